From an optimization exercise on the open Yosys and OpenROAD flow, aimed at a short achievable clock period and few clock cycles; shortcuts taken in it are not production practice. At most, simulation tests tie the RTL to the original design; equivalence was not proved. Runs are listed by start time; runs that overlapped did not see each other's results, and the first one shown may already differ from the original design. Not every run is shown, and edits may drop behaviour that the tests do not exercise. No functional check of the RTL was part of run 2. No activity file was given, so power comes from the tool's default toggle rates.

==> design.v <==
module kt8_core (
    input  wire        clk,
    input  wire        rst,           
    input  wire        start,         
    input  wire [15:0] start_addr,    
    input  wire        suspend,       
    output reg         mem_req,
    output reg         mem_we,
    output reg  [15:0] mem_addr,
    output reg  [7:0]  mem_wdata,
    input  wire [7:0]  mem_rdata,
    input  wire        mem_ready,
    output wire        busy,
    output wire        halted,
    output wire        faulted,
    output wire [2:0]  fault_code,
    output wire        retire,
    output wire [15:0] pc,
    output wire [7:0]  a,
    output wire [7:0]  w,
    output wire [7:0]  x,
    output wire [7:0]  y,
    output wire [7:0]  z,
    output wire [7:0]  sp,
    output wire [7:0]  flags
);
    localparam [15:0] PROG_LO    = 16'h4000;
    localparam [7:0]  HDR_MARK   = 8'h7F;
    localparam [7:0]  STACK_PAGE = 8'h01;     
    localparam [7:0]  SP_TOP     = 8'hFF;
    localparam [7:0]  SP_MIN     = 8'h00;     
    localparam [2:0] F_SEGMENT = 3'd1;
    localparam [2:0] F_HEADER  = 3'd2;
    localparam [2:0] F_ILLEGAL = 3'd3;
    localparam [2:0] F_STACK   = 3'd4;
    localparam [2:0] F_ADDRESS = 3'd5;
    localparam [4:0] S_IDLE  = 5'd0,
                     S_HDR0  = 5'd1,
                     S_HDR1  = 5'd2,
                     S_HDR2  = 5'd3,
                     S_CHECK = 5'd4,
                     S_F0    = 5'd5,
                     S_F1    = 5'd6,
                     S_F2    = 5'd7,
                     S_EXEC  = 5'd8,
                     S_MRD   = 5'd9,
                     S_OPER  = 5'd10,
                     S_MWR   = 5'd11,
                     S_PUSHH = 5'd12,
                     S_PUSHL = 5'd13,
                     S_POPR  = 5'd14,
                     S_POPW  = 5'd15,
                     S_IND0  = 5'd16,
                     S_IND1  = 5'd17;
    localparam [4:0] K_NOP = 5'd0,  K_MOV = 5'd1,  K_LD  = 5'd2,  K_ST  = 5'd3,
                     K_JMP = 5'd4,  K_JMPI= 5'd5,  K_JFN = 5'd6,  K_RET = 5'd7,
                     K_BR  = 5'd8,  K_CLC = 5'd9,  K_SEC = 5'd10, K_CLO = 5'd11,
                     K_PHS = 5'd12, K_POS = 5'd13, K_PHA = 5'd14, K_POA = 5'd15,
                     K_CMP = 5'd16, K_AND = 5'd17, K_ORA = 5'd18, K_XOR = 5'd19,
                     K_ROL = 5'd20, K_ROR = 5'd21, K_BSR = 5'd22, K_BSL = 5'd23,
                     K_ADD = 5'd24, K_SUB = 5'd25, K_INC = 5'd26, K_DEC = 5'd27,
                     K_INR = 5'd28, K_DER = 5'd29;
    localparam [1:0] M_IMP = 2'd0, M_IMM = 2'd1, M_ABS = 2'd2, M_IDX = 2'd3;
    localparam [2:0] R_A = 3'd1, R_W = 3'd2, R_X = 3'd3, R_Y = 3'd4, R_Z = 3'd5;
    reg [4:0]  state;
    reg        st_busy, st_halted, st_faulted;
    reg [2:0]  st_fault;
    reg        retire_r;
    reg [15:0] start_r;
    reg [16:0] end_r;
    reg [15:0] pc_r;
    reg [7:0]  ra, rw, rx, ry, rz, rsp, rfl;
    reg [7:0]  op, a1, a2;
    reg [7:0]  tmp;           
    reg [7:0]  tmp2;          
    reg [7:0]  wbuf;          
    reg        second;        
    assign busy       = st_busy;
    assign halted     = st_halted;
    assign faulted    = st_faulted;
    assign fault_code = st_fault;
    assign retire     = retire_r;
    assign pc         = pc_r;
    assign a          = ra;
    assign w          = rw;
    assign x          = rx;
    assign y          = ry;
    assign z          = rz;
    assign sp         = rsp;
    assign flags      = rfl;
    wire fl_n = rfl[7];
    wire fl_z = rfl[1];
    wire fl_c = rfl[0];
    reg [4:0] kind;
    reg [1:0] mode;
    reg [2:0] rsel;      
    reg       bad_op;
    always @(*) begin
        kind   = K_NOP;
        mode   = M_IMP;
        rsel   = R_A;
        bad_op = 1'b0;
        case (op)
            8'd0:  kind = K_NOP;
            8'd1:  kind = K_MOV;
            8'd2:  begin kind = K_LD;  mode = M_ABS; rsel = R_A; end
            8'd3:  begin kind = K_LD;  mode = M_IDX; rsel = R_A; end
            8'd4:  begin kind = K_LD;  mode = M_IMM; rsel = R_A; end
            8'd5:  begin kind = K_LD;  mode = M_ABS; rsel = R_W; end
            8'd6:  begin kind = K_LD;  mode = M_IDX; rsel = R_W; end
            8'd7:  begin kind = K_LD;  mode = M_IMM; rsel = R_W; end
            8'd8:  begin kind = K_LD;  mode = M_ABS; rsel = R_X; end
            8'd9:  begin kind = K_LD;  mode = M_IDX; rsel = R_X; end
            8'd10: begin kind = K_LD;  mode = M_IMM; rsel = R_X; end
            8'd11: begin kind = K_LD;  mode = M_ABS; rsel = R_Y; end
            8'd12: begin kind = K_LD;  mode = M_IDX; rsel = R_Y; end
            8'd13: begin kind = K_LD;  mode = M_IMM; rsel = R_Y; end
            8'd14: begin kind = K_LD;  mode = M_ABS; rsel = R_Z; end
            8'd15: begin kind = K_LD;  mode = M_IDX; rsel = R_Z; end
            8'd16: begin kind = K_LD;  mode = M_IMM; rsel = R_Z; end
            8'd17: begin kind = K_ST;  mode = M_ABS; rsel = R_A; end
            8'd18: begin kind = K_ST;  mode = M_IDX; rsel = R_A; end
            8'd19: begin kind = K_ST;  mode = M_ABS; rsel = R_W; end
            8'd20: begin kind = K_ST;  mode = M_IDX; rsel = R_W; end
            8'd21: begin kind = K_ST;  mode = M_ABS; rsel = R_X; end
            8'd22: begin kind = K_ST;  mode = M_IDX; rsel = R_X; end
            8'd23: begin kind = K_ST;  mode = M_ABS; rsel = R_Y; end
            8'd24: begin kind = K_ST;  mode = M_IDX; rsel = R_Y; end
            8'd25: begin kind = K_ST;  mode = M_ABS; rsel = R_Z; end
            8'd26: begin kind = K_ST;  mode = M_IDX; rsel = R_Z; end
            8'd27: kind = K_JMP;
            8'd28: kind = K_JMPI;
            8'd29: kind = K_JFN;
            8'd30: kind = K_RET;
            8'd31, 8'd32, 8'd33, 8'd34, 8'd35, 8'd36: kind = K_BR;
            8'd37: kind = K_CLC;
            8'd38: kind = K_SEC;
            8'd39: kind = K_CLO;
            8'd40: kind = K_PHS;
            8'd41: kind = K_POS;
            8'd42: kind = K_PHA;
            8'd43: kind = K_POA;
            8'd44: begin kind = K_CMP; mode = M_ABS; rsel = R_A; end
            8'd45: begin kind = K_CMP; mode = M_IDX; rsel = R_A; end
            8'd46: begin kind = K_CMP; mode = M_IMM; rsel = R_A; end
            8'd47: begin kind = K_CMP; mode = M_ABS; rsel = R_W; end
            8'd48: begin kind = K_CMP; mode = M_IDX; rsel = R_W; end
            8'd49: begin kind = K_CMP; mode = M_IMM; rsel = R_W; end
            8'd50: begin kind = K_CMP; mode = M_ABS; rsel = R_X; end
            8'd51: begin kind = K_CMP; mode = M_IDX; rsel = R_X; end
            8'd52: begin kind = K_CMP; mode = M_IMM; rsel = R_X; end
            8'd53: begin kind = K_AND; mode = M_ABS; end
            8'd54: begin kind = K_AND; mode = M_IDX; end
            8'd55: begin kind = K_AND; mode = M_IMM; end
            8'd56: begin kind = K_ORA; mode = M_ABS; end
            8'd57: begin kind = K_ORA; mode = M_IDX; end
            8'd58: begin kind = K_ORA; mode = M_IMM; end
            8'd59: begin kind = K_XOR; mode = M_ABS; end
            8'd60: begin kind = K_XOR; mode = M_IDX; end
            8'd61: begin kind = K_XOR; mode = M_IMM; end
            8'd62: begin kind = K_ROL; mode = M_ABS; end
            8'd63: begin kind = K_ROL; mode = M_IMP; end
            8'd64: begin kind = K_ROR; mode = M_ABS; end
            8'd65: begin kind = K_ROR; mode = M_IMP; end
            8'd66: kind = K_BSR;
            8'd67: kind = K_BSL;
            8'd69: begin kind = K_ADD; mode = M_ABS; end
            8'd70: begin kind = K_ADD; mode = M_IDX; end
            8'd71: begin kind = K_ADD; mode = M_IMM; end
            8'd72: begin kind = K_SUB; mode = M_ABS; end
            8'd73: begin kind = K_SUB; mode = M_IDX; end
            8'd74: begin kind = K_SUB; mode = M_IMM; end
            8'd75: begin kind = K_INC; mode = M_ABS; end
            8'd76: begin kind = K_INC; mode = M_IDX; end
            8'd77: begin kind = K_DEC; mode = M_ABS; end
            8'd78: begin kind = K_DEC; mode = M_IDX; end
            8'd79: begin kind = K_INR; rsel = R_W; end
            8'd80: begin kind = K_DER; rsel = R_W; end
            8'd81: begin kind = K_INR; rsel = R_X; end
            8'd82: begin kind = K_DER; rsel = R_X; end
            default: bad_op = 1'b1;
        endcase
    end
    wire mov_ok = (a1 >= 8'd1) && (a1 <= 8'd5) && (a2 >= 8'd1) && (a2 <= 8'd5);
    wire illegal = bad_op || (kind == K_MOV && !mov_ok);
    wire [7:0]  idx_lo = a2 + rw;
    wire [15:0] ea     = (mode == M_IDX) ? {8'h00, idx_lo} : {a1, a2};
    function [7:0] reg_rd;
        input [2:0] sel;
        begin
            case (sel)
                R_A:     reg_rd = ra;
                R_W:     reg_rd = rw;
                R_X:     reg_rd = rx;
                R_Y:     reg_rd = ry;
                default: reg_rd = rz;
            endcase
        end
    endfunction
    reg br_taken;
    always @(*) begin
        case (op)
            8'd31:   br_taken = !fl_c;   
            8'd32:   br_taken =  fl_c;   
            8'd33:   br_taken = !fl_z;   
            8'd34:   br_taken =  fl_z;   
            8'd35:   br_taken = !fl_n;   
            default: br_taken =  fl_n;   
        endcase
    end
    wire [15:0] pc_plus3 = pc_r + 16'd3;
    wire [15:0] br_next  = pc_r + {{8{a1[7]}}, a1};
    wire [7:0] opnd = (state == S_OPER) ? tmp : a1;
    wire [7:0] rot_in = (state == S_OPER) ? tmp : ra;    
    wire [8:0] add_sum = {1'b0, ra} + {1'b0, opnd} + {8'd0, fl_c};
    wire       add_v   = (ra[7] == opnd[7]) && (add_sum[7] != ra[7]);
    wire [7:0] nopnd   = ~opnd;
    wire [8:0] sub_sum = {1'b0, ra} + {1'b0, nopnd} + {8'd0, fl_c};
    wire       sub_v   = (ra[7] == nopnd[7]) && (sub_sum[7] != ra[7]);
    wire [7:0] cmp_reg = reg_rd(rsel);
    wire       cmp_lt  = cmp_reg < opnd;
    wire       cmp_eq  = cmp_reg == opnd;
    wire [7:0] rol_r   = {rot_in[6:0], fl_c};
    wire [7:0] ror_r   = {fl_c, rot_in[7:1]};
    wire [7:0] inc_r   = opnd + 8'd1;
    wire [7:0] dec_r   = opnd - 8'd1;
    always @(*) begin
        mem_req   = 1'b0;
        mem_we    = 1'b0;
        mem_addr  = 16'h0000;
        mem_wdata = 8'h00;
        case (state)
            S_HDR0: begin mem_req = 1'b1; mem_addr = start_r; end
            S_HDR1: begin mem_req = (start_r != 16'hFFFF); mem_addr = start_r + 16'd1; end
            S_HDR2: begin mem_req = (start_r < 16'hFFFE);  mem_addr = start_r + 16'd2; end
            S_F0:   begin mem_req = 1'b1; mem_addr = pc_r; end
            S_F1:   begin mem_req = (pc_r != 16'hFFFF); mem_addr = pc_r + 16'd1; end
            S_F2:   begin mem_req = (pc_r < 16'hFFFE);  mem_addr = pc_r + 16'd2; end
            S_MRD:  begin mem_req = 1'b1; mem_addr = ea; end
            S_MWR:  begin mem_req = 1'b1; mem_we = 1'b1; mem_addr = ea; mem_wdata = wbuf; end
            S_PUSHH: begin
                mem_req = (rsp != SP_MIN); mem_we = 1'b1;
                mem_addr = {STACK_PAGE, rsp}; mem_wdata = pc_r[15:8];
            end
            S_PUSHL: begin
                mem_req = (rsp != SP_MIN); mem_we = 1'b1;
                mem_addr = {STACK_PAGE, rsp}; mem_wdata = wbuf;
            end
            S_POPR: begin mem_req = (rsp != SP_TOP); mem_addr = {STACK_PAGE, rsp + 8'd1}; end
            S_POPW: begin mem_req = 1'b1; mem_we = 1'b1; mem_addr = {STACK_PAGE, rsp}; end
            S_IND0: begin mem_req = 1'b1; mem_addr = {a1, a2}; end
            S_IND1: begin mem_req = ({a1, a2} != 16'hFFFF); mem_addr = {a1, a2} + 16'd1; end
            default: ;
        endcase
    end
    wire xfer = mem_req && mem_ready;
    task write_reg;
        input [2:0] sel;
        input [7:0] v;
        begin
            case (sel)
                R_A:     ra <= v;
                R_W:     rw <= v;
                R_X:     rx <= v;
                R_Y:     ry <= v;
                default: rz <= v;
            endcase
        end
    endtask
    task set_nz;
        input [7:0] v;
        begin
            rfl[7] <= v[7];
            rfl[1] <= (v == 8'h00);
        end
    endtask
    task finish;
        input [15:0] next_pc;
        begin
            pc_r     <= next_pc;
            retire_r <= 1'b1;
            state    <= S_CHECK;
        end
    endtask
    task fault;
        input [2:0] code;
        begin
            st_busy    <= 1'b0;
            st_faulted <= 1'b1;
            st_fault   <= code;
            state      <= S_IDLE;
        end
    endtask
    always @(posedge clk) begin
        if (rst) begin
            state      <= S_IDLE;
            st_busy    <= 1'b0;
            st_halted  <= 1'b0;
            st_faulted <= 1'b0;
            st_fault   <= 3'd0;
            retire_r   <= 1'b0;
            start_r    <= 16'h0000;
            end_r      <= 17'd0;
            pc_r       <= 16'h0000;
            ra <= 8'h00; rw <= 8'h00; rx <= 8'h00; ry <= 8'h00; rz <= 8'h00;
            rsp        <= SP_TOP;
            rfl        <= 8'h24;
            op <= 8'h00; a1 <= 8'h00; a2 <= 8'h00;
            tmp <= 8'h00; tmp2 <= 8'h00; wbuf <= 8'h00;
            second     <= 1'b0;
        end else begin
            retire_r <= 1'b0;
            case (state)
                S_IDLE: begin
                    if (start) begin
                        st_busy    <= 1'b1;
                        st_halted  <= 1'b0;
                        st_faulted <= 1'b0;
                        st_fault   <= 3'd0;
                        start_r    <= start_addr;
                        end_r      <= 17'd0;
                        pc_r       <= 16'h0000;
                        ra <= 8'h00; rw <= 8'h00; rx <= 8'h00; ry <= 8'h00; rz <= 8'h00;
                        rsp        <= SP_TOP;
                        rfl        <= 8'h24;
                        if (start_addr < PROG_LO) begin
                            st_busy    <= 1'b0;
                            st_faulted <= 1'b1;
                            st_fault   <= F_SEGMENT;
                        end else begin
                            state <= S_HDR0;
                        end
                    end
                end
                S_HDR0: if (xfer) begin tmp <= mem_rdata; state <= S_HDR1; end
                S_HDR1: begin
                    if (start_r == 16'hFFFF) fault(F_ADDRESS);
                    else if (xfer) begin tmp2 <= mem_rdata; state <= S_HDR2; end
                end
                S_HDR2: begin
                    if (start_r >= 16'hFFFE) fault(F_ADDRESS);
                    else if (xfer) begin
                        if (tmp != HDR_MARK) fault(F_HEADER);
                        else begin
                            end_r <= {1'b0, start_r} + 17'd3 + {1'b0, tmp2, mem_rdata};
                            pc_r  <= start_r + 16'd3;
                            state <= S_CHECK;
                        end
                    end
                end
                S_CHECK: begin
                    if ({1'b0, pc_r} >= end_r) begin
                        st_busy   <= 1'b0;
                        st_halted <= 1'b1;
                        state     <= S_IDLE;
                    end else if (!suspend) begin
                        state <= S_F0;
                    end
                end
                S_F0: if (xfer) begin op <= mem_rdata; state <= S_F1; end
                S_F1: begin
                    if (pc_r == 16'hFFFF) fault(F_ADDRESS);
                    else if (xfer) begin a1 <= mem_rdata; state <= S_F2; end
                end
                S_F2: begin
                    if (pc_r >= 16'hFFFE) fault(F_ADDRESS);
                    else if (xfer) begin a2 <= mem_rdata; state <= S_EXEC; end
                end
                S_EXEC: begin
                    second <= 1'b0;
                    if (illegal) begin
                        fault(F_ILLEGAL);
                    end else if (mode == M_ABS || mode == M_IDX) begin
                        if (kind == K_ST) begin
                            wbuf  <= reg_rd(rsel);
                            state <= S_MWR;
                        end else begin
                            state <= S_MRD;
                        end
                    end else begin
                        case (kind)
                            K_NOP: finish(pc_plus3);
                            K_MOV: begin
                                write_reg(a2[2:0], reg_rd(a1[2:0]));
                                set_nz(reg_rd(a1[2:0]));
                                finish(pc_plus3);
                            end
                            K_LD: begin
                                write_reg(rsel, a1);
                                set_nz(a1);
                                finish(pc_plus3);
                            end
                            K_JMP:  finish({a1, a2} + 16'd3);
                            K_JMPI: state <= S_IND0;
                            K_JFN:  state <= S_PUSHH;
                            K_RET:  state <= S_POPR;
                            K_BR:   finish(br_taken ? br_next : pc_plus3);
                            K_CLC:  begin rfl[0] <= 1'b0; finish(pc_plus3); end
                            K_SEC:  begin rfl[0] <= 1'b1; finish(pc_plus3); end
                            K_CLO:  begin rfl[6] <= 1'b0; finish(pc_plus3); end
                            K_PHS:  begin wbuf <= rfl; state <= S_PUSHL; end
                            K_PHA:  begin wbuf <= ra;  state <= S_PUSHL; end
                            K_POS, K_POA: state <= S_POPR;
                            K_CMP: begin
                                rfl[0] <= !cmp_lt;
                                rfl[1] <= cmp_eq;
                                rfl[7] <= cmp_lt;
                                finish(pc_plus3);
                            end
                            K_AND: begin ra <= ra & opnd; set_nz(ra & opnd); finish(pc_plus3); end
                            K_ORA: begin ra <= ra | opnd; set_nz(ra | opnd); finish(pc_plus3); end
                            K_XOR: begin ra <= ra ^ opnd; set_nz(ra ^ opnd); finish(pc_plus3); end
                            K_ROL: begin
                                ra <= rol_r; rfl[0] <= ra[7]; set_nz(rol_r);
                                finish(pc_plus3);
                            end
                            K_ROR: begin
                                ra <= ror_r; rfl[0] <= ra[0]; set_nz(ror_r);
                                finish(pc_plus3);
                            end
                            K_BSR: begin
                                ra <= {1'b0, ra[7:1]}; rfl[0] <= ra[0]; rfl[7] <= 1'b0;
                                finish(pc_plus3);
                            end
                            K_BSL: begin
                                ra <= {ra[6:0], 1'b0}; rfl[0] <= ra[7]; rfl[7] <= ra[6];
                                finish(pc_plus3);
                            end
                            K_ADD: begin
                                ra <= add_sum[7:0]; rfl[0] <= add_sum[8]; rfl[6] <= add_v;
                                set_nz(add_sum[7:0]);
                                finish(pc_plus3);
                            end
                            K_SUB: begin
                                ra <= sub_sum[7:0]; rfl[0] <= sub_sum[8]; rfl[6] <= sub_v;
                                set_nz(sub_sum[7:0]);
                                finish(pc_plus3);
                            end
                            K_INR: begin
                                write_reg(rsel, reg_rd(rsel) + 8'd1);
                                set_nz(reg_rd(rsel) + 8'd1);
                                finish(pc_plus3);
                            end
                            K_DER: begin
                                write_reg(rsel, reg_rd(rsel) - 8'd1);
                                set_nz(reg_rd(rsel) - 8'd1);
                                finish(pc_plus3);
                            end
                            default: finish(pc_plus3);
                        endcase
                    end
                end
                S_MRD: if (xfer) begin tmp <= mem_rdata; state <= S_OPER; end
                S_OPER: begin
                    case (kind)
                        K_LD: begin
                            write_reg(rsel, tmp); set_nz(tmp); finish(pc_plus3);
                        end
                        K_CMP: begin
                            rfl[0] <= !cmp_lt;
                            rfl[1] <= cmp_eq;
                            rfl[7] <= cmp_lt;
                            finish(pc_plus3);
                        end
                        K_AND: begin ra <= ra & opnd; set_nz(ra & opnd); finish(pc_plus3); end
                        K_ORA: begin ra <= ra | opnd; set_nz(ra | opnd); finish(pc_plus3); end
                        K_XOR: begin ra <= ra ^ opnd; set_nz(ra ^ opnd); finish(pc_plus3); end
                        K_ADD: begin
                            ra <= add_sum[7:0]; rfl[0] <= add_sum[8]; rfl[6] <= add_v;
                            set_nz(add_sum[7:0]);
                            finish(pc_plus3);
                        end
                        K_SUB: begin
                            ra <= sub_sum[7:0]; rfl[0] <= sub_sum[8]; rfl[6] <= sub_v;
                            set_nz(sub_sum[7:0]);
                            finish(pc_plus3);
                        end
                        K_ROL: begin
                            wbuf <= rol_r; rfl[0] <= tmp[7]; rfl[7] <= rol_r[7];
                            state <= S_MWR;
                        end
                        K_ROR: begin
                            wbuf <= ror_r; rfl[0] <= tmp[0]; rfl[7] <= ror_r[7];
                            state <= S_MWR;
                        end
                        K_INC: begin wbuf <= inc_r; set_nz(inc_r); state <= S_MWR; end
                        default: begin wbuf <= dec_r; set_nz(dec_r); state <= S_MWR; end   
                    endcase
                end
                S_MWR: if (xfer) finish(pc_plus3);
                S_PUSHH: begin
                    if (rsp == SP_MIN) fault(F_STACK);
                    else if (xfer) begin
                        rsp   <= rsp - 8'd1;
                        wbuf  <= pc_r[7:0];
                        state <= S_PUSHL;
                    end
                end
                S_PUSHL: begin
                    if (rsp == SP_MIN) fault(F_STACK);
                    else if (xfer) begin
                        rsp <= rsp - 8'd1;
                        if (kind == K_JFN) finish({a1, a2} + 16'd3);
                        else               finish(pc_plus3);
                    end
                end
                S_POPR: begin
                    if (rsp == SP_TOP) fault(F_STACK);
                    else if (xfer) begin
                        rsp   <= rsp + 8'd1;
                        tmp   <= mem_rdata;
                        state <= S_POPW;
                    end
                end
                S_POPW: begin
                    if (xfer) begin
                        case (kind)
                            K_POA: begin ra <= tmp; set_nz(tmp); finish(pc_plus3); end
                            K_POS: begin rfl <= tmp | 8'h20; finish(pc_plus3); end
                            default: begin   
                                if (!second) begin
                                    tmp2   <= tmp;
                                    second <= 1'b1;
                                    state  <= S_POPR;
                                end else begin
                                    finish({tmp, tmp2} + 16'd3);
                                end
                            end
                        endcase
                    end
                end
                S_IND0: if (xfer) begin tmp <= mem_rdata; state <= S_IND1; end
                S_IND1: begin
                    if ({a1, a2} == 16'hFFFF) fault(F_ADDRESS);
                    else if (xfer) finish({tmp, mem_rdata} + 16'd3);
                end
                default: state <= S_IDLE;
            endcase
        end
    end
endmodule
==> run.sh <==
#!/bin/bash
# synth_recipe.tcl (not shown) runs the flow's synth.tcl, then flattens the netlist and writes it again
# the make line also repeats each setting of config.mk as NAME=value (left out here)
make -C /OpenROAD-flow-scripts/flow DESIGN_CONFIG=/design/flow/config.mk WORK_HOME=/design/flow/orfs CLKGATE_MAP_FILE= SYNTH_SCRIPT=/design/flow/synth_recipe.tcl finish
==> config.mk <==
export PLATFORM = sky130hd
export DESIGN_NAME = kt8_core
export DESIGN_NICKNAME = kt8_core
export VERILOG_FILES = /design/flow/design.v
export SDC_FILE = /design/flow/constraint.sdc
export NUM_CORES = 4
export LEC_CHECK = 0
export CAP_MARGIN = 20
export CORE_MARGIN = 2
export CORE_UTILIZATION = 40
export SLEW_MARGIN = 20
==> constraint.sdc <==
create_clock -name core_clock -period 8.0 [get_ports {clk}]
set_input_delay 1.6000 -clock core_clock [delete_from_list [all_inputs] [get_ports {clk}]]
set_output_delay 1.6000 -clock core_clock [all_outputs]
set_load 0.01 [all_outputs]
==> results of run 1 <==
-- cell usage after synthesis, drive strengths merged, types with 25 or more instances --
cell type  instances  area [µm²]
nor2             312        1180
nand2            288        1080
a21oi            257        1290
dfxtp            176        3520
o21ai            164         825
clkbuf           161         606
ha               122        1530
nand3            118         596
inv               99         372
xnor2             98         858
nor3              72         365
xor2              69         604
buf               64         378
mux2i             60         601
o22ai             55         344
nand4             43         269
a31oi             40         280
a22oi             38         285
and3              38         238
o221ai            36         339
nand2b            35         219
a22o              32         280
nor2b             32         203
a21o              29         218
o211ai            27         208
a211oi            25         188
a221oi            25         257
-- worst max-delay path, cell delays in order (launching register included) --
cell and delay, ns:
dfxtp_1 0.97, or3b_1 0.52, nor2_2 0.70, o311ai_0 0.43, ha_1 0.37, nand4_1 0.17, nor3b_1 0.11, xor2_1 0.15
a221oi_1 0.35, o21ai_0 0.21, clkdlybuf4s50_1 0.52
-- layer usage --
| metal | vias to the layer above | wire length [µm] | share of wire, % |
|---|---|---|---|
| li1 | 10645 | - | - |
| met1 | 11620 | 44500 | 43 |
| met2 | 1644 | 43400 | 42 |
| met3 | 254 | 12300 | 12 |
| met4 | 0 | 3720 | 3.6 |
| met5 | - | 0 | 0 |
-- stage by stage --
step / setup WS (ns) / utilization [%] / cell area [µm²]
2_1_floorplan: 3.56 / - / 20200
3_3_place_gp: 2.27 / 44.0 / 22000
3_5_place_dp: 2.13 / 44.1 / 22000
4_1_cts: 1.55 / 45.3 / 22600
5_1_grt: 1.32 / 45.3 / 22600
6_report: 1.39 / 45.3 / 22700
-- state kept, by name, indices dropped and copies added, names as in the netlist, named ones only --
register	flops
ra	8
ry	8
op	8
rsp	8
st_halted	1
start_r	16
st_fault	3
rfl	7
a2	8
wbuf	8
rz	8
st_faulted	1
rx	8
pc_r	16
st_busy	1
tmp2	8
retire_r	1
a1	8
tmp	8
rw	8
end_r	17
second	1
state	5
-- final timing paths --
check	depth (start not counted)	start	to	slack [ns]
worst min register to register	2	end_r[1]$_SDFFE_PP0P_	end_r[1]$_SDFFE_PP0P_	0.46
worst min-delay path	2	end_r[1]$_SDFFE_PP0P_	end_r[1]$_SDFFE_PP0P_	0.46
worst max-delay path	10	state[4]$_SDFFE_PP0P_	mem_addr[8]	1.39
worst max register to register	17	state[4]$_SDFFE_PP0P_	ra[4]$_SDFFE_PP0P_	2.32
-- layout make-up --
class                   count  area share, %
well taps                 672           3.71
inverters                 104           1.72
repair buffers            220           8.73
clock inverters            15          0.806
clock buffers              17           1.88
multi-input cells        2365           67.6
diodes                      4         0.0442
flip-flops and latches    176           15.6
-- cells by family after synthesis --
family,Yosys count,share of synthesized area (%)
buffers and inverters,329,6.81
and+or+nand+nor,1070,25.6
DFF,176,17.5
muxes,64,3.26
other,1,0.0186
AOI/OAI and AO/OA,936,31.5
adders and majority gates,127,8.07
xor gates and xnor gates,167,7.25
-- power by group through the flow --
stage          Sequential, mW  Combinational, mW  Clock (mW)
3_5_place_dp             1.30               2.62           0
2_1_floorplan            1.18               1.71           0
5_1_grt                  1.30               2.89       0.957
4_1_cts                  1.28               2.63       0.938
6_report                 1.29               2.72       0.924
3_3_place_gp             1.29               2.61           0
==> impl_metrics.csv, run 1 <==
group,metric,value,unit
clock_network,clk_pin_slew,0.08,ns
clock_network,insertion_delay,0.53,ns
timing,hold_violations,0,
placement,post-dp-hpwl,78600,µm
die,coreArea,0.0500,mm²
detailed_routing,ant_nets,0,
critical_path,critPathMaxFanout,26,
timing,fmax,151,MHz
clock_network,clkSinkCount,176,
global_routing,use_met1,53.8,%
pwr,p_seq_share,26.1,%
die,dieArea,0.0522,mm²
pwr,p_leak,8.38,nW
clock_network,cts_resized,0,
cells_and_area,final_common_cell,"nor2_1",
global_routing,grt_usage,38.2,%
placement,routabilityCongestion,1.03,
logic_synthesis,syn_area,0.0202,mm²
clock_network,post_cts.repair.setup_buffers,0,
clock_network,cts_tree,"built",
critical_path,criticalPathCategory,"reg -> out",
timing,hold_ws,0.460,ns
cells_and_area,drive_gt1_share,6.83,%
logic_synthesis,synth_seq_cells,176,
logic_synthesis,synth_cell_types,106,
cells_and_area,seq_area,0.00352,mm²
cells_and_area,layout_common_cells,"305 x nor2_1, 287 x nand2_1, 255 x a21oi_1",
global_routing,grt_overflow,0,
pwr,power.switching,2.48,mW
die,ioPinCount,134,
timing,fin_tns_setup,0,ns
critical_path,critPathLaunchType,"flip-flop",
cells_and_area,area_delta_synth_final,12.4,%
die,num_rows,82,
global_routing,grt_most_used_layer,"met2",
timing,finalMaxSlewViolations,0,
timing,finalCriticalPeriod,6.61,ns
die,die_w,229,µm
pwr,swShare,50.3,%
logic_synthesis,yosys_warnings,1,
critical_path,end_kind,"output port",
global_routing,grt_use_met3,9.39,%
detailed_routing,via_per_inst,6.76,
global_routing,grt_max_degree,78,
detailed_routing,drtPass1Iterations,9,
timing,fin_skew,0.0289,ns
cells_and_area,layoutNonFillerInstCount,3573,
detailed_routing,vias,24163,
critical_path,critPathRequiredTime,6.40,ns
clock_network,cts_made_buffers,17,
timing,maxSlewHeadroom,18.6,%
detailed_routing,wl_per_cell,29.1,µm
cells_and_area,final_nets,3040,
logic_synthesis,avgSynthCellArea,7.03,µm²
min_path,min_path_type,"reg -> reg",
cells_and_area,multi_input_area,0.0153,mm²
logic_synthesis,async_flop_share,0,%
global_routing,grt_pass1_vias,22155,
detailed_routing,routed_wl,104000,µm
timing,rsz0062_at_grt,"false",
timing,finalSetupViolCount,0,
pwr,clkPwrFrac,18.7,%
logic_synthesis,netlist_instances,2870,
global_routing,grt_pass1_wl,151000,µm
logic_synthesis,synth-main-ff-cell,"dfxtp_1",
pwr,power_frac_comb,55.2,%
clock_network,cts_root_buf,"clkbuf_16",
pwr,ir_drop,185,µV
clock_network,clockBufferDepth,2,
placement,portBuffers,132,
job,drv_cap,0,
pwr,p_int,2.46,mW
global_routing,globalRouteMet2Util,56.1,%
timing,tightest_slew,1.22,ns
pwr,power_density,218,mW/mm²
die,die_h,229,µm
timing,fin_crit_sh,82.6,%
critical_path,cp.arrival,5.01,ns
logic_synthesis,synth-edff-count,0,
clock_network,cts-htree-levels,4,
global_routing,grt_antenna_before_repair,2,
logic_synthesis,yosysSeqAreaShare,17.5,%
detailed_routing,drt_iter0_drc,3271,
placement,placedCellCount,3535,
clock_network,cts.hold.buffers_added,0,
pwr,power,4.94,mW
logic_synthesis,syn_nets,3026,
run_status,outcome,"timing/DRC/antenna clean",
die,start_util,40.4,%
detailed_routing,drc,0,
cells_and_area,fillerInstances,5214,
==> inputs of run 2 (changes only) <==
==> design.v (replaced) <==
module kt8_core (
    input  wire        clk,
    input  wire        rst,           
    input  wire        start,         
    input  wire [15:0] start_addr,    
    input  wire        suspend,       
    output wire        mem_req,
    output wire        mem_we,
    output wire [15:0] mem_addr,
    output wire [7:0]  mem_wdata,
    input  wire [7:0]  mem_rdata,
    input  wire        mem_ready,
    output wire        busy,
    output wire        halted,
    output wire        faulted,
    output wire [2:0]  fault_code,
    output wire        retire,
    output wire [15:0] pc,
    output wire [7:0]  a,
    output wire [7:0]  w,
    output wire [7:0]  x,
    output wire [7:0]  y,
    output wire [7:0]  z,
    output wire [7:0]  sp,
    output wire [7:0]  flags
);
    localparam [15:0] PROG_LO  = 16'h4000;
    localparam [7:0]  HDR_MARK = 8'h7F;
    localparam [2:0] F_SEGMENT = 3'd1;
    localparam [2:0] F_HEADER  = 3'd2;
    localparam [2:0] F_ILLEGAL = 3'd3;
    localparam [2:0] F_STACK   = 3'd4;
    localparam [2:0] F_ADDRESS = 3'd5;
    localparam [1:0] C_SEQ = 2'd0, C_BR = 2'd1, C_JMP = 2'd2, C_STOP = 2'd3;
    reg        st_busy, st_halted, st_faulted;
    reg [2:0]  st_fault;
    reg        retire_r;
    reg [15:0] pc_r;
    reg [7:0]  ra, rw, rx, ry, rz, rsp, rfl;
    reg [16:0] end_r;
    reg [15:0] start_r;
    reg        in_hdr;
    reg [1:0]  hstep;
    reg [7:0]  hdr0, hdr1;
    assign busy       = st_busy;
    assign halted     = st_halted;
    assign faulted    = st_faulted;
    assign fault_code = st_fault;
    assign retire     = retire_r;
    assign pc         = pc_r;
    assign a          = ra;
    assign w          = rw;
    assign x          = rx;
    assign y          = ry;
    assign z          = rz;
    assign sp         = rsp;
    assign flags      = rfl;
    reg        p_req, p_we, p_own_e;
    reg [15:0] p_addr;
    reg [7:0]  p_wdata;
    assign mem_req   = p_req;
    assign mem_we    = p_we;
    assign mem_addr  = p_addr;
    assign mem_wdata = p_wdata;
    wire p_rd_now = p_req && !p_we && mem_ready;    
    wire wb_busy  = p_req && p_we && !mem_ready;    
    function [1:0] need_of;
        input [7:0] o;
        begin
            need_of = 2'b00;
            if (o == 8'd1) need_of = 2'b11;
            else if (o >= 8'd2 && o <= 8'd16)
                need_of = (o == 8'd2 || o == 8'd5 || o == 8'd8 || o == 8'd11 || o == 8'd14) ? 2'b11 :
                          (o == 8'd3 || o == 8'd6 || o == 8'd9 || o == 8'd12 || o == 8'd15) ? 2'b01 : 2'b10;
            else if (o >= 8'd17 && o <= 8'd26) need_of = o[0] ? 2'b11 : 2'b01;
            else if (o >= 8'd27 && o <= 8'd29) need_of = 2'b11;
            else if (o >= 8'd31 && o <= 8'd36) need_of = 2'b10;
            else if (o >= 8'd44 && o <= 8'd61)
                need_of = (o == 8'd44 || o == 8'd47 || o == 8'd50 || o == 8'd53 || o == 8'd56 || o == 8'd59) ? 2'b11 :
                          (o == 8'd45 || o == 8'd48 || o == 8'd51 || o == 8'd54 || o == 8'd57 || o == 8'd60) ? 2'b01 : 2'b10;
            else if (o == 8'd62 || o == 8'd64) need_of = 2'b11;
            else if (o >= 8'd69 && o <= 8'd74)
                need_of = (o == 8'd69 || o == 8'd72) ? 2'b11 : (o == 8'd70 || o == 8'd73) ? 2'b01 : 2'b10;
            else if (o == 8'd75 || o == 8'd77) need_of = 2'b11;
            else if (o == 8'd76 || o == 8'd78) need_of = 2'b01;
        end
    endfunction
    function [1:0] cls_of;
        input [7:0] o;
        begin
            if (o >= 8'd31 && o <= 8'd36)      cls_of = C_BR;
            else if (o == 8'd27 || o == 8'd29) cls_of = C_JMP;
            else if (o == 8'd28 || o == 8'd30) cls_of = C_STOP;
            else                               cls_of = C_SEQ;
        end
    endfunction
    reg [63:0] c_val;
    reg [63:0] c_pred;
    reg [9:0]  c_tag [0:63];
    reg [7:0]  c_op  [0:63];
    reg [7:0]  c_b1  [0:63];
    reg [7:0]  c_b2  [0:63];
    reg [1:0]  c_cls [0:63];
    reg [15:0] lo_r;         
    reg [16:0] hi2_r;        
    reg        f_on;
    reg [15:0] pc_f;
    reg [1:0]  fk;           
    reg [15:0] faddr;        
    reg [7:0]  fop, fa1, fa2;
    wire [5:0] fi    = pc_f[5:0];
    wire       f_hit = f_on && c_val[fi] && (c_tag[fi] == pc_f[15:6]);
    wire [7:0] h_op  = c_op[fi];
    wire [7:0] h_b1  = c_b1[fi];
    wire [7:0] h_b2  = c_b2[fi];
    wire [1:0] h_cls = c_cls[fi];
    wire       h_pr  = c_pred[fi];
    wire [15:0] pc_f3   = pc_f + 16'd3;
    wire [15:0] faddr1  = faddr + 16'd1;
    wire [15:0] faddr2  = faddr + 16'd2;
    wire [15:0] faddr3  = faddr + 16'd3;
    wire       f_fill  = f_on && !f_hit;
    wire       f_cap   = f_fill && (fk != 2'd3) && p_rd_now && (p_addr == faddr);
    wire       f_commit = f_fill && (fk == 2'd3);
    wire [1:0] need_rd = need_of(mem_rdata);
    wire       f_cap_next = p_rd_now && (p_addr == pc_f3);
    wire [1:0] need_fo = need_of(fop);
    wire [1:0]  n_cls  = cls_of(fop);
    wire [15:0] n_brt  = pc_f + {{8{fa1[7]}}, fa1};
    wire [15:0] n_jt   = {fa1, fa2} + 16'd3;
    wire [15:0] n_tgt  = (n_cls == C_BR) ? n_brt : n_jt;
    wire [7:0]  n_b1   = (n_cls == C_BR || n_cls == C_JMP) ? n_tgt[15:8] : fa1;
    wire [7:0]  n_b2   = (n_cls == C_BR || n_cls == C_JMP) ? n_tgt[7:0]  : fa2;
    wire        n_pr   = fa1[7];       
    wire        f_give = f_hit || f_commit;
    wire [7:0]  g_op   = f_hit ? h_op  : fop;
    wire [7:0]  g_b1   = f_hit ? h_b1  : n_b1;
    wire [7:0]  g_b2   = f_hit ? h_b2  : n_b2;
    wire [1:0]  g_cls  = f_hit ? h_cls : n_cls;
    wire        g_pr   = f_hit ? h_pr  : n_pr;
    wire        g_tk   = (g_cls == C_JMP) || (g_cls == C_BR && g_pr);
    wire [15:0] g_next = g_tk ? {g_b1, g_b2} : pc_f3;
    reg        dv;
    reg [7:0]  dop, db1, db2;
    reg        dpr;
    reg k_nop, k_mov, k_ld, k_st, k_jmp, k_jmpi, k_jfn, k_ret, k_br;
    reg k_clc, k_sec, k_clo, k_phs, k_pos, k_pha, k_poa, k_cmp;
    reg k_and, k_ora, k_xor, k_rol, k_ror, k_bsr, k_bsl, k_add, k_sub;
    reg k_inc, k_dec, k_inr, k_der, k_ill;
    reg d_mem, d_idx;
    reg [2:0] d_rsel;
    always @(*) begin
        k_nop = 0; k_mov = 0; k_ld = 0; k_st = 0; k_jmp = 0; k_jmpi = 0; k_jfn = 0;
        k_ret = 0; k_br = 0; k_clc = 0; k_sec = 0; k_clo = 0; k_phs = 0; k_pos = 0;
        k_pha = 0; k_poa = 0; k_cmp = 0; k_and = 0; k_ora = 0; k_xor = 0; k_rol = 0;
        k_ror = 0; k_bsr = 0; k_bsl = 0; k_add = 0; k_sub = 0; k_inc = 0; k_dec = 0;
        k_inr = 0; k_der = 0; k_ill = 0;
        d_mem = 0; d_idx = 0; d_rsel = 3'd1;
        case (dop)
            8'd0:  k_nop = 1;
            8'd1:  k_mov = 1;
            8'd2:  begin k_ld = 1; d_mem = 1; d_rsel = 3'd1; end
            8'd3:  begin k_ld = 1; d_mem = 1; d_idx = 1; d_rsel = 3'd1; end
            8'd4:  begin k_ld = 1; d_rsel = 3'd1; end
            8'd5:  begin k_ld = 1; d_mem = 1; d_rsel = 3'd2; end
            8'd6:  begin k_ld = 1; d_mem = 1; d_idx = 1; d_rsel = 3'd2; end
            8'd7:  begin k_ld = 1; d_rsel = 3'd2; end
            8'd8:  begin k_ld = 1; d_mem = 1; d_rsel = 3'd3; end
            8'd9:  begin k_ld = 1; d_mem = 1; d_idx = 1; d_rsel = 3'd3; end
            8'd10: begin k_ld = 1; d_rsel = 3'd3; end
            8'd11: begin k_ld = 1; d_mem = 1; d_rsel = 3'd4; end
            8'd12: begin k_ld = 1; d_mem = 1; d_idx = 1; d_rsel = 3'd4; end
            8'd13: begin k_ld = 1; d_rsel = 3'd4; end
            8'd14: begin k_ld = 1; d_mem = 1; d_rsel = 3'd5; end
            8'd15: begin k_ld = 1; d_mem = 1; d_idx = 1; d_rsel = 3'd5; end
            8'd16: begin k_ld = 1; d_rsel = 3'd5; end
            8'd17: begin k_st = 1; d_rsel = 3'd1; end
            8'd18: begin k_st = 1; d_idx = 1; d_rsel = 3'd1; end
            8'd19: begin k_st = 1; d_rsel = 3'd2; end
            8'd20: begin k_st = 1; d_idx = 1; d_rsel = 3'd2; end
            8'd21: begin k_st = 1; d_rsel = 3'd3; end
            8'd22: begin k_st = 1; d_idx = 1; d_rsel = 3'd3; end
            8'd23: begin k_st = 1; d_rsel = 3'd4; end
            8'd24: begin k_st = 1; d_idx = 1; d_rsel = 3'd4; end
            8'd25: begin k_st = 1; d_rsel = 3'd5; end
            8'd26: begin k_st = 1; d_idx = 1; d_rsel = 3'd5; end
            8'd27: k_jmp = 1;
            8'd28: k_jmpi = 1;
            8'd29: k_jfn = 1;
            8'd30: k_ret = 1;
            8'd31, 8'd32, 8'd33, 8'd34, 8'd35, 8'd36: k_br = 1;
            8'd37: k_clc = 1;
            8'd38: k_sec = 1;
            8'd39: k_clo = 1;
            8'd40: k_phs = 1;
            8'd41: k_pos = 1;
            8'd42: k_pha = 1;
            8'd43: k_poa = 1;
            8'd44: begin k_cmp = 1; d_mem = 1; d_rsel = 3'd1; end
            8'd45: begin k_cmp = 1; d_mem = 1; d_idx = 1; d_rsel = 3'd1; end
            8'd46: begin k_cmp = 1; d_rsel = 3'd1; end
            8'd47: begin k_cmp = 1; d_mem = 1; d_rsel = 3'd2; end
            8'd48: begin k_cmp = 1; d_mem = 1; d_idx = 1; d_rsel = 3'd2; end
            8'd49: begin k_cmp = 1; d_rsel = 3'd2; end
            8'd50: begin k_cmp = 1; d_mem = 1; d_rsel = 3'd3; end
            8'd51: begin k_cmp = 1; d_mem = 1; d_idx = 1; d_rsel = 3'd3; end
            8'd52: begin k_cmp = 1; d_rsel = 3'd3; end
            8'd53: begin k_and = 1; d_mem = 1; end
            8'd54: begin k_and = 1; d_mem = 1; d_idx = 1; end
            8'd55: k_and = 1;
            8'd56: begin k_ora = 1; d_mem = 1; end
            8'd57: begin k_ora = 1; d_mem = 1; d_idx = 1; end
            8'd58: k_ora = 1;
            8'd59: begin k_xor = 1; d_mem = 1; end
            8'd60: begin k_xor = 1; d_mem = 1; d_idx = 1; end
            8'd61: k_xor = 1;
            8'd62: begin k_rol = 1; d_mem = 1; end
            8'd63: k_rol = 1;
            8'd64: begin k_ror = 1; d_mem = 1; end
            8'd65: k_ror = 1;
            8'd66: k_bsr = 1;
            8'd67: k_bsl = 1;
            8'd69: begin k_add = 1; d_mem = 1; end
            8'd70: begin k_add = 1; d_mem = 1; d_idx = 1; end
            8'd71: k_add = 1;
            8'd72: begin k_sub = 1; d_mem = 1; end
            8'd73: begin k_sub = 1; d_mem = 1; d_idx = 1; end
            8'd74: k_sub = 1;
            8'd75: begin k_inc = 1; d_mem = 1; end
            8'd76: begin k_inc = 1; d_mem = 1; d_idx = 1; end
            8'd77: begin k_dec = 1; d_mem = 1; end
            8'd78: begin k_dec = 1; d_mem = 1; d_idx = 1; end
            8'd79: begin k_inr = 1; d_rsel = 3'd2; end
            8'd80: begin k_der = 1; d_rsel = 3'd2; end
            8'd81: begin k_inr = 1; d_rsel = 3'd3; end
            8'd82: begin k_der = 1; d_rsel = 3'd3; end
            default: k_ill = 1;
        endcase
    end
    wire d_movok = (db1 >= 8'd1) && (db1 <= 8'd5) && (db2 >= 8'd1) && (db2 <= 8'd5);
    wire d_ill   = k_ill || (k_mov && !d_movok);
    wire d_rmw   = k_rol && d_mem || k_ror && d_mem || k_inc || k_dec;
    wire d_pop   = k_pos || k_poa || k_ret;
    wire d_push  = k_phs || k_pha || k_jfn;
    wire d_st    = k_st;
    wire d_rd0   = (d_mem && !d_st) || d_pop || k_jmpi;
    wire [15:0] d_ea   = d_idx ? {8'h00, db2 + rw} : {db1, db2};
    wire [15:0] d_ea2  = {db1, db2} + 16'd1;
    wire [15:0] d_rad0 = d_pop ? {8'h01, rsp + 8'd1} : d_ea;
    wire        d_wrw  = (k_ld && d_rsel == 3'd2) || (k_inr && d_rsel == 3'd2) ||
                         (k_der && d_rsel == 3'd2) || (k_mov && db2[2:0] == 3'd2);
    wire        d_msp  = d_pop || d_push;
    reg        iv;
    reg [1:0]  estep;
    reg e_nop, e_mov, e_ld, e_st, e_jmp, e_jmpi, e_jfn, e_ret, e_br;
    reg e_clc, e_sec, e_clo, e_phs, e_pos, e_pha, e_poa, e_cmp;
    reg e_and, e_ora, e_xor, e_rol, e_ror, e_bsr, e_bsl, e_add, e_sub;
    reg e_inc, e_dec, e_inr, e_der, e_ill;
    reg e_mem, e_rmw, e_pop, e_wrw, e_msp;
    reg [2:0]  e_rsel, e_msrc, e_mdst, e_brc;
    reg [7:0]  e_a1;
    reg [15:0] e_ea, e_ea2, e_tgt;
    reg        e_pred;
    reg [7:0]  tmp, tmp2;
    reg        smc_pend;
    wire fl_n = rfl[7];
    wire fl_z = rfl[1];
    wire fl_c = rfl[0];
    wire at_end  = {1'b0, pc_r} >= end_r;
    wire e_afl   = &pc_r[15:1];
    wire rd_e    = p_rd_now && p_own_e;
    function [7:0] reg_rd;
        input [2:0] sel;
        begin
            case (sel)
                3'd1:    reg_rd = ra;
                3'd2:    reg_rd = rw;
                3'd3:    reg_rd = rx;
                3'd4:    reg_rd = ry;
                default: reg_rd = rz;
            endcase
        end
    endfunction
    reg br_taken;
    always @(*) begin
        case (e_brc)
            3'd0:    br_taken = !fl_c;
            3'd1:    br_taken =  fl_c;
            3'd2:    br_taken = !fl_z;
            3'd3:    br_taken =  fl_z;
            3'd4:    br_taken = !fl_n;
            default: br_taken =  fl_n;
        endcase
    end
    wire [7:0] opnd    = e_mem ? mem_rdata : e_a1;
    wire [7:0] rot_in  = e_mem ? mem_rdata : ra;
    wire [8:0] add_sum = {1'b0, ra} + {1'b0, opnd} + {8'd0, fl_c};
    wire       add_v   = (ra[7] == opnd[7]) && (add_sum[7] != ra[7]);
    wire [7:0] nopnd   = ~opnd;
    wire [8:0] sub_sum = {1'b0, ra} + {1'b0, nopnd} + {8'd0, fl_c};
    wire       sub_v   = (ra[7] == nopnd[7]) && (sub_sum[7] != ra[7]);
    wire [7:0] cmp_reg = reg_rd(e_rsel);
    wire       cmp_lt  = cmp_reg < opnd;
    wire       cmp_eq  = cmp_reg == opnd;
    wire [7:0] rol_r   = {rot_in[6:0], fl_c};
    wire [7:0] ror_r   = {fl_c, rot_in[7:1]};
    wire [7:0] inc_r   = mem_rdata + 8'd1;
    wire [7:0] dec_r   = mem_rdata - 8'd1;
    wire [7:0] ird_r   = reg_rd(e_rsel);
    wire [7:0] inr_v   = ird_r + 8'd1;
    wire [7:0] der_v   = ird_r - 8'd1;
    wire [7:0] mov_v   = reg_rd(e_msrc);
    wire [15:0] pc_r3  = pc_r + 16'd3;
    wire e_s0    = iv && (estep == 2'd0);
    wire e_live  = iv && ((estep != 2'd0) || (!at_end && !suspend));
    reg  e_nrd, e_nwr, e_flt;
    reg  [2:0] e_fcode;
    reg  e_last;             
    always @(*) begin
        e_nrd = 1'b0; e_nwr = 1'b0; e_flt = 1'b0; e_fcode = F_ILLEGAL; e_last = 1'b1;
        if (estep == 2'd0 && e_afl) begin
            e_flt = 1'b1; e_fcode = F_ADDRESS;
        end else if (estep == 2'd0 && e_ill) begin
            e_flt = 1'b1; e_fcode = F_ILLEGAL;
        end else if (e_phs || e_pha || e_jfn) begin
            if (rsp == 8'h00) begin e_flt = 1'b1; e_fcode = F_STACK; end
            e_nwr = 1'b1;
            e_last = !(e_jfn && estep == 2'd0);
        end else if (e_pos || e_poa || e_ret) begin
            if (estep != 2'd2) begin
                if (rsp == 8'hFF) begin e_flt = 1'b1; e_fcode = F_STACK; end
                e_nrd = 1'b1; e_nwr = 1'b1;
            end
            e_last = !(e_ret && estep != 2'd2);
        end else if (e_jmpi) begin
            if (estep == 2'd1 && e_ea == 16'hFFFF) begin e_flt = 1'b1; e_fcode = F_ADDRESS; end
            e_nrd = (estep != 2'd2);
            e_last = (estep == 2'd2);
        end else if (e_rmw) begin
            e_nrd = 1'b1; e_nwr = 1'b1;
        end else if (e_st) begin
            e_nwr = 1'b1;
        end else if (e_mem) begin
            e_nrd = 1'b1;
        end
    end
    wire e_exec  = e_live && !e_flt && (!e_nrd || rd_e) && (!e_nwr || !wb_busy);
    wire e_fault = e_live && e_flt && !wb_busy;
    wire e_halt  = (!iv || estep == 2'd0) && at_end && !wb_busy && st_busy && !in_hdr;
    wire e_done  = e_exec && e_last;        
    wire e_adv   = e_exec && !e_last;       
    wire e_qw    = e_exec && e_nwr;
    wire e_end   = e_fault || e_halt;
    reg [15:0] e_waddr;
    reg [7:0]  e_wdata;
    always @(*) begin
        e_waddr = e_ea;
        e_wdata = reg_rd(e_rsel);
        if (e_phs)      begin e_waddr = {8'h01, rsp}; e_wdata = rfl; end
        else if (e_pha) begin e_waddr = {8'h01, rsp}; e_wdata = ra; end
        else if (e_jfn) begin e_waddr = {8'h01, rsp}; e_wdata = (estep == 2'd0) ? pc_r[15:8] : pc_r[7:0]; end
        else if (e_pop) begin e_waddr = {8'h01, rsp + 8'd1}; e_wdata = 8'h00; end
        else if (e_rol) e_wdata = rol_r;
        else if (e_ror) e_wdata = ror_r;
        else if (e_inc) e_wdata = inc_r;
        else if (e_dec) e_wdata = dec_r;
    end
    wire [15:0] smc_d   = e_waddr - pc_f;
    wire smc_hit = ({1'b0, e_waddr} <= hi2_r && e_waddr >= lo_r) ||
                   (f_on && !f_hit && smc_d < 16'd6);
    wire e_smc   = e_qw && smc_hit;
    reg [15:0] e_npc;
    reg        e_redir;
    always @(*) begin
        e_npc   = pc_r3;
        e_redir = 1'b0;
        if (e_br) begin
            e_npc   = br_taken ? e_tgt : pc_r3;
            e_redir = (br_taken != e_pred);
        end else if (e_jmp || e_jfn) begin
            e_npc = e_tgt;
        end else if (e_ret || e_jmpi) begin
            e_npc   = (e_ret ? {tmp2, tmp} : {tmp, tmp2}) + 16'd3;
            e_redir = 1'b1;
        end
        if (e_smc || smc_pend) e_redir = 1'b1;
    end
    wire e_redirect = e_done && e_redir;
    wire hazard = iv && ((d_idx && e_wrw) || (d_pop && e_msp));
    wire d_adv  = dv && !hazard && (!iv || e_done) && !e_redirect && st_busy && !in_hdr && !e_end;
    wire d_take = !dv || d_adv;      
    reg        en_rd;
    reg [15:0] en_addr;
    always @(*) begin
        en_rd = 1'b0;
        en_addr = e_ea;
        if (d_adv) begin
            en_rd = d_rd0;
            en_addr = d_rad0;
        end else if (iv && !e_done && !e_end) begin
            if (e_adv) begin
                en_rd = (e_ret && estep == 2'd0) || (e_jmpi && estep == 2'd0);
                en_addr = e_ret ? {8'h01, rsp + 8'd2} : e_ea2;
            end else begin
                en_rd = e_nrd;
                en_addr = e_pop ? {8'h01, rsp + 8'd1} : ((e_jmpi && estep == 2'd1) ? e_ea2 : e_ea);
            end
        end
    end
    wire [15:0] f_req = e_redirect ? e_npc : faddr;
    wire start_cmd = start && !st_busy;
    wire hcap = in_hdr && p_rd_now;
    wire [16:0] hdr_end = {1'b0, start_r} + 17'd3 + {1'b0, hdr1, mem_rdata};
    wire [15:0] start3 = start_r + 16'd3;
    wire flush = start_cmd || e_smc;
    integer i;
    always @(posedge clk) begin
        if (f_commit && !rst) begin
            c_tag[fi] <= pc_f[15:6];
            c_op[fi]  <= fop;
            c_b1[fi]  <= n_b1;
            c_b2[fi]  <= n_b2;
            c_cls[fi] <= n_cls;
        end
    end
    always @(posedge clk) begin
        if (rst || flush) begin
            c_val <= 64'd0;
            lo_r  <= 16'hFFFF;
            hi2_r <= 17'd0;
        end else if (f_commit) begin
            c_val[fi] <= 1'b1;
            if (pc_f < lo_r) lo_r <= pc_f;
            if ({1'b0, pc_f} + 17'd2 > hi2_r) hi2_r <= {1'b0, pc_f} + 17'd2;
        end
    end
    always @(posedge clk) begin
        if (f_commit) c_pred[fi] <= n_pr;
        else if (e_done && e_br) c_pred[pc_r[5:0]] <= br_taken;
    end
    always @(posedge clk) begin
        if (rst) begin
            p_req <= 1'b0; p_we <= 1'b0; p_own_e <= 1'b0;
            p_addr <= 16'h0000; p_wdata <= 8'h00;
        end else if (start_cmd) begin
            p_req <= (start_addr >= PROG_LO); p_we <= 1'b0; p_own_e <= 1'b0;
            p_addr <= start_addr;
        end else if (e_qw) begin
            p_req <= 1'b1; p_we <= 1'b1; p_own_e <= 1'b0;
            p_addr <= e_waddr; p_wdata <= e_wdata;
        end else if (wb_busy) begin
        end else if (!st_busy || e_end) begin
            p_req <= 1'b0; p_we <= 1'b0; p_own_e <= 1'b0;
        end else if (in_hdr) begin
            p_req <= 1'b1; p_we <= 1'b0; p_own_e <= 1'b0;
            if (hcap && hstep == 2'd2) p_addr <= start3;
            else if (hcap) p_addr <= p_addr + 16'd1;
        end else if (en_rd) begin
            p_req <= 1'b1; p_we <= 1'b0; p_own_e <= 1'b1;
            p_addr <= en_addr;
        end else begin
            p_req <= 1'b1; p_we <= 1'b0; p_own_e <= 1'b0;
            p_addr <= f_req;
        end
    end
    always @(posedge clk) begin
        if (rst) begin
            st_busy <= 1'b0; st_halted <= 1'b0; st_faulted <= 1'b0; st_fault <= 3'd0;
            retire_r <= 1'b0;
            pc_r <= 16'h0000;
            ra <= 8'h00; rw <= 8'h00; rx <= 8'h00; ry <= 8'h00; rz <= 8'h00;
            rsp <= 8'hFF; rfl <= 8'h24;
            end_r <= 17'd0; start_r <= 16'h0000;
            in_hdr <= 1'b0; hstep <= 2'd0; hdr0 <= 8'h00; hdr1 <= 8'h00;
            iv <= 1'b0; estep <= 2'd0; smc_pend <= 1'b0;
            tmp <= 8'h00; tmp2 <= 8'h00;
        end else begin
            retire_r <= 1'b0;
            if (start_cmd) begin
                st_busy <= 1'b1; st_halted <= 1'b0; st_faulted <= 1'b0; st_fault <= 3'd0;
                start_r <= start_addr;
                end_r <= 17'd0;
                pc_r <= 16'h0000;
                ra <= 8'h00; rw <= 8'h00; rx <= 8'h00; ry <= 8'h00; rz <= 8'h00;
                rsp <= 8'hFF; rfl <= 8'h24;
                iv <= 1'b0; estep <= 2'd0; smc_pend <= 1'b0;
                hstep <= 2'd0;
                if (start_addr < PROG_LO) begin
                    st_busy <= 1'b0; st_faulted <= 1'b1; st_fault <= F_SEGMENT;
                    in_hdr <= 1'b0;
                end else begin
                    in_hdr <= 1'b1;
                end
            end else if (in_hdr) begin
                if (hstep == 2'd1 && start_r == 16'hFFFF) begin
                    st_busy <= 1'b0; st_faulted <= 1'b1; st_fault <= F_ADDRESS; in_hdr <= 1'b0;
                end else if (hstep == 2'd2 && start_r >= 16'hFFFE) begin
                    st_busy <= 1'b0; st_faulted <= 1'b1; st_fault <= F_ADDRESS; in_hdr <= 1'b0;
                end else if (hcap) begin
                    case (hstep)
                        2'd0: begin hdr0 <= mem_rdata; hstep <= 2'd1; end
                        2'd1: begin hdr1 <= mem_rdata; hstep <= 2'd2; end
                        default: begin
                            in_hdr <= 1'b0;
                            if (hdr0 != HDR_MARK) begin
                                st_busy <= 1'b0; st_faulted <= 1'b1; st_fault <= F_HEADER;
                            end else begin
                                end_r <= hdr_end;
                                pc_r  <= start3;
                            end
                        end
                    endcase
                end
            end else if (st_busy) begin
                if (e_halt) begin
                    st_busy <= 1'b0; st_halted <= 1'b1;
                    iv <= 1'b0; estep <= 2'd0;
                end else if (e_fault) begin
                    st_busy <= 1'b0; st_faulted <= 1'b1; st_fault <= e_fcode;
                    iv <= 1'b0; estep <= 2'd0;
                end else begin
                    if (e_exec) begin
                        if (e_mov) begin
                            case (e_mdst)
                                3'd1: ra <= mov_v;
                                3'd2: rw <= mov_v;
                                3'd3: rx <= mov_v;
                                3'd4: ry <= mov_v;
                                default: rz <= mov_v;
                            endcase
                            rfl[7] <= mov_v[7]; rfl[1] <= (mov_v == 8'h00);
                        end
                        if (e_ld) begin
                            case (e_rsel)
                                3'd1: ra <= opnd;
                                3'd2: rw <= opnd;
                                3'd3: rx <= opnd;
                                3'd4: ry <= opnd;
                                default: rz <= opnd;
                            endcase
                            rfl[7] <= opnd[7]; rfl[1] <= (opnd == 8'h00);
                        end
                        if (e_clc) rfl[0] <= 1'b0;
                        if (e_sec) rfl[0] <= 1'b1;
                        if (e_clo) rfl[6] <= 1'b0;
                        if (e_cmp) begin
                            rfl[0] <= !cmp_lt; rfl[1] <= cmp_eq; rfl[7] <= cmp_lt;
                        end
                        if (e_and) begin ra <= ra & opnd; rfl[7] <= ra[7] & opnd[7]; rfl[1] <= ((ra & opnd) == 8'h00); end
                        if (e_ora) begin ra <= ra | opnd; rfl[7] <= ra[7] | opnd[7]; rfl[1] <= ((ra | opnd) == 8'h00); end
                        if (e_xor) begin ra <= ra ^ opnd; rfl[7] <= ra[7] ^ opnd[7]; rfl[1] <= ((ra ^ opnd) == 8'h00); end
                        if (e_rol) begin
                            rfl[0] <= rot_in[7]; rfl[7] <= rol_r[7];
                            if (!e_mem) begin ra <= rol_r; rfl[1] <= (rol_r == 8'h00); end
                        end
                        if (e_ror) begin
                            rfl[0] <= rot_in[0]; rfl[7] <= ror_r[7];
                            if (!e_mem) begin ra <= ror_r; rfl[1] <= (ror_r == 8'h00); end
                        end
                        if (e_bsr) begin ra <= {1'b0, ra[7:1]}; rfl[0] <= ra[0]; rfl[7] <= 1'b0; end
                        if (e_bsl) begin ra <= {ra[6:0], 1'b0}; rfl[0] <= ra[7]; rfl[7] <= ra[6]; end
                        if (e_add) begin
                            ra <= add_sum[7:0]; rfl[0] <= add_sum[8]; rfl[6] <= add_v;
                            rfl[7] <= add_sum[7]; rfl[1] <= (add_sum[7:0] == 8'h00);
                        end
                        if (e_sub) begin
                            ra <= sub_sum[7:0]; rfl[0] <= sub_sum[8]; rfl[6] <= sub_v;
                            rfl[7] <= sub_sum[7]; rfl[1] <= (sub_sum[7:0] == 8'h00);
                        end
                        if (e_inc) begin rfl[7] <= inc_r[7]; rfl[1] <= (inc_r == 8'h00); end
                        if (e_dec) begin rfl[7] <= dec_r[7]; rfl[1] <= (dec_r == 8'h00); end
                        if (e_inr) begin
                            if (e_rsel == 3'd2) rw <= inr_v; else rx <= inr_v;
                            rfl[7] <= inr_v[7]; rfl[1] <= (inr_v == 8'h00);
                        end
                        if (e_der) begin
                            if (e_rsel == 3'd2) rw <= der_v; else rx <= der_v;
                            rfl[7] <= der_v[7]; rfl[1] <= (der_v == 8'h00);
                        end
                        if (e_phs || e_pha || e_jfn) rsp <= rsp - 8'd1;
                        if (e_pop && estep != 2'd2) rsp <= rsp + 8'd1;
                        if (e_poa) begin ra <= mem_rdata; rfl[7] <= mem_rdata[7]; rfl[1] <= (mem_rdata == 8'h00); end
                        if (e_pos) rfl <= mem_rdata | 8'h20;
                        if (e_ret || e_jmpi) begin
                            if (estep == 2'd0) tmp  <= mem_rdata;
                            if (estep == 2'd1) tmp2 <= mem_rdata;
                        end
                        if (e_last) begin
                            retire_r <= 1'b1;
                            pc_r     <= e_npc;
                            estep    <= 2'd0;
                            smc_pend <= 1'b0;
                        end else begin
                            estep    <= estep + 2'd1;
                            if (e_smc) smc_pend <= 1'b1;
                        end
                    end
                    if (d_adv) begin
                        iv <= 1'b1;
                    end else if (e_done) begin
                        iv <= 1'b0;
                    end
                end
            end
        end
    end
    always @(posedge clk) begin
        if (d_adv) begin
            e_nop <= k_nop; e_mov <= k_mov; e_ld <= k_ld; e_st <= k_st; e_jmp <= k_jmp;
            e_jmpi <= k_jmpi; e_jfn <= k_jfn; e_ret <= k_ret; e_br <= k_br;
            e_clc <= k_clc; e_sec <= k_sec; e_clo <= k_clo; e_phs <= k_phs; e_pos <= k_pos;
            e_pha <= k_pha; e_poa <= k_poa; e_cmp <= k_cmp; e_and <= k_and; e_ora <= k_ora;
            e_xor <= k_xor; e_rol <= k_rol; e_ror <= k_ror; e_bsr <= k_bsr; e_bsl <= k_bsl;
            e_add <= k_add; e_sub <= k_sub; e_inc <= k_inc; e_dec <= k_dec; e_inr <= k_inr;
            e_der <= k_der; e_ill <= d_ill;
            e_mem <= d_mem; e_rmw <= d_rmw; e_pop <= d_pop; e_wrw <= d_wrw; e_msp <= d_msp;
            e_rsel <= d_rsel; e_msrc <= db1[2:0]; e_mdst <= db2[2:0];
            e_brc <= dop[2:0] - 3'd7;     
            e_a1 <= db1;
            e_ea <= d_ea; e_ea2 <= d_ea2; e_tgt <= {db1, db2};
            e_pred <= dpr;
        end
    end
    always @(posedge clk) begin
        if (rst || start_cmd || !st_busy || in_hdr || e_end) begin
            dv <= 1'b0;
            f_on <= 1'b0;
            fk <= 2'd0;
            if (in_hdr && hcap && hstep == 2'd2 && !rst && st_busy) begin
                f_on  <= (hdr0 == HDR_MARK) && (start_r < 16'hFFFE);
                pc_f  <= start3;
                faddr <= start3;
            end
        end else if (e_redirect) begin
            dv <= 1'b0;
            f_on <= 1'b1;
            pc_f <= e_npc;
            faddr <= e_npc;
            fk <= 2'd0;
        end else begin
            if (d_adv) dv <= 1'b0;
            if (e_smc) begin
                fk <= 2'd0;
                faddr <= pc_f;
            end else if (f_give && d_take) begin
                dv  <= 1'b1;
                dop <= g_op; db1 <= g_b1; db2 <= g_b2; dpr <= g_pr;
                pc_f <= g_next;
                if (g_cls == C_STOP) f_on <= 1'b0;
                if (f_commit && !g_tk && f_cap_next) begin
                    fop <= mem_rdata;
                    fk <= need_rd[1] ? 2'd1 : need_rd[0] ? 2'd2 : 2'd3;
                    faddr <= need_rd[1] ? pc_f3 + 16'd1 : need_rd[0] ? pc_f3 + 16'd2 : pc_f3 + 16'd3;
                end else begin
                    fk <= 2'd0;
                    faddr <= g_next;
                end
            end else if (f_commit) begin
                fk <= 2'd0;
                faddr <= pc_f;
            end else if (f_cap) begin
                case (fk)
                    2'd0: begin
                        fop <= mem_rdata;
                        fk <= need_rd[1] ? 2'd1 : need_rd[0] ? 2'd2 : 2'd3;
                        faddr <= need_rd[1] ? faddr1 : need_rd[0] ? faddr2 : faddr3;
                    end
                    2'd1: begin
                        fa1 <= mem_rdata;
                        fk <= need_fo[0] ? 2'd2 : 2'd3;
                        faddr <= need_fo[0] ? faddr1 : faddr2;
                    end
                    default: begin
                        fa2 <= mem_rdata;
                        fk <= 2'd3;
                        faddr <= faddr1;
                    end
                endcase
            end
        end
    end
endmodule
==> run 2 against run 1 <==
  * The run now fails in synthesis (1_2_yosys)
==> impl_metrics.csv, run 2 <==
group,metric,value,unit
logic_synthesis,yosys_warnings,1,
run_status,outcome,"aborted with a tool error",
run_status,error_line,"ERROR: TCL interpreter returned an error: Source files actually used in the design:",
run_status,failed_stage,"synthesis (1_2_yosys)",
==> inputs of run 3 (changes only) <==
--- a/design.v
+++ b/design.v
@@ -63,7 +63,12 @@
     assign mem_addr  = p_addr;
     assign mem_wdata = p_wdata;
     wire p_rd_now = p_req && !p_we && mem_ready;    
-    wire wb_busy  = p_req && p_we && !mem_ready;    
+    reg [1:0]  wb_n;
+    reg [15:0] wb_a0, wb_a1;
+    reg [7:0]  wb_d0, wb_d1;
+    wire wb_pop   = p_req && p_we && mem_ready;     
+    wire wb_slot  = (wb_n != 2'd2) || wb_pop;       
+    wire wb_clear = (wb_n == 2'd0) || (wb_n == 2'd1 && wb_pop);    
     function [1:0] need_of;
         input [7:0] o;
         begin
@@ -120,10 +125,10 @@
     wire [15:0] faddr2  = faddr + 16'd2;
     wire [15:0] faddr3  = faddr + 16'd3;
     wire       f_fill  = f_on && !f_hit;
-    wire       f_cap   = f_fill && (fk != 2'd3) && p_rd_now && (p_addr == faddr);
+    wire       f_cap   = f_fill && (fk != 2'd3) && p_rd_now && (wb_n == 2'd0) && (p_addr == faddr);
     wire       f_commit = f_fill && (fk == 2'd3);
     wire [1:0] need_rd = need_of(mem_rdata);
-    wire       f_cap_next = p_rd_now && (p_addr == pc_f3);
+    wire       f_cap_next = p_rd_now && (wb_n == 2'd0) && (p_addr == pc_f3);
     wire [1:0] need_fo = need_of(fop);
     wire [1:0]  n_cls  = cls_of(fop);
     wire [15:0] n_brt  = pc_f + {{8{fa1[7]}}, fa1};
@@ -131,18 +136,22 @@
     wire [15:0] n_tgt  = (n_cls == C_BR) ? n_brt : n_jt;
     wire [7:0]  n_b1   = (n_cls == C_BR || n_cls == C_JMP) ? n_tgt[15:8] : fa1;
     wire [7:0]  n_b2   = (n_cls == C_BR || n_cls == C_JMP) ? n_tgt[7:0]  : fa2;
-    wire        n_pr   = fa1[7];       
+    wire        n_pr   = (n_cls == C_BR) && fa1[7];    
     wire        f_give = f_hit || f_commit;
     wire [7:0]  g_op   = f_hit ? h_op  : fop;
     wire [7:0]  g_b1   = f_hit ? h_b1  : n_b1;
     wire [7:0]  g_b2   = f_hit ? h_b2  : n_b2;
     wire [1:0]  g_cls  = f_hit ? h_cls : n_cls;
     wire        g_pr   = f_hit ? h_pr  : n_pr;
-    wire        g_tk   = (g_cls == C_JMP) || (g_cls == C_BR && g_pr);
-    wire [15:0] g_next = g_tk ? {g_b1, g_b2} : pc_f3;
+    reg  [15:0] jt_r, rt_r;
+    wire        g_tk   = (g_cls == C_JMP) || (g_cls != C_SEQ && g_pr);
+    wire [15:0] g_next = !g_tk ? pc_f3 :
+                         (g_cls != C_STOP) ? {g_b1, g_b2} :
+                         g_op[1] ? rt_r : jt_r;
     reg        dv;
     reg [7:0]  dop, db1, db2;
     reg        dpr;
+    reg [15:0] dnx;          
     reg k_nop, k_mov, k_ld, k_st, k_jmp, k_jmpi, k_jfn, k_ret, k_br;
     reg k_clc, k_sec, k_clo, k_phs, k_pos, k_pha, k_poa, k_cmp;
     reg k_and, k_ora, k_xor, k_rol, k_ror, k_bsr, k_bsl, k_add, k_sub;
@@ -259,16 +268,20 @@
     reg e_mem, e_rmw, e_pop, e_wrw, e_msp;
     reg [2:0]  e_rsel, e_msrc, e_mdst, e_brc;
     reg [7:0]  e_a1;
-    reg [15:0] e_ea, e_ea2, e_tgt;
+    reg [15:0] e_ea, e_ea2, e_tgt, e_pnx;
     reg        e_pred;
     reg [7:0]  tmp, tmp2;
-    reg        smc_pend;
+    reg        smc_pend;      
+    reg        smc_r;         
+    reg        smc_last;      
+    wire       smc_kill = smc_r && smc_last;    
     wire fl_n = rfl[7];
     wire fl_z = rfl[1];
     wire fl_c = rfl[0];
     wire at_end  = {1'b0, pc_r} >= end_r;
     wire e_afl   = &pc_r[15:1];
-    wire rd_e    = p_rd_now && p_own_e;
+    wire e_rd_blk = p_own_e && ((wb_n != 2'd0 && p_addr == wb_a0) || (wb_n == 2'd2 && p_addr == wb_a1));
+    wire rd_e    = p_rd_now && p_own_e && !e_rd_blk;
     function [7:0] reg_rd;
         input [2:0] sel;
         begin
@@ -312,7 +325,7 @@
     wire [7:0] mov_v   = reg_rd(e_msrc);
     wire [15:0] pc_r3  = pc_r + 16'd3;
     wire e_s0    = iv && (estep == 2'd0);
-    wire e_live  = iv && ((estep != 2'd0) || (!at_end && !suspend));
+    wire e_live  = iv && !smc_kill && ((estep != 2'd0) || (!at_end && !suspend));
     reg  e_nrd, e_nwr, e_flt;
     reg  [2:0] e_fcode;
     reg  e_last;             
@@ -344,9 +357,9 @@
             e_nrd = 1'b1;
         end
     end
-    wire e_exec  = e_live && !e_flt && (!e_nrd || rd_e) && (!e_nwr || !wb_busy);
-    wire e_fault = e_live && e_flt && !wb_busy;
-    wire e_halt  = (!iv || estep == 2'd0) && at_end && !wb_busy && st_busy && !in_hdr;
+    wire e_exec  = e_live && !e_flt && (!e_nrd || rd_e) && (!e_nwr || wb_slot);
+    wire e_fault = e_live && e_flt && wb_clear;
+    wire e_halt  = (!iv || estep == 2'd0) && at_end && wb_clear && st_busy && !in_hdr;
     wire e_done  = e_exec && e_last;        
     wire e_adv   = e_exec && !e_last;       
     wire e_qw    = e_exec && e_nwr;
@@ -381,13 +394,13 @@
             e_npc = e_tgt;
         end else if (e_ret || e_jmpi) begin
             e_npc   = (e_ret ? {tmp2, tmp} : {tmp, tmp2}) + 16'd3;
-            e_redir = 1'b1;
+            e_redir = !e_pred || (e_npc != e_pnx);
         end
-        if (e_smc || smc_pend) e_redir = 1'b1;
+        if (smc_pend || (smc_r && !smc_last)) e_redir = 1'b1;
     end
     wire e_redirect = e_done && e_redir;
     wire hazard = iv && ((d_idx && e_wrw) || (d_pop && e_msp));
-    wire d_adv  = dv && !hazard && (!iv || e_done) && !e_redirect && st_busy && !in_hdr && !e_end;
+    wire d_adv  = dv && !hazard && (!iv || e_done) && !e_redirect && !smc_r && st_busy && !in_hdr && !e_end;
     wire d_take = !dv || d_adv;      
     reg        en_rd;
     reg [15:0] en_addr;
@@ -402,17 +415,49 @@
                 en_rd = (e_ret && estep == 2'd0) || (e_jmpi && estep == 2'd0);
                 en_addr = e_ret ? {8'h01, rsp + 8'd2} : e_ea2;
             end else begin
-                en_rd = e_nrd;
+                en_rd = e_nrd && !e_flt && (estep != 2'd0 || !at_end);
                 en_addr = e_pop ? {8'h01, rsp + 8'd1} : ((e_jmpi && estep == 2'd1) ? e_ea2 : e_ea);
             end
         end
     end
     wire [15:0] f_req = e_redirect ? e_npc : faddr;
+    wire [1:0]  wb_n_nx = wb_n - {1'b0, wb_pop} + {1'b0, e_qw};
+    wire [15:0] wh_a = wb_pop ? ((wb_n == 2'd2) ? wb_a1 : e_waddr) : ((wb_n == 2'd0) ? e_waddr : wb_a0);
+    wire [7:0]  wh_d = wb_pop ? ((wb_n == 2'd2) ? wb_d1 : e_wdata) : ((wb_n == 2'd0) ? e_wdata : wb_d0);
+    wire        drain = (wb_n_nx != 2'd0) && (e_rd_blk || !en_rd || wb_n_nx == 2'd2);
+    always @(posedge clk) begin
+        if (rst) begin
+            wb_n <= 2'd0;
+        end else begin
+            wb_n <= wb_n_nx;
+            if (wb_pop) begin
+                if (wb_n == 2'd2) begin
+                    wb_a0 <= wb_a1; wb_d0 <= wb_d1;
+                    if (e_qw) begin wb_a1 <= e_waddr; wb_d1 <= e_wdata; end
+                end else if (e_qw) begin
+                    wb_a0 <= e_waddr; wb_d0 <= e_wdata;
+                end
+            end else if (e_qw) begin
+                if (wb_n == 2'd0) begin wb_a0 <= e_waddr; wb_d0 <= e_wdata; end
+                else begin wb_a1 <= e_waddr; wb_d1 <= e_wdata; end
+            end
+        end
+    end
     wire start_cmd = start && !st_busy;
     wire hcap = in_hdr && p_rd_now;
     wire [16:0] hdr_end = {1'b0, start_r} + 17'd3 + {1'b0, hdr1, mem_rdata};
     wire [15:0] start3 = start_r + 16'd3;
-    wire flush = start_cmd || e_smc;
+    wire flush = start_cmd || smc_r;
+    always @(posedge clk) begin
+        if (rst || start_cmd) begin
+            smc_r <= 1'b0; smc_last <= 1'b0; smc_pend <= 1'b0;
+        end else begin
+            smc_r    <= e_smc && !e_end;
+            smc_last <= e_last;
+            if (e_done || e_end) smc_pend <= 1'b0;
+            else if (smc_r && !smc_last) smc_pend <= 1'b1;
+        end
+    end
     integer i;
     always @(posedge clk) begin
         if (f_commit && !rst) begin
@@ -437,6 +482,13 @@
     always @(posedge clk) begin
         if (f_commit) c_pred[fi] <= n_pr;
         else if (e_done && e_br) c_pred[pc_r[5:0]] <= br_taken;
+        else if (e_done && (e_ret || e_jmpi)) c_pred[pc_r[5:0]] <= 1'b1;
+    end
+    always @(posedge clk) begin
+        if (rst) begin
+            jt_r <= 16'h0000; rt_r <= 16'h0000;
+        end else if (e_done && e_ret) rt_r <= e_npc;
+        else if (e_done && e_jmpi) jt_r <= e_npc;
     end
     always @(posedge clk) begin
         if (rst) begin
@@ -445,16 +497,15 @@
         end else if (start_cmd) begin
             p_req <= (start_addr >= PROG_LO); p_we <= 1'b0; p_own_e <= 1'b0;
             p_addr <= start_addr;
-        end else if (e_qw) begin
-            p_req <= 1'b1; p_we <= 1'b1; p_own_e <= 1'b0;
-            p_addr <= e_waddr; p_wdata <= e_wdata;
-        end else if (wb_busy) begin
         end else if (!st_busy || e_end) begin
             p_req <= 1'b0; p_we <= 1'b0; p_own_e <= 1'b0;
         end else if (in_hdr) begin
             p_req <= 1'b1; p_we <= 1'b0; p_own_e <= 1'b0;
             if (hcap && hstep == 2'd2) p_addr <= start3;
             else if (hcap) p_addr <= p_addr + 16'd1;
+        end else if (drain) begin
+            p_req <= 1'b1; p_we <= 1'b1; p_own_e <= 1'b0;
+            p_addr <= wh_a; p_wdata <= wh_d;
         end else if (en_rd) begin
             p_req <= 1'b1; p_we <= 1'b0; p_own_e <= 1'b1;
             p_addr <= en_addr;
@@ -472,7 +523,7 @@
             rsp <= 8'hFF; rfl <= 8'h24;
             end_r <= 17'd0; start_r <= 16'h0000;
             in_hdr <= 1'b0; hstep <= 2'd0; hdr0 <= 8'h00; hdr1 <= 8'h00;
-            iv <= 1'b0; estep <= 2'd0; smc_pend <= 1'b0;
+            iv <= 1'b0; estep <= 2'd0;
             tmp <= 8'h00; tmp2 <= 8'h00;
         end else begin
             retire_r <= 1'b0;
@@ -483,7 +534,7 @@
                 pc_r <= 16'h0000;
                 ra <= 8'h00; rw <= 8'h00; rx <= 8'h00; ry <= 8'h00; rz <= 8'h00;
                 rsp <= 8'hFF; rfl <= 8'h24;
-                iv <= 1'b0; estep <= 2'd0; smc_pend <= 1'b0;
+                iv <= 1'b0; estep <= 2'd0;
                 hstep <= 2'd0;
                 if (start_addr < PROG_LO) begin
                     st_busy <= 1'b0; st_faulted <= 1'b1; st_fault <= F_SEGMENT;
@@ -589,15 +640,13 @@
                             retire_r <= 1'b1;
                             pc_r     <= e_npc;
                             estep    <= 2'd0;
-                            smc_pend <= 1'b0;
                         end else begin
                             estep    <= estep + 2'd1;
-                            if (e_smc) smc_pend <= 1'b1;
                         end
                     end
                     if (d_adv) begin
                         iv <= 1'b1;
-                    end else if (e_done) begin
+                    end else if (e_done || smc_kill) begin
                         iv <= 1'b0;
                     end
                 end
@@ -619,6 +668,7 @@
             e_a1 <= db1;
             e_ea <= d_ea; e_ea2 <= d_ea2; e_tgt <= {db1, db2};
             e_pred <= dpr;
+            e_pnx <= dnx;
         end
     end
     always @(posedge clk) begin
@@ -637,16 +687,23 @@
             pc_f <= e_npc;
             faddr <= e_npc;
             fk <= 2'd0;
+        end else if (smc_kill) begin
+            dv <= 1'b0;
+            f_on <= 1'b1;
+            pc_f <= pc_r;
+            faddr <= pc_r;
+            fk <= 2'd0;
+        end else if (smc_r) begin
+            dv <= 1'b0;
+            fk <= 2'd0;
+            faddr <= pc_f;
         end else begin
             if (d_adv) dv <= 1'b0;
-            if (e_smc) begin
-                fk <= 2'd0;
-                faddr <= pc_f;
-            end else if (f_give && d_take) begin
+            if (f_give && d_take) begin
                 dv  <= 1'b1;
-                dop <= g_op; db1 <= g_b1; db2 <= g_b2; dpr <= g_pr;
+                dop <= g_op; db1 <= g_b1; db2 <= g_b2; dpr <= g_pr; dnx <= g_next;
                 pc_f <= g_next;
-                if (g_cls == C_STOP) f_on <= 1'b0;
+                if (g_cls == C_STOP && !g_pr) f_on <= 1'b0;
                 if (f_commit && !g_tk && f_cap_next) begin
                     fop <= mem_rdata;
                     fk <= need_rd[1] ? 2'd1 : need_rd[0] ? 2'd2 : 2'd3;
--- a/config.mk
+++ b/config.mk
@@ -5,7 +5,11 @@
 export SDC_FILE = /design/flow/constraint.sdc
 export NUM_CORES = 4
 export LEC_CHECK = 0
+export ABC_CLOCK_PERIOD_IN_PS = 3000
 export CAP_MARGIN = 20
 export CORE_MARGIN = 2
 export CORE_UTILIZATION = 40
+export SETUP_SLACK_MARGIN = 4.5
 export SLEW_MARGIN = 20
+export SYNTH_MEMORY_MAX_BITS = 16384
+export TNS_END_PERCENT = 5
==> run 3 against run 2 <==
  * Now clean on timing, DRC and antenna
==> impl_metrics.csv, run 3 <==
group,metric,value,unit
critical_path,worst-path-buf-inv,6,
detailed_routing,vias,92637,
clock_network,cts.hold.buffers_added,0,
logic_synthesis,avgSynthCellArea,14.4,µm²
placement,dpl-instance-area,0.146,mm²
cells_and_area,multi_input_area,0.0502,mm²
die,dieArea,0.347,mm²
cells_and_area,fillerInstances,28746,
cells_and_area,regMostFlops,"c_tag",
timing,fin_crit_sh,67.0,%
logic_synthesis,yosys_warnings,1,
die,ioPinCount,134,
die,die_h,589,µm
global_routing,grt_max_degree,128,
timing,fin_tns_setup,0,ns
clock_network,insertion_delay,0.99,ns
timing,tightest_slew,1.25,ns
timing,maxSlewHeadroom,16.0,%
critical_path,cp.arrival,6.13,ns
die,die_w,589,µm
placement,routabilityCongestion,0.946,
critical_path,criticalPathCategory,"reg -> reg",
clock_network,clockBufferDepth,4,
detailed_routing,routed_wl,497000,µm
clock_network,cts-htree-levels,5,
timing,finalMaxSlewViolations,0,
clock_network,cts_made_buffers,321,
cells_and_area,layout_common_cells,"2620 x edfxtp_1, 711 x nand2_1, 699 x mux4_2",
logic_synthesis,synth_top_area_share,57.4,%
clock_network,cts_root_buf,"clkbuf_16",
detailed_routing,drtPass1Iterations,8,
placement,placedCellCount,13941,
critical_path,slowest_stage,"dfxtp_4",
critical_path,critPathMaxFanout,34,
timing,finalSetupViolCount,0,
critical_path,critPathLaunchType,"flip-flop",
pwr,p_leak,54.7,nW
logic_synthesis,netlist_instances,9515,
logic_synthesis,syn_area,0.137,mm²
cells_and_area,area_delta_synth_final,19.7,%
logic_synthesis,yosysSeqAreaShare,62.6,%
logic_synthesis,synth_seq_cells,2974,
timing,finalCriticalPeriod,5.36,ns
critical_path,critPathRequiredTime,8.77,ns
clock_network,clkSinkCount,2974,
cells_and_area,seq_area,0.0858,mm²
placement,post-dp-hpwl,298000,µm
die,start_util,40.3,%
logic_synthesis,synth_cell_types,104,
critical_path,end_kind,"flip-flop",
clock_network,cts_tree,"built",
logic_synthesis,synth-edff-count,2620,
logic_synthesis,yosysMostFrequentCell,"edfxtp_1",
job,drv_cap,0,
cells_and_area,layoutNonFillerInstCount,14939,
detailed_routing,drc,0,
cells_and_area,largest_register_ffs,640,
global_routing,grt_overflow,0,
placement,portBuffers,132,
cells_and_area,stdcell_area,0.164,mm²
timing,hold_ws,0.413,ns
detailed_routing,ant_nets,0,
global_routing,grt_pass1_vias,87989,
cells_and_area,final_nets,10403,
global_routing,grt_antenna_before_repair,23,
logic_synthesis,synth_commonest_cells,"2620 x edfxtp_1, 727 x nand2_1, 699 x mux4_2",
critical_path,critPathTopFamily,"compound AO/OA/AOI/OAI gates",
cells_and_area,drive_gt1_share,23.8,%
critical_path,worstPathCellList,"buf_8, nor2_1, a22o_1, o21ai_0, a21oi_1, o21a_1, nor2_4, o2111ai_4, nor3_4, buf_6, nor2_4, buf_12, buf_12, a22o_4, a21oi_4, buf_4, buf_4, ha_4, o2bb2ai_1, a21oi_1, or4_1",
logic_synthesis,synth-main-ff-cell,"edfxtp_1",
critical_path,slowest_delay,0.71,ns
pwr,ir_drop,251,µV
clock_network,clk_pin_slew,0.06,ns
die,num_rows,214,
timing,fin_skew,0.132,ns
logic_synthesis,syn_nets,9787,
global_routing,grt_usage,27.2,%
timing,rsz0062_at_grt,"true",
detailed_routing,wl_per_cell,33.3,µm
logic_synthesis,synth.area.top_cells,"edfxtp_1 57%, mux4_2 11%, dfxtp_1 5.2%",
run_status,outcome,"timing/DRC/antenna clean",
die,coreArea,0.340,mm²
timing,fmax,186,MHz
timing,hold_violations,0,
pwr,power_density,207,mW/mm²
cells_and_area,final_common_cell,"edfxtp_1",
logic_synthesis,async_flop_share,0,%
min_path,min_path_type,"reg -> reg",
detailed_routing,via_per_inst,6.20,
logic_synthesis,yosysTopAreaCell,"edfxtp_1",
detailed_routing,drt_iter0_drc,12460,
global_routing,grt_pass1_wl,677000,µm
==> run 3: path summary, 6_finish.rpt <==
path / cells past startpoint / endpoint / from / slack, ns
worst max-delay path: 21 / flip-flop / flip-flop / 2.64
worst min-delay path: 0 / e_pnx[6]$_DFFE_PN_ / dnx[6]$_DFFE_PN_ / 0.41
worst max register to register: 21 / flip-flop / flip-flop / 2.64
worst min register to register: 0 / e_pnx[6]$_DFFE_PN_ / dnx[6]$_DFFE_PN_ / 0.41
==> run 3: kinds of logic (layout without fill, tap and decap cells) <==
| kind of cell | after synthesis | after routing | synth area share (%) |
|---|---|---|---|
| XOR/XNOR | 328 | 328 | 2.14 |
| flip-flops | 2974 | 2974 | 62.6 |
| AND/OR/NAND/NOR | 2241 | 2241 | 7.54 |
| buffers and inverters | 877 | 1757 | 2.74 |
| AO/OA/AOI/OAI | 1785 | 1785 | 8.52 |
| other | 1 | 7 | 0.00274 |
| adder cells (fa/ha/maj) | 243 | 243 | 2.26 |
| multiplexers | 1066 | 1068 | 14.2 |
==> run 3: per-stage QoR <==
step	utilization (%)	power (mW)	setup WS, ns
2_1_floorplan	-	18.5	2.91
3_3_place_gp	42.8	19.2	1.07
3_5_place_dp	42.8	19.2	1.17
4_1_cts	47.2	34.0	2.72
5_1_grt	48.2	34.8	2.54
6_report	48.2	34.0	2.64
==> run 3: repair_timing <==
item	CTS	global route
gates cloned	39	40
setup buffers	186	134
setup endpoints to repair	3824	4229
pin swaps	54	81
gates resized for setup	343	370
==> run 3: per-layer routing <==
layer	global-route usage (%)	routed length [µm]	vias to the layer above
met5	0	81	-
met4	11.1	24600	12
met3	4.45	47100	1058
met2	44.2	234000	5313
met1	36.6	192000	47764
li1	-	-	38490
==> run 3: final cells by class <==
cell class,instances,share of cell area (%)
timing repair buffer,909,6.66
multi-input combinational,5666,30.6
sequential,2974,52.3
inverter,259,0.633
tap,4536,3.46
antenna,6,0.00915
clock buffer,406,5.32
clock inverter,183,1.06
==> run 3: power by group <==
part	leakage [nW]	internal, mW	switching, mW
Clock	5.09	8.49	6.38
Combinational	23.5	0.965	1.32
Sequential	26.1	16.7	0.0972
Total	54.7	26.2	7.80
Testbench counts for the RTL of run 3, summed over its fixed seeds: cycles 98,025.
==> inputs of run 4 (changes only) <==
--- a/design.v
+++ b/design.v
@@ -106,29 +106,49 @@
     reg [7:0]  c_b1  [0:63];
     reg [7:0]  c_b2  [0:63];
     reg [1:0]  c_cls [0:63];
+    reg [63:0] c_ret;           
     reg [15:0] lo_r;         
     reg [16:0] hi2_r;        
-    reg        f_on;
-    reg [15:0] pc_f;
+    reg        f_on;         
+    reg        f_fm;         
+    reg        miss_r;       
+    reg [15:0] pc_f, pc_prev;
     reg [1:0]  fk;           
     reg [15:0] faddr;        
     reg [7:0]  fop, fa1, fa2;
-    wire [5:0] fi    = pc_f[5:0];
-    wire       f_hit = f_on && c_val[fi] && (c_tag[fi] == pc_f[15:6]);
-    wire [7:0] h_op  = c_op[fi];
-    wire [7:0] h_b1  = c_b1[fi];
-    wire [7:0] h_b2  = c_b2[fi];
-    wire [1:0] h_cls = c_cls[fi];
-    wire       h_pr  = c_pred[fi];
+    wire [5:0]  fi = pc_f[5:0];
+    wire [7:0] h_op    = c_op[fi];
+    wire [7:0] h_b1    = c_b1[fi];
+    wire [7:0] h_b2    = c_b2[fi];
+    wire [1:0] h_cls   = c_cls[fi];
+    wire       h_ret   = c_ret[fi];
+    wire       h_pr    = c_pred[fi];
+    wire       f_tagok = c_val[fi] && (c_tag[fi] == pc_f[15:6]);
     wire [15:0] pc_f3   = pc_f + 16'd3;
     wire [15:0] faddr1  = faddr + 16'd1;
     wire [15:0] faddr2  = faddr + 16'd2;
     wire [15:0] faddr3  = faddr + 16'd3;
-    wire       f_fill  = f_on && !f_hit;
-    wire       f_cap   = f_fill && (fk != 2'd3) && p_rd_now && (wb_n == 2'd0) && (p_addr == faddr);
-    wire       f_commit = f_fill && (fk == 2'd3);
+    wire [15:0] pcp1    = pc_prev + 16'd1;
+    wire [15:0] pcp2    = pc_prev + 16'd2;
+    wire [15:0] pcp3    = pc_prev + 16'd3;
+    reg [7:0]  iq_op [0:3];
+    reg [7:0]  iq_b1 [0:3];
+    reg [7:0]  iq_b2 [0:3];
+    reg [15:0] iq_nx [0:3];
+    reg [3:0]  iq_pr;
+    reg [1:0]  iq_h, iq_t;
+    reg [2:0]  iq_n;
+    wire       iq_sp = (iq_n != 3'd4);
+    wire f_look    = f_on && !f_fm && !miss_r;             
+    wire f_lstep   = f_look && iq_sp;                      
+    wire f_rd_ok   = p_rd_now && (wb_n == 2'd0);           
+    wire f_restore = f_on && !f_fm && miss_r;
+    wire f_cap_rs  = f_restore && f_rd_ok && (p_addr == pc_prev);
+    wire f_fillm   = f_on && f_fm;                         
+    wire f_cap     = f_fillm && (fk != 2'd3) && f_rd_ok && (p_addr == faddr);
+    wire f_commit  = f_fillm && (fk == 2'd3);
     wire [1:0] need_rd = need_of(mem_rdata);
-    wire       f_cap_next = p_rd_now && (wb_n == 2'd0) && (p_addr == pc_f3);
+    wire       f_cap_next = f_rd_ok && (p_addr == pc_f3);
     wire [1:0] need_fo = need_of(fop);
     wire [1:0]  n_cls  = cls_of(fop);
     wire [15:0] n_brt  = pc_f + {{8{fa1[7]}}, fa1};
@@ -137,21 +157,65 @@
     wire [7:0]  n_b1   = (n_cls == C_BR || n_cls == C_JMP) ? n_tgt[15:8] : fa1;
     wire [7:0]  n_b2   = (n_cls == C_BR || n_cls == C_JMP) ? n_tgt[7:0]  : fa2;
     wire        n_pr   = (n_cls == C_BR) && fa1[7];    
-    wire        f_give = f_hit || f_commit;
-    wire [7:0]  g_op   = f_hit ? h_op  : fop;
-    wire [7:0]  g_b1   = f_hit ? h_b1  : n_b1;
-    wire [7:0]  g_b2   = f_hit ? h_b2  : n_b2;
-    wire [1:0]  g_cls  = f_hit ? h_cls : n_cls;
-    wire        g_pr   = f_hit ? h_pr  : n_pr;
+    wire [7:0]  g_op   = f_fm ? fop   : h_op;
+    wire [7:0]  g_b1   = f_fm ? n_b1  : h_b1;
+    wire [7:0]  g_b2   = f_fm ? n_b2  : h_b2;
+    wire [1:0]  g_cls  = f_fm ? n_cls : h_cls;
+    wire        g_pr   = f_fm ? n_pr  : h_pr;
+    wire        g_ret  = f_fm ? fop[1] : h_ret;
     reg  [15:0] jt_r, rt_r;
     wire        g_tk   = (g_cls == C_JMP) || (g_cls != C_SEQ && g_pr);
     wire [15:0] g_next = !g_tk ? pc_f3 :
                          (g_cls != C_STOP) ? {g_b1, g_b2} :
-                         g_op[1] ? rt_r : jt_r;
-    reg        dv;
-    reg [7:0]  dop, db1, db2;
-    reg        dpr;
-    reg [15:0] dnx;          
+                         g_ret ? rt_r : jt_r;
+    wire f_push = (f_lstep && f_tagok) || (f_commit && iq_sp);    
+    wire f_wr   = f_lstep || (f_commit && iq_sp);                 
+    reg        alt_v;
+    reg [1:0]  alt_idx;
+    reg [15:0] alt_pc;
+    wire [5:0]  ai     = alt_pc[5:0];
+    wire [7:0]  a_op   = c_op[ai];
+    wire [7:0]  a_b1   = c_b1[ai];
+    wire [7:0]  a_b2   = c_b2[ai];
+    wire [1:0]  a_cls  = c_cls[ai];
+    wire        a_hit  = c_val[ai] && (c_tag[ai] == alt_pc[15:6]);
+    wire        a_pr   = c_pred[ai];
+    wire        a_ret  = c_ret[ai];
+    wire        a_tk   = (a_cls == C_JMP) || (a_cls != C_SEQ && a_pr);
+    wire [15:0] a_next = !a_tk ? alt_pc + 16'd3 :
+                         (a_cls != C_STOP) ? {a_b1, a_b2} :
+                         a_ret ? rt_r : jt_r;
+    reg [3:0]  iq_av, iq_apr, iq_astop;
+    reg [7:0]  iq_aop [0:3];
+    reg [7:0]  iq_ab1 [0:3];
+    reg [7:0]  iq_ab2 [0:3];
+    reg [15:0] iq_anx [0:3];
+    reg [15:0] f_nx;
+    always @(*) begin
+        f_nx = faddr;
+        if (f_restore) begin
+            f_nx = pc_prev;
+            if (f_cap_rs) f_nx = need_rd[1] ? pcp1 : need_rd[0] ? pcp2 : pcp3;
+        end else if (!f_fm) begin
+            f_nx = pc_f;
+        end else if (f_commit) begin
+            if (!iq_sp) f_nx = pc_f;
+            else if (!g_tk && f_cap_next) f_nx = need_rd[1] ? pc_f3 + 16'd1 : need_rd[0] ? pc_f3 + 16'd2 : pc_f3 + 16'd3;
+            else f_nx = g_next;
+        end else if (f_cap) begin
+            case (fk)
+                2'd0:    f_nx = need_rd[1] ? faddr1 : need_rd[0] ? faddr2 : faddr3;
+                2'd1:    f_nx = need_fo[0] ? faddr1 : faddr2;
+                default: f_nx = faddr1;
+            endcase
+        end
+    end
+    wire        dv  = (iq_n != 3'd0);
+    wire [7:0]  dop = iq_op[iq_h];
+    wire [7:0]  db1 = iq_b1[iq_h];
+    wire [7:0]  db2 = iq_b2[iq_h];
+    wire        dpr = iq_pr[iq_h];
+    wire [15:0] dnx = iq_nx[iq_h];       
     reg k_nop, k_mov, k_ld, k_st, k_jmp, k_jmpi, k_jfn, k_ret, k_br;
     reg k_clc, k_sec, k_clo, k_phs, k_pos, k_pha, k_poa, k_cmp;
     reg k_and, k_ora, k_xor, k_rol, k_ror, k_bsr, k_bsl, k_add, k_sub;
@@ -268,10 +332,14 @@
     reg e_mem, e_rmw, e_pop, e_wrw, e_msp;
     reg [2:0]  e_rsel, e_msrc, e_mdst, e_brc;
     reg [7:0]  e_a1;
-    reg [15:0] e_ea, e_ea2, e_tgt, e_pnx;
+    reg [15:0] e_ea, e_ea2, e_tgt, e_pnx3;    
+    reg        e_av, e_apr, e_astop;          
+    reg [7:0]  e_aop, e_ab1, e_ab2;
+    reg [15:0] e_anx;
     reg        e_pred;
     reg [7:0]  tmp, tmp2;
     reg        smc_pend;      
+    reg        code01;        
     reg        smc_r;         
     reg        smc_last;      
     wire       smc_kill = smc_r && smc_last;    
@@ -282,6 +350,7 @@
     wire e_afl   = &pc_r[15:1];
     wire e_rd_blk = p_own_e && ((wb_n != 2'd0 && p_addr == wb_a0) || (wb_n == 2'd2 && p_addr == wb_a1));
     wire rd_e    = p_rd_now && p_own_e && !e_rd_blk;
+    wire [7:0] e_rdata = mem_rdata;
     function [7:0] reg_rd;
         input [2:0] sel;
         begin
@@ -305,8 +374,8 @@
             default: br_taken =  fl_n;
         endcase
     end
-    wire [7:0] opnd    = e_mem ? mem_rdata : e_a1;
-    wire [7:0] rot_in  = e_mem ? mem_rdata : ra;
+    wire [7:0] opnd    = e_mem ? e_rdata : e_a1;
+    wire [7:0] rot_in  = e_mem ? e_rdata : ra;
     wire [8:0] add_sum = {1'b0, ra} + {1'b0, opnd} + {8'd0, fl_c};
     wire       add_v   = (ra[7] == opnd[7]) && (add_sum[7] != ra[7]);
     wire [7:0] nopnd   = ~opnd;
@@ -317,18 +386,48 @@
     wire       cmp_eq  = cmp_reg == opnd;
     wire [7:0] rol_r   = {rot_in[6:0], fl_c};
     wire [7:0] ror_r   = {fl_c, rot_in[7:1]};
-    wire [7:0] inc_r   = mem_rdata + 8'd1;
-    wire [7:0] dec_r   = mem_rdata - 8'd1;
+    wire [7:0] inc_r   = e_rdata + 8'd1;
+    wire [7:0] dec_r   = e_rdata - 8'd1;
     wire [7:0] ird_r   = reg_rd(e_rsel);
     wire [7:0] inr_v   = ird_r + 8'd1;
     wire [7:0] der_v   = ird_r - 8'd1;
     wire [7:0] mov_v   = reg_rd(e_msrc);
     wire [15:0] pc_r3  = pc_r + 16'd3;
+    wire [7:0] sub_b   = ~opnd;
+    wire       add_z   = ((ra ^ opnd)  == {ra[6:0] | opnd[6:0],  fl_c});
+    wire       sub_z   = ((ra ^ sub_b) == {ra[6:0] | sub_b[6:0], fl_c});
+    wire       e_rota  = (e_rol || e_ror) && !e_mem;
+    wire n_sel = e_mov | e_ld | e_cmp | e_and | e_ora | e_xor | e_rol | e_ror | e_bsr | e_bsl |
+                 e_add | e_sub | e_inc | e_dec | e_inr | e_der | e_poa | e_pos;
+    wire n_val = (e_mov & mov_v[7]) | (e_ld & opnd[7]) | (e_cmp & cmp_lt) |
+                 (e_and & ra[7] & opnd[7]) | (e_ora & (ra[7] | opnd[7])) | (e_xor & (ra[7] ^ opnd[7])) |
+                 (e_rol & rot_in[6]) | (e_ror & fl_c) | (e_bsl & ra[6]) |
+                 (e_add & add_sum[7]) | (e_sub & sub_sum[7]) | (e_inc & inc_r[7]) | (e_dec & dec_r[7]) |
+                 (e_inr & inr_v[7]) | (e_der & der_v[7]) | ((e_poa | e_pos) & e_rdata[7]);
+    wire z_sel = e_mov | e_ld | e_cmp | e_and | e_ora | e_xor | e_rota |
+                 e_add | e_sub | e_inc | e_dec | e_inr | e_der | e_poa | e_pos;
+    wire z_val = (e_mov & (mov_v == 8'h00)) | (e_ld & (opnd == 8'h00)) | (e_cmp & cmp_eq) |
+                 (e_and & ((ra & opnd) == 8'h00)) | (e_ora & ((ra | opnd) == 8'h00)) | (e_xor & (ra == opnd)) |
+                 (e_rota & e_rol & (rol_r == 8'h00)) | (e_rota & e_ror & (ror_r == 8'h00)) |
+                 (e_add & add_z) | (e_sub & sub_z) | (e_inc & (e_rdata == 8'hFF)) | (e_dec & (e_rdata == 8'h01)) |
+                 (e_inr & (ird_r == 8'hFF)) | (e_der & (ird_r == 8'h01)) | (e_poa & (e_rdata == 8'h00)) |
+                 (e_pos & e_rdata[1]);
+    wire cy_sel = e_clc | e_sec | e_cmp | e_rol | e_ror | e_bsr | e_bsl | e_add | e_sub | e_pos;
+    wire cy_val = e_sec | (e_cmp & !cmp_lt) | (e_rol & rot_in[7]) | (e_ror & rot_in[0]) |
+                 (e_bsr & ra[0]) | (e_bsl & ra[7]) | (e_add & add_sum[8]) | (e_sub & sub_sum[8]) |
+                 (e_pos & e_rdata[0]);
+    wire v_sel = e_clo | e_add | e_sub | e_pos;
+    wire v_val = (e_add & add_v) | (e_sub & sub_v) | (e_pos & e_rdata[6]);
+    wire [7:0] rfl_nx = !e_exec ? rfl :
+                        {n_sel ? n_val : rfl[7], v_sel ? v_val : rfl[6],
+                         e_pos ? {1'b1, e_rdata[4:2]} : rfl[5:2],
+                         z_sel ? z_val : rfl[1], cy_sel ? cy_val : rfl[0]};
     wire e_s0    = iv && (estep == 2'd0);
     wire e_live  = iv && !smc_kill && ((estep != 2'd0) || (!at_end && !suspend));
     reg  e_nrd, e_nwr, e_flt;
     reg  [2:0] e_fcode;
     reg  e_last;             
+    wire [15:0] e_raw  = e_ret ? {tmp2, tmp} : {tmp, tmp2};
     always @(*) begin
         e_nrd = 1'b0; e_nwr = 1'b0; e_flt = 1'b0; e_fcode = F_ILLEGAL; e_last = 1'b1;
         if (estep == 2'd0 && e_afl) begin
@@ -344,7 +443,7 @@
                 if (rsp == 8'hFF) begin e_flt = 1'b1; e_fcode = F_STACK; end
                 e_nrd = 1'b1; e_nwr = 1'b1;
             end
-            e_last = !(e_ret && estep != 2'd2);
+            e_last = !e_ret || estep == 2'd2;
         end else if (e_jmpi) begin
             if (estep == 2'd1 && e_ea == 16'hFFFF) begin e_flt = 1'b1; e_fcode = F_ADDRESS; end
             e_nrd = (estep != 2'd2);
@@ -378,10 +477,14 @@
         else if (e_inc) e_wdata = inc_r;
         else if (e_dec) e_wdata = dec_r;
     end
-    wire [15:0] smc_d   = e_waddr - pc_f;
-    wire smc_hit = ({1'b0, e_waddr} <= hi2_r && e_waddr >= lo_r) ||
-                   (f_on && !f_hit && smc_d < 16'd6);
-    wire e_smc   = e_qw && smc_hit;
+    wire f_act   = f_on && (f_fm || miss_r);
+    wire lo_code = code01 || (f_on && f_fm && pc_f[15:9] == 7'd0) || (f_on && miss_r && pc_prev[15:9] == 7'd0);
+    wire [15:0] smc_d   = e_ea - pc_f;
+    wire [15:0] smc_p   = e_ea - pc_prev;
+    wire smc_ea  = ({1'b0, e_ea} <= hi2_r && e_ea >= lo_r) ||
+                   (f_on && f_fm && smc_d < 16'd6) || (f_on && miss_r && smc_p < 16'd6);
+    wire e_stkw  = e_phs || e_pha || e_jfn || e_pop;
+    wire e_smc   = e_qw && (e_stkw ? lo_code : smc_ea);
     reg [15:0] e_npc;
     reg        e_redir;
     always @(*) begin
@@ -393,15 +496,16 @@
         end else if (e_jmp || e_jfn) begin
             e_npc = e_tgt;
         end else if (e_ret || e_jmpi) begin
-            e_npc   = (e_ret ? {tmp2, tmp} : {tmp, tmp2}) + 16'd3;
-            e_redir = !e_pred || (e_npc != e_pnx);
+            e_npc   = e_raw + 16'd3;
+            e_redir = !e_pred || (e_raw != e_pnx3);
         end
         if (smc_pend || (smc_r && !smc_last)) e_redir = 1'b1;
     end
     wire e_redirect = e_done && e_redir;
+    wire e_altgo    = e_redirect && e_br && e_av;      
     wire hazard = iv && ((d_idx && e_wrw) || (d_pop && e_msp));
     wire d_adv  = dv && !hazard && (!iv || e_done) && !e_redirect && !smc_r && st_busy && !in_hdr && !e_end;
-    wire d_take = !dv || d_adv;      
+    wire [15:0] f_rtgt = e_altgo ? e_anx : e_redirect ? e_npc : pc_r;
     reg        en_rd;
     reg [15:0] en_addr;
     always @(*) begin
@@ -420,7 +524,7 @@
             end
         end
     end
-    wire [15:0] f_req = e_redirect ? e_npc : faddr;
+    wire [15:0] f_req = f_nx;
     wire [1:0]  wb_n_nx = wb_n - {1'b0, wb_pop} + {1'b0, e_qw};
     wire [15:0] wh_a = wb_pop ? ((wb_n == 2'd2) ? wb_a1 : e_waddr) : ((wb_n == 2'd0) ? e_waddr : wb_a0);
     wire [7:0]  wh_d = wb_pop ? ((wb_n == 2'd2) ? wb_d1 : e_wdata) : ((wb_n == 2'd0) ? e_wdata : wb_d0);
@@ -451,7 +555,9 @@
     always @(posedge clk) begin
         if (rst || start_cmd) begin
             smc_r <= 1'b0; smc_last <= 1'b0; smc_pend <= 1'b0;
+            code01 <= 1'b0;
         end else begin
+            code01 <= smc_r ? 1'b0 : lo_code;
             smc_r    <= e_smc && !e_end;
             smc_last <= e_last;
             if (e_done || e_end) smc_pend <= 1'b0;
@@ -466,6 +572,7 @@
             c_b1[fi]  <= n_b1;
             c_b2[fi]  <= n_b2;
             c_cls[fi] <= n_cls;
+            c_ret[fi] <= fop[1];
         end
     end
     always @(posedge clk) begin
@@ -487,8 +594,11 @@
     always @(posedge clk) begin
         if (rst) begin
             jt_r <= 16'h0000; rt_r <= 16'h0000;
-        end else if (e_done && e_ret) rt_r <= e_npc;
-        else if (e_done && e_jmpi) jt_r <= e_npc;
+        end else if (e_done && e_ret) begin
+            rt_r <= e_npc;
+        end else if (e_done && e_jmpi) begin
+            jt_r <= e_npc;
+        end
     end
     always @(posedge clk) begin
         if (rst) begin
@@ -570,6 +680,7 @@
                     st_busy <= 1'b0; st_faulted <= 1'b1; st_fault <= e_fcode;
                     iv <= 1'b0; estep <= 2'd0;
                 end else begin
+                    rfl <= rfl_nx;
                     if (e_exec) begin
                         if (e_mov) begin
                             case (e_mdst)
@@ -579,7 +690,6 @@
                                 3'd4: ry <= mov_v;
                                 default: rz <= mov_v;
                             endcase
-                            rfl[7] <= mov_v[7]; rfl[1] <= (mov_v == 8'h00);
                         end
                         if (e_ld) begin
                             case (e_rsel)
@@ -589,52 +699,28 @@
                                 3'd4: ry <= opnd;
                                 default: rz <= opnd;
                             endcase
-                            rfl[7] <= opnd[7]; rfl[1] <= (opnd == 8'h00);
-                        end
-                        if (e_clc) rfl[0] <= 1'b0;
-                        if (e_sec) rfl[0] <= 1'b1;
-                        if (e_clo) rfl[6] <= 1'b0;
-                        if (e_cmp) begin
-                            rfl[0] <= !cmp_lt; rfl[1] <= cmp_eq; rfl[7] <= cmp_lt;
-                        end
-                        if (e_and) begin ra <= ra & opnd; rfl[7] <= ra[7] & opnd[7]; rfl[1] <= ((ra & opnd) == 8'h00); end
-                        if (e_ora) begin ra <= ra | opnd; rfl[7] <= ra[7] | opnd[7]; rfl[1] <= ((ra | opnd) == 8'h00); end
-                        if (e_xor) begin ra <= ra ^ opnd; rfl[7] <= ra[7] ^ opnd[7]; rfl[1] <= ((ra ^ opnd) == 8'h00); end
-                        if (e_rol) begin
-                            rfl[0] <= rot_in[7]; rfl[7] <= rol_r[7];
-                            if (!e_mem) begin ra <= rol_r; rfl[1] <= (rol_r == 8'h00); end
-                        end
-                        if (e_ror) begin
-                            rfl[0] <= rot_in[0]; rfl[7] <= ror_r[7];
-                            if (!e_mem) begin ra <= ror_r; rfl[1] <= (ror_r == 8'h00); end
-                        end
-                        if (e_bsr) begin ra <= {1'b0, ra[7:1]}; rfl[0] <= ra[0]; rfl[7] <= 1'b0; end
-                        if (e_bsl) begin ra <= {ra[6:0], 1'b0}; rfl[0] <= ra[7]; rfl[7] <= ra[6]; end
-                        if (e_add) begin
-                            ra <= add_sum[7:0]; rfl[0] <= add_sum[8]; rfl[6] <= add_v;
-                            rfl[7] <= add_sum[7]; rfl[1] <= (add_sum[7:0] == 8'h00);
                         end
-                        if (e_sub) begin
-                            ra <= sub_sum[7:0]; rfl[0] <= sub_sum[8]; rfl[6] <= sub_v;
-                            rfl[7] <= sub_sum[7]; rfl[1] <= (sub_sum[7:0] == 8'h00);
-                        end
-                        if (e_inc) begin rfl[7] <= inc_r[7]; rfl[1] <= (inc_r == 8'h00); end
-                        if (e_dec) begin rfl[7] <= dec_r[7]; rfl[1] <= (dec_r == 8'h00); end
+                        if (e_and) ra <= ra & opnd;
+                        if (e_ora) ra <= ra | opnd;
+                        if (e_xor) ra <= ra ^ opnd;
+                        if (e_rol && !e_mem) ra <= rol_r;
+                        if (e_ror && !e_mem) ra <= ror_r;
+                        if (e_bsr) ra <= {1'b0, ra[7:1]};
+                        if (e_bsl) ra <= {ra[6:0], 1'b0};
+                        if (e_add) ra <= add_sum[7:0];
+                        if (e_sub) ra <= sub_sum[7:0];
                         if (e_inr) begin
                             if (e_rsel == 3'd2) rw <= inr_v; else rx <= inr_v;
-                            rfl[7] <= inr_v[7]; rfl[1] <= (inr_v == 8'h00);
                         end
                         if (e_der) begin
                             if (e_rsel == 3'd2) rw <= der_v; else rx <= der_v;
-                            rfl[7] <= der_v[7]; rfl[1] <= (der_v == 8'h00);
                         end
                         if (e_phs || e_pha || e_jfn) rsp <= rsp - 8'd1;
                         if (e_pop && estep != 2'd2) rsp <= rsp + 8'd1;
-                        if (e_poa) begin ra <= mem_rdata; rfl[7] <= mem_rdata[7]; rfl[1] <= (mem_rdata == 8'h00); end
-                        if (e_pos) rfl <= mem_rdata | 8'h20;
+                        if (e_poa) ra <= e_rdata;
                         if (e_ret || e_jmpi) begin
-                            if (estep == 2'd0) tmp  <= mem_rdata;
-                            if (estep == 2'd1) tmp2 <= mem_rdata;
+                            if (estep == 2'd0) tmp  <= e_rdata;
+                            if (estep == 2'd1) tmp2 <= e_rdata;
                         end
                         if (e_last) begin
                             retire_r <= 1'b1;
@@ -668,69 +754,123 @@
             e_a1 <= db1;
             e_ea <= d_ea; e_ea2 <= d_ea2; e_tgt <= {db1, db2};
             e_pred <= dpr;
-            e_pnx <= dnx;
+            e_pnx3 <= dnx - 16'd3;
+            if (alt_v && alt_idx == iq_h) begin
+                e_av <= a_hit; e_apr <= a_pr; e_astop <= (a_cls == C_STOP) && !a_pr;
+                e_aop <= a_op; e_ab1 <= a_b1; e_ab2 <= a_b2; e_anx <= a_next;
+            end else begin
+                e_av <= iq_av[iq_h]; e_apr <= iq_apr[iq_h]; e_astop <= iq_astop[iq_h];
+                e_aop <= iq_aop[iq_h]; e_ab1 <= iq_ab1[iq_h]; e_ab2 <= iq_ab2[iq_h];
+                e_anx <= iq_anx[iq_h];
+            end
+        end
+    end
+    always @(posedge clk) begin
+        if (e_altgo) begin
+            iq_op[0] <= e_aop; iq_b1[0] <= e_ab1; iq_b2[0] <= e_ab2;
+            iq_nx[0] <= e_anx; iq_pr[0] <= e_apr;
+        end else if (f_wr) begin
+            iq_op[iq_t] <= g_op; iq_b1[iq_t] <= g_b1; iq_b2[iq_t] <= g_b2;
+            iq_nx[iq_t] <= g_next; iq_pr[iq_t] <= g_pr;
+        end
+        if (alt_v) begin
+            iq_aop[alt_idx] <= a_op; iq_ab1[alt_idx] <= a_b1; iq_ab2[alt_idx] <= a_b2;
+            iq_anx[alt_idx] <= a_next; iq_apr[alt_idx] <= a_pr;
+            iq_astop[alt_idx] <= (a_cls == C_STOP) && !a_pr;
+        end
+    end
+    wire iq_flush = rst || start_cmd || !st_busy || in_hdr || e_end || e_redirect || smc_r;
+    always @(posedge clk) begin
+        if (iq_flush) begin
+            iq_av <= 4'd0;
+            alt_v <= 1'b0;
+        end else begin
+            alt_v   <= f_push && (g_cls == C_BR);
+            alt_idx <= iq_t;
+            alt_pc  <= g_tk ? pc_f3 : {g_b1, g_b2};
+            if (alt_v) iq_av[alt_idx] <= a_hit;
+            if (f_wr) iq_av[iq_t] <= 1'b0;
+        end
+    end
+    always @(posedge clk) begin
+        if (e_altgo && !rst && !e_end) begin
+            iq_n <= 3'd1; iq_h <= 2'd0; iq_t <= 2'd1;
+        end else if (iq_flush) begin
+            iq_n <= 3'd0; iq_h <= 2'd0; iq_t <= 2'd0;
+        end else begin
+            iq_n <= f_push ? (d_adv ? iq_n : iq_n + 3'd1) : (d_adv ? iq_n - 3'd1 : iq_n);
+            if (f_push) iq_t <= iq_t + 2'd1;
+            if (d_adv)  iq_h <= iq_h + 2'd1;
         end
     end
     always @(posedge clk) begin
         if (rst || start_cmd || !st_busy || in_hdr || e_end) begin
-            dv <= 1'b0;
-            f_on <= 1'b0;
+            f_on <= 1'b0; f_fm <= 1'b0; miss_r <= 1'b0;
             fk <= 2'd0;
             if (in_hdr && hcap && hstep == 2'd2 && !rst && st_busy) begin
                 f_on  <= (hdr0 == HDR_MARK) && (start_r < 16'hFFFE);
+                f_fm  <= 1'b1;
                 pc_f  <= start3;
+                pc_prev <= start3;
                 faddr <= start3;
             end
-        end else if (e_redirect) begin
-            dv <= 1'b0;
-            f_on <= 1'b1;
-            pc_f <= e_npc;
-            faddr <= e_npc;
-            fk <= 2'd0;
-        end else if (smc_kill) begin
-            dv <= 1'b0;
-            f_on <= 1'b1;
-            pc_f <= pc_r;
-            faddr <= pc_r;
+        end else if (e_redirect || smc_kill) begin
+            f_on <= !(e_altgo && e_astop); f_fm <= 1'b0; miss_r <= 1'b0;
             fk <= 2'd0;
+            pc_f <= f_rtgt;
+            pc_prev <= f_rtgt;
         end else if (smc_r) begin
-            dv <= 1'b0;
+            f_fm <= 1'b0; miss_r <= 1'b0;
             fk <= 2'd0;
-            faddr <= pc_f;
-        end else begin
-            if (d_adv) dv <= 1'b0;
-            if (f_give && d_take) begin
-                dv  <= 1'b1;
-                dop <= g_op; db1 <= g_b1; db2 <= g_b2; dpr <= g_pr; dnx <= g_next;
+        end else if (f_restore) begin
+            f_fm <= 1'b1; miss_r <= 1'b0;
+            pc_f <= pc_prev;
+            faddr <= f_nx;
+            if (f_cap_rs) begin
+                fop <= mem_rdata;
+                fk <= need_rd[1] ? 2'd1 : need_rd[0] ? 2'd2 : 2'd3;
+            end else begin
+                fk <= 2'd0;
+            end
+        end else if (f_look) begin
+            if (iq_sp) begin
+                pc_prev <= pc_f;
                 pc_f <= g_next;
-                if (g_cls == C_STOP && !g_pr) f_on <= 1'b0;
-                if (f_commit && !g_tk && f_cap_next) begin
-                    fop <= mem_rdata;
-                    fk <= need_rd[1] ? 2'd1 : need_rd[0] ? 2'd2 : 2'd3;
-                    faddr <= need_rd[1] ? pc_f3 + 16'd1 : need_rd[0] ? pc_f3 + 16'd2 : pc_f3 + 16'd3;
-                end else begin
+                miss_r <= !f_tagok;
+                if (f_tagok && g_cls == C_STOP && !g_pr) f_on <= 1'b0;
+            end
+        end else if (f_on && f_fm) begin
+            faddr <= f_nx;
+            if (f_tagok && fk == 2'd0) begin
+                f_fm <= 1'b0;
+                fk <= 2'd0;
+            end else if (f_commit) begin
+                if (!iq_sp) begin
+                    f_fm <= 1'b0;
                     fk <= 2'd0;
-                    faddr <= g_next;
+                end else begin
+                    pc_f <= g_next;
+                    if (g_cls == C_STOP && !g_pr) f_on <= 1'b0;
+                    if (!g_tk && f_cap_next) begin
+                        fop <= mem_rdata;
+                        fk <= need_rd[1] ? 2'd1 : need_rd[0] ? 2'd2 : 2'd3;
+                    end else begin
+                        fk <= 2'd0;
+                    end
                 end
-            end else if (f_commit) begin
-                fk <= 2'd0;
-                faddr <= pc_f;
             end else if (f_cap) begin
                 case (fk)
                     2'd0: begin
                         fop <= mem_rdata;
                         fk <= need_rd[1] ? 2'd1 : need_rd[0] ? 2'd2 : 2'd3;
-                        faddr <= need_rd[1] ? faddr1 : need_rd[0] ? faddr2 : faddr3;
                     end
                     2'd1: begin
                         fa1 <= mem_rdata;
                         fk <= need_fo[0] ? 2'd2 : 2'd3;
-                        faddr <= need_fo[0] ? faddr1 : faddr2;
                     end
                     default: begin
                         fa2 <= mem_rdata;
                         fk <= 2'd3;
-                        faddr <= faddr1;
                     end
                 endcase
             end
==> run 4 against run 3 <==
  * First-iteration DRC count is 68% higher
  * Non-clock buffer count is 526 higher
  * Clock skew is 0.043 ns lower
  * Largest cell class unchanged
  * Highest routed layer unchanged
==> impl_metrics.csv, run 4 <==
group,metric,value,unit
pwr,power.switching,10.7,mW
cells_and_area,final_common_cell,"edfxtp_1",
global_routing,grt_usage,31.3,%
timing,fmax,216,MHz
critical_path,cp.arrival,5.33,ns
critical_path,worst-path-buf-inv,3,
die,die_w,672,µm
clock_network,cts_made_buffers,365,
clock_network,cts-htree-levels,5,
timing,finalCriticalPeriod,4.64,ns
clock_network,cts_tree,"built",
timing,finalSetupViolCount,0,
critical_path,slowest_delay,0.45,ns
logic_synthesis,synth_commonest_cells,"3053 x edfxtp_1, 1479 x mux4_2, 919 x nand2_1",
logic_synthesis,netlist_instances,12463,
detailed_routing,drc,0,
die,start_util,40.1,%
clock_network,clockBufferDepth,4,
timing,tightest_slew,1.24,ns
pwr,p_int,31.0,mW
critical_path,r2r_slack,3.37,ns
detailed_routing,vias,131518,
critical_path,critPathRequiredTime,8.70,ns
job,drv_cap,0,
clock_network,cts_root_buf,"clkbuf_16",
detailed_routing,wl_per_cell,37.6,µm
critical_path,worstReg2RegEnd,"p_addr[4]$_SDFFE_PP0P_",
critical_path,worstPathCellList,"buf_8, buf_12, ha_4, or3b_4, a2111oi_4, o21ai_1, a221o_2, buf_6, a211oi_4, o2111ai_4, and2_4, or3_4, xor2_1, a222oi_1, o221a_2, mux2i_1",
logic_synthesis,yosysTopAreaCell,"edfxtp_1",
timing,setup_ws,3.37,ns
timing,fin_tns_setup,0,ns
die,dieArea,0.452,mm²
clock_network,clkSinkCount,3393,
cells_and_area,regMostFlops,"c_tag",
placement,post-dp-hpwl,455000,µm
pwr,ir_drop,187,µV
logic_synthesis,yosys_warnings,1,
critical_path,critPathMaxFanout,6,
pwr,p_seq_share,46.3,%
die,num_rows,245,
placement,placedCellCount,18133,
critical_path,criticalPathCategory,"in -> reg",
pwr,power_frac_comb,12.6,%
critical_path,slowest_stage,"a221o_2",
cells_and_area,largest_register_ffs,640,
min_path,min_path_type,"reg -> reg",
critical_path,critPathTopFamily,"compound AO/OA/AOI/OAI gates",
pwr,p_leak,71.3,nW
clock_network,insertion_delay,1.04,ns
critical_path,endpoint,"faddr[13]$_DFFE_PP_",
critical_path,r2r_cells,18,
placement,pre_cts_ws,1.01,ns
pwr,power_density,193,mW/mm²
timing,fin_skew,0.0893,ns
critical_path,end_kind,"flip-flop",
logic_synthesis,synth_seq_cells,3393,
pwr,swShare,25.6,%
logic_synthesis,yosysSeqAreaShare,55.1,%
timing,hold_violations,0,
detailed_routing,drtPass1Iterations,8,
global_routing,grt_antenna_before_repair,24,
clock_network,cts.hold.buffers_added,0,
cells_and_area,area_delta_synth_final,20.9,%
placement,portBuffers,132,
die,coreArea,0.445,mm²
detailed_routing,drt_iter0_drc,20916,
critical_path,critPathLaunch,"mem_rdata[0]",
logic_synthesis,synth.area.top_cells,"edfxtp_1 51%, mux4_2 19%, dfxtp_1 3.8%",
logic_synthesis,yosysMostFrequentCell,"edfxtp_1",
global_routing,grt_pass1_wl,998000,µm
logic_synthesis,synth_top_area_share,51.3,%
logic_synthesis,avgSynthCellArea,14.3,µm²
logic_synthesis,synth_cell_types,114,
detailed_routing,ant_nets,0,
logic_synthesis,async_flop_share,0,%
cells_and_area,drive_gt1_share,31.6,%
critical_path,cp_num_cells,16,
timing,rsz0062_at_grt,"true",
detailed_routing,via_per_inst,6.70,
timing,finalMaxSlewViolations,0,
placement,routabilityCongestion,0.982,
logic_synthesis,syn_area,0.179,mm²
global_routing,grt_pass1_vias,124023,
timing,fin_crit_sh,57.9,%
global_routing,grt_max_degree,102,
cells_and_area,layout_common_cells,"3053 x edfxtp_1, 1493 x mux4_2, 861 x buf_4",
detailed_routing,routed_wl,738000,µm
critical_path,critPathLaunchType,"primary input",
die,ioPinCount,134,
logic_synthesis,synth-edff-count,3053,
run_status,outcome,"timing/DRC/antenna clean",
cells_and_area,final_nets,13698,
die,die_h,672,µm
logic_synthesis,syn_nets,12779,
pwr,clkPwrFrac,41.1,%
logic_synthesis,synth-main-ff-cell,"edfxtp_1",
critical_path,r2r_start,"e_pos$_DFFE_PN_",
global_routing,grt_overflow,0,
timing,maxSlewHeadroom,17.1,%
cells_and_area,layoutNonFillerInstCount,19635,
clock_network,clk_pin_slew,0.06,ns
run 4: how the worst min path moves through the flow:
stage,endpoint,depth (start not counted),from
after floorplan,iq_av[3]$_SDFF_PP0_,2,iq_av[3]$_SDFF_PP0_
after global placement,st_fault[2]$_SDFFE_PP0P_,2,st_fault[2]$_SDFFE_PP0P_
after detailed placement,st_fault[2]$_SDFFE_PP0P_,2,st_fault[2]$_SDFFE_PP0P_
after CTS,st_fault[2]$_SDFFE_PP0P_,2,st_fault[2]$_SDFFE_PP0P_
after global routing,st_fault[1]$_SDFFE_PP0P_,2,st_fault[1]$_SDFFE_PP0P_
final,st_fault[2]$_SDFFE_PP0P_,2,st_fault[2]$_SDFFE_PP0P_
run 4: what timing repair did:
| item | in CTS | in global routing |
|---|---|---|
| gates cloned | 74 | 46 |
| setup buffers | 455 | 235 |
| endpoints found under the setup margin | 4848 | 3763 |
| gates resized for setup | 887 | 518 |
| endpoints found under the hold margin | 0 | 0 |
| pin swaps | 166 | 129 |
run 4: cells by family after synthesis:
logic type	share of synthesized area, %
AND/OR/NAND/NOR	7.46
other	0.00210
multiplexers	22.3
XOR/XNOR	1.92
flip-flops	55.1
adder cells (fa/ha/maj)	2.05
buffers and inverters	2.83
AO/OA/AOI/OAI	8.32
run 4: power groups by stage:
stage	clock network, mW	registers [mW]	logic [mW]
5_1_grt	17.9	19.3	5.37
6_report	17.1	19.3	5.25
2_1_floorplan	0	19.6	2.66
3_5_place_dp	0	19.7	4.07
3_3_place_gp	0	19.7	4.07
4_1_cts	17.2	19.3	4.79
run 4: per-layer routing:
metal	vias up	GRT usage [%]	part of all wire, %
li1	52063	-	-
met1	67471	41.0	36
met2	9681	47.5	44
met3	2287	7.09	12
met4	16	19.4	7.9
met5	-	0	0.014
run 4: worst reg2reg max path, stage by stage, from the launching register on:
cell,delay (ns)
edfxtp_1,0.40
buf_8,0.14
or3_4,0.46
or4_4,0.53
o31a_1,0.33
o21ai_2,0.25
nor2_4,0.08
o21ai_4,0.12
ha_4,0.26
ha_2,0.18
xor2_2,0.15
xnor2_2,0.28
nor2_2,0.11
a31oi_4,0.19
nand2_2,0.09
nor3_4,0.16
buf_6,0.15
or4b_4,0.51
a31oi_4,0.18
run 4: cell type report:
cell class                      count  area, µm²
Fill cell                       37758     229000
Sequential cell                  3393      98600
Multi-Input combinational cell   7908      80500
Timing Repair Buffer             1435      16400
Clock buffer                      457       9560
Tap cell                         5928       7420
Clock inverter                    214       2260
Inverter                          277       1150
Antenna cell                       21       52.6
Timing Repair inverter              2       32.5
run 4: stage by stage:
step / hold WS (ns) / instance area, µm² / util (%) / total power, mW
after floorplan: 0.438 / 179000 / - / 22.3
after global placement: 0.439 / 189000 / 42.5 / 23.8
after detailed placement: 0.445 / 189000 / 42.5 / 23.8
after CTS: 0.451 / 211000 / 47.4 / 41.3
after global routing: 0.466 / 216000 / 48.5 / 42.6
final: 0.450 / 216000 / 48.5 / 41.7
Testbench counts for the RTL of run 4, summed over its fixed seeds: cycles 92,228.
==> inputs of run 5 (changes only) <==
--- a/design.v
+++ b/design.v
@@ -37,6 +37,8 @@
     reg        retire_r;
     reg [15:0] pc_r;
     reg [7:0]  ra, rw, rx, ry, rz, rsp, rfl;
+    reg [7:0]  sp_p1, sp_p2;       
+    reg        at_end_r;           
     reg [16:0] end_r;
     reg [15:0] start_r;
     reg        in_hdr;
@@ -90,6 +92,16 @@
             else if (o == 8'd76 || o == 8'd78) need_of = 2'b01;
         end
     endfunction
+    function op_idx;       
+        input [7:0] o;
+        begin
+            case (o)
+                8'd3, 8'd6, 8'd9, 8'd12, 8'd15, 8'd18, 8'd20, 8'd22, 8'd24, 8'd26,
+                8'd45, 8'd48, 8'd51, 8'd54, 8'd57, 8'd60, 8'd70, 8'd73, 8'd76, 8'd78: op_idx = 1'b1;
+                default: op_idx = 1'b0;
+            endcase
+        end
+    endfunction
     function [1:0] cls_of;
         input [7:0] o;
         begin
@@ -136,6 +148,7 @@
     reg [7:0]  iq_b2 [0:3];
     reg [15:0] iq_nx [0:3];
     reg [3:0]  iq_pr;
+    reg [3:0]  iq_qidx, iq_qpop;    
     reg [1:0]  iq_h, iq_t;
     reg [2:0]  iq_n;
     wire       iq_sp = (iq_n != 3'd4);
@@ -157,6 +170,8 @@
     wire [7:0]  n_b1   = (n_cls == C_BR || n_cls == C_JMP) ? n_tgt[15:8] : fa1;
     wire [7:0]  n_b2   = (n_cls == C_BR || n_cls == C_JMP) ? n_tgt[7:0]  : fa2;
     wire        n_pr   = (n_cls == C_BR) && fa1[7];    
+    wire        n_tk   = (n_cls == C_JMP) || (n_cls == C_BR && n_pr);
+    wire [15:0] n_next = n_tk ? {n_b1, n_b2} : pc_f3;
     wire [7:0]  g_op   = f_fm ? fop   : h_op;
     wire [7:0]  g_b1   = f_fm ? n_b1  : h_b1;
     wire [7:0]  g_b2   = f_fm ? n_b2  : h_b2;
@@ -200,8 +215,8 @@
             f_nx = pc_f;
         end else if (f_commit) begin
             if (!iq_sp) f_nx = pc_f;
-            else if (!g_tk && f_cap_next) f_nx = need_rd[1] ? pc_f3 + 16'd1 : need_rd[0] ? pc_f3 + 16'd2 : pc_f3 + 16'd3;
-            else f_nx = g_next;
+            else if (!n_tk && f_cap_next) f_nx = need_rd[1] ? pc_f3 + 16'd1 : need_rd[0] ? pc_f3 + 16'd2 : pc_f3 + 16'd3;
+            else f_nx = n_next;
         end else if (f_cap) begin
             case (fk)
                 2'd0:    f_nx = need_rd[1] ? faddr1 : need_rd[0] ? faddr2 : faddr3;
@@ -319,7 +334,7 @@
     wire d_rd0   = (d_mem && !d_st) || d_pop || k_jmpi;
     wire [15:0] d_ea   = d_idx ? {8'h00, db2 + rw} : {db1, db2};
     wire [15:0] d_ea2  = {db1, db2} + 16'd1;
-    wire [15:0] d_rad0 = d_pop ? {8'h01, rsp + 8'd1} : d_ea;
+    wire [15:0] d_rad0 = d_pop ? {8'h01, sp_p1} : d_ea;
     wire        d_wrw  = (k_ld && d_rsel == 3'd2) || (k_inr && d_rsel == 3'd2) ||
                          (k_der && d_rsel == 3'd2) || (k_mov && db2[2:0] == 3'd2);
     wire        d_msp  = d_pop || d_push;
@@ -346,7 +361,7 @@
     wire fl_n = rfl[7];
     wire fl_z = rfl[1];
     wire fl_c = rfl[0];
-    wire at_end  = {1'b0, pc_r} >= end_r;
+    wire at_end  = at_end_r;
     wire e_afl   = &pc_r[15:1];
     wire e_rd_blk = p_own_e && ((wb_n != 2'd0 && p_addr == wb_a0) || (wb_n == 2'd2 && p_addr == wb_a1));
     wire rd_e    = p_rd_now && p_own_e && !e_rd_blk;
@@ -471,7 +486,7 @@
         if (e_phs)      begin e_waddr = {8'h01, rsp}; e_wdata = rfl; end
         else if (e_pha) begin e_waddr = {8'h01, rsp}; e_wdata = ra; end
         else if (e_jfn) begin e_waddr = {8'h01, rsp}; e_wdata = (estep == 2'd0) ? pc_r[15:8] : pc_r[7:0]; end
-        else if (e_pop) begin e_waddr = {8'h01, rsp + 8'd1}; e_wdata = 8'h00; end
+        else if (e_pop) begin e_waddr = {8'h01, sp_p1}; e_wdata = 8'h00; end
         else if (e_rol) e_wdata = rol_r;
         else if (e_ror) e_wdata = ror_r;
         else if (e_inc) e_wdata = inc_r;
@@ -503,7 +518,7 @@
     end
     wire e_redirect = e_done && e_redir;
     wire e_altgo    = e_redirect && e_br && e_av;      
-    wire hazard = iv && ((d_idx && e_wrw) || (d_pop && e_msp));
+    wire hazard = iv && ((iq_qidx[iq_h] && e_wrw) || (iq_qpop[iq_h] && e_msp));
     wire d_adv  = dv && !hazard && (!iv || e_done) && !e_redirect && !smc_r && st_busy && !in_hdr && !e_end;
     wire [15:0] f_rtgt = e_altgo ? e_anx : e_redirect ? e_npc : pc_r;
     reg        en_rd;
@@ -517,10 +532,10 @@
         end else if (iv && !e_done && !e_end) begin
             if (e_adv) begin
                 en_rd = (e_ret && estep == 2'd0) || (e_jmpi && estep == 2'd0);
-                en_addr = e_ret ? {8'h01, rsp + 8'd2} : e_ea2;
+                en_addr = e_ret ? {8'h01, sp_p2} : e_ea2;
             end else begin
                 en_rd = e_nrd && !e_flt && (estep != 2'd0 || !at_end);
-                en_addr = e_pop ? {8'h01, rsp + 8'd1} : ((e_jmpi && estep == 2'd1) ? e_ea2 : e_ea);
+                en_addr = e_pop ? {8'h01, sp_p1} : ((e_jmpi && estep == 2'd1) ? e_ea2 : e_ea);
             end
         end
     end
@@ -630,7 +645,7 @@
             retire_r <= 1'b0;
             pc_r <= 16'h0000;
             ra <= 8'h00; rw <= 8'h00; rx <= 8'h00; ry <= 8'h00; rz <= 8'h00;
-            rsp <= 8'hFF; rfl <= 8'h24;
+            rsp <= 8'hFF; rfl <= 8'h24; sp_p1 <= 8'h00; sp_p2 <= 8'h01; at_end_r <= 1'b1;
             end_r <= 17'd0; start_r <= 16'h0000;
             in_hdr <= 1'b0; hstep <= 2'd0; hdr0 <= 8'h00; hdr1 <= 8'h00;
             iv <= 1'b0; estep <= 2'd0;
@@ -643,7 +658,7 @@
                 end_r <= 17'd0;
                 pc_r <= 16'h0000;
                 ra <= 8'h00; rw <= 8'h00; rx <= 8'h00; ry <= 8'h00; rz <= 8'h00;
-                rsp <= 8'hFF; rfl <= 8'h24;
+                rsp <= 8'hFF; rfl <= 8'h24; sp_p1 <= 8'h00; sp_p2 <= 8'h01; at_end_r <= 1'b1;
                 iv <= 1'b0; estep <= 2'd0;
                 hstep <= 2'd0;
                 if (start_addr < PROG_LO) begin
@@ -668,6 +683,7 @@
                             end else begin
                                 end_r <= hdr_end;
                                 pc_r  <= start3;
+                                at_end_r <= ({1'b0, start3} >= hdr_end);
                             end
                         end
                     endcase
@@ -715,8 +731,12 @@
                         if (e_der) begin
                             if (e_rsel == 3'd2) rw <= der_v; else rx <= der_v;
                         end
-                        if (e_phs || e_pha || e_jfn) rsp <= rsp - 8'd1;
-                        if (e_pop && estep != 2'd2) rsp <= rsp + 8'd1;
+                        if (e_phs || e_pha || e_jfn) begin
+                            rsp <= rsp - 8'd1; sp_p1 <= rsp; sp_p2 <= sp_p1;
+                        end
+                        if (e_pop && estep != 2'd2) begin
+                            rsp <= sp_p1; sp_p1 <= sp_p2; sp_p2 <= sp_p2 + 8'd1;
+                        end
                         if (e_poa) ra <= e_rdata;
                         if (e_ret || e_jmpi) begin
                             if (estep == 2'd0) tmp  <= e_rdata;
@@ -725,6 +745,7 @@
                         if (e_last) begin
                             retire_r <= 1'b1;
                             pc_r     <= e_npc;
+                            at_end_r <= ({1'b0, e_npc} >= end_r);
                             estep    <= 2'd0;
                         end else begin
                             estep    <= estep + 2'd1;
@@ -769,9 +790,11 @@
         if (e_altgo) begin
             iq_op[0] <= e_aop; iq_b1[0] <= e_ab1; iq_b2[0] <= e_ab2;
             iq_nx[0] <= e_anx; iq_pr[0] <= e_apr;
+            iq_qidx[0] <= op_idx(e_aop); iq_qpop[0] <= (e_aop == 8'd30 || e_aop == 8'd41 || e_aop == 8'd43);
         end else if (f_wr) begin
             iq_op[iq_t] <= g_op; iq_b1[iq_t] <= g_b1; iq_b2[iq_t] <= g_b2;
             iq_nx[iq_t] <= g_next; iq_pr[iq_t] <= g_pr;
+            iq_qidx[iq_t] <= op_idx(g_op); iq_qpop[iq_t] <= (g_op == 8'd30 || g_op == 8'd41 || g_op == 8'd43);
         end
         if (alt_v) begin
             iq_aop[alt_idx] <= a_op; iq_ab1[alt_idx] <= a_b1; iq_ab2[alt_idx] <= a_b2;
@@ -849,9 +872,9 @@
                     f_fm <= 1'b0;
                     fk <= 2'd0;
                 end else begin
-                    pc_f <= g_next;
-                    if (g_cls == C_STOP && !g_pr) f_on <= 1'b0;
-                    if (!g_tk && f_cap_next) begin
+                    pc_f <= n_next;
+                    if (n_cls == C_STOP) f_on <= 1'b0;
+                    if (!n_tk && f_cap_next) begin
                         fop <= mem_rdata;
                         fk <= need_rd[1] ? 2'd1 : need_rd[0] ? 2'd2 : 2'd3;
                     end else begin
==> run 5 against run 4 <==
  * Still clean on timing, DRC and antenna
  * Fmax increased by 1.8%
  * Sequential cell count up 25
  * Design area shrank 0.76%
  * Count of clock-buffer cells in the layout grew 24
  * Largest cell class unchanged
==> impl_metrics.csv, run 5 <==
group,metric,value,unit
logic_synthesis,synth.area.top_cells,"edfxtp_1 51%, mux4_2 21%, dfxtp_1 4.0%",
timing,rsz0062_at_grt,"true",
die,dieArea,0.456,mm²
cells_and_area,area_delta_synth_final,18.9,%
detailed_routing,via_per_inst,6.70,
global_routing,grt_max_degree,87,
logic_synthesis,syn_area,0.180,mm²
global_routing,grt_pass1_vias,123264,
clock_network,clkSinkCount,3418,
cells_and_area,final_common_cell,"edfxtp_1",
clock_network,cts_root_buf,"clkbuf_16",
logic_synthesis,yosysMostFrequentCell,"edfxtp_1",
logic_synthesis,netlist_instances,12356,
critical_path,end_kind,"flip-flop",
placement,routabilityCongestion,0.989,
job,drv_cap,0,
global_routing,grt_usage,30.9,%
timing,fmax,220,MHz
logic_synthesis,async_flop_share,0,%
detailed_routing,routed_wl,723000,µm
die,ioPinCount,134,
clock_network,cts-htree-levels,5,
detailed_routing,wl_per_cell,37.5,µm
logic_synthesis,yosysTopAreaCell,"edfxtp_1",
timing,fin_crit_sh,56.9,%
detailed_routing,vias,129343,
detailed_routing,drtPass1Iterations,9,
timing,finalCriticalPeriod,4.55,ns
detailed_routing,drt_iter0_drc,19443,
global_routing,grt_antenna_before_repair,39,
pwr,power.switching,10.7,mW
timing,fin_skew,0.151,ns
cells_and_area,layout_common_cells,"3061 x edfxtp_1, 1642 x mux4_2, 796 x nor2_1",
detailed_routing,drc,0,
pwr,p_leak,70.1,nW
logic_synthesis,yosys_warnings,1,
placement,post-dp-hpwl,451000,µm
min_path,min_path_type,"reg -> reg",
logic_synthesis,synth_commonest_cells,"3061 x edfxtp_1, 1642 x mux4_2, 921 x nor2_1",
clock_network,clockBufferDepth,4,
clock_network,cts_made_buffers,374,
cells_and_area,largest_register_ffs,640,
pwr,ir_drop,194,µV
clock_network,clk_pin_slew,0.06,ns
logic_synthesis,synth-edff-count,3061,
timing,maxSlewHeadroom,15.0,%
global_routing,grt_pass1_wl,992000,µm
detailed_routing,ant_nets,0,
logic_synthesis,syn_nets,12687,
placement,placedCellCount,18016,
cells_and_area,regMostFlops,"c_tag",
logic_synthesis,synth_seq_cells,3418,
pwr,power,42.4,mW
critical_path,critPathRequiredTime,8.85,ns
die,die_w,675,µm
min_path,hold_depth,2,
pwr,p_int,31.7,mW
cells_and_area,drive_gt1_share,30.7,%
pwr,swShare,25.2,%
critical_path,criticalPathCategory,"reg -> reg",
pwr,power_density,198,mW/mm²
run_status,outcome,"timing/DRC/antenna clean",
timing,tightest_slew,1.26,ns
critical_path,cp.arrival,5.40,ns
die,num_rows,246,
critical_path,critPathLaunchType,"flip-flop",
logic_synthesis,yosysSeqAreaShare,55.0,%
clock_network,insertion_delay,1.08,ns
pwr,p_seq_share,45.9,%
placement,portBuffers,132,
timing,finalMaxSlewViolations,0,
cells_and_area,layoutNonFillerInstCount,19296,
timing,finalSetupViolCount,0,
critical_path,critPathMaxFanout,5,
logic_synthesis,synth_cell_types,118,
logic_synthesis,synth-main-ff-cell,"edfxtp_1",
critical_path,r2r_cells,19,
logic_synthesis,synth_top_area_share,51.0,%
global_routing,grt_overflow,0,
pwr,clkPwrFrac,41.6,%
timing,hold_violations,0,
timing,fin_tns_setup,0,ns
cells_and_area,final_nets,13350,
die,start_util,40.2,%
die,coreArea,0.449,mm²
die,die_h,675,µm
pwr,power_frac_comb,12.5,%
clock_network,cts_tree,"built",
logic_synthesis,avgSynthCellArea,14.6,µm²
## run 5: cell count changes after synthesis, moves of 53 or more
cell	before	now
a22oi_1	144	47
or3_1	39	100
nand3_1	253	200
mux4_2	1479	1642
nand2_1	919	837
mux2i_1	413	327
## run 5: critical path: stages (launching register included)
cell	delay [ns]
dfxtp_4	0.41
buf_12	0.13
buf_16	0.13
buf_12	0.19
buf_16	0.15
buf_4	0.14
mux4_2	0.52
mux4_2	0.46
mux2i_1	0.21
o21ai_1	0.28
xnor2_2	0.35
nand4_2	0.16
buf_12	0.18
a21oi_4	0.17
inv_2	0.08
fa_2	0.35
nand2b_4	0.14
mux2i_1	0.16
xnor2_1	0.13
nor2_1	0.05
## run 5: power groups by stage
stage          Clock, mW  Combinational, mW  Sequential (mW)
3_3_place_gp           0               4.30             19.9
5_1_grt             18.4               5.46             19.4
3_5_place_dp           0               4.30             19.9
4_1_cts             17.7               5.12             19.4
6_report            17.6               5.31             19.4
2_1_floorplan          0               2.79             19.8
## run 5: final timing paths
check / from / slack [ns] / end
worst max-delay path: flip-flop / 3.45 / iq_n[2]$_SDFFE_PP0P_
worst max register to register: flip-flop / 3.45 / iq_n[2]$_SDFFE_PP0P_
worst min register to register: hi2_r[2]$_SDFFE_PP0P_ / 0.46 / hi2_r[2]$_SDFFE_PP0P_
worst min-delay path: hi2_r[2]$_SDFFE_PP0P_ / 0.46 / hi2_r[2]$_SDFFE_PP0P_
## run 5: per-stage QoR
stage	utilization [%]	cell area (µm²)	hold WS [ns]	setup slack [ns]
floorplan	-	181000	0.435	3.08
global route	47.8	214000	0.467	3.40
CTS	47.1	212000	0.457	3.57
detailed placement	42.4	190000	0.447	1.21
finish	47.8	214000	0.458	3.45
global placement	42.4	190000	0.442	1.19
## run 5: routing by layer
layer	wire, µm	global-route usage (%)	share of wire, %
met4	53600	18.4	7.4
met3	84700	6.97	12
met5	105	0	0.015
met2	324000	47.6	45
met1	260000	40.2	36
## run 5: area by class of cell
class	count	area [µm²]
fillers	38349	234000
flip-flops and latches	3418	99100
multi-input cells	7750	80600
repair buffers	1169	13600
clock buffers	481	10200
well taps	5952	7450
clock inverters	201	2110
inverters	306	1230
diodes	19	47.5
## run 5: logic make-up (layout without fill, tap and decap cells)
logic type               after synthesis  count (layout)  share of synthesized area, %
flip-flops                          3418            3418                          55.0
AND/OR/NAND/NOR                     2777            2781                          7.15
AO/OA/AOI/OAI                       2172            2172                          7.83
multiplexers                        2104            2106                          23.2
buffers and inverters               1194            2157                          2.83
XOR/XNOR                             386             386                          1.90
adder cells (fa/ha/maj)              304             304                          2.15
other                                  1              20                       0.00208
## run 5: what timing repair did
action | in CTS | in global routing
endpoints found under the hold margin | 0 | 0
setup buffers | 352 | 147
hold buffers | 0 | 0
cloned | 71 | 9
setup endpoints to repair | 4095 | 3648
pin swaps | 161 | 134
resized for setup | 840 | 287
Testbench counts for the RTL of run 5, summed over its fixed seeds: cycles 92,228.

separate check: timing with driven ports:
The results above use ideal ports. As a check the final layouts listed here were re-extracted and re-timed, cells and wires unchanged.
Step 1 (the two cells are an assumption about what drives the block):
set clk [get_ports {clk}]
set_driving_cell -lib_cell sky130_fd_sc_hd__clkbuf_16 $clk
set_driving_cell -lib_cell sky130_fd_sc_hd__buf_2 [delete_from_list [all_inputs] $clk]
Step 2 also shifts input and output timing later by t, the mid clock arrival at the registers, as if the neighbouring blocks saw the same clock.
Three values: ideal, step 1, step 2; two values: the first two.
| run | t (ns) | slack for setup (ns) | worst setup path at the end | worst slew at a driven data input, ns |
|---|---|---|---|---|
| run 1 | 0.579 | 1.390 / 1.329 / 1.908 | register to output | 0.06 |
| run 3 | 1.023 | 2.637 / 2.637 / 1.870 | input to register | 0.06 |
| run 4 | 1.111 | 3.365 / 3.365 / 2.289 | input to register | 0.10 |
| run 5 | 1.114 | 3.447 / 3.447 / 2.460 | input to register | 0.24 |
After both steps every run listed still meets setup and hold. For run 4, which loses most, drivers alone change the setup slack by 0.000 ns; drivers and shift together by -1.076 ns.
